This design comes from an exercise in tuning for small area, a short achievable clock period and few clock cycles on the open sky130 flow, not from production work.
In this exercise RTL edits were held to simulation tests only and were not proved equivalent to the original.
Order is by start time. A run may have started before the one above it ended, and the first run may already hold edits.
The series may have gaps, and a smaller design here may also do less where the tests do not look.

`design/flow/config.mk`:
```
export PLATFORM = sky130hd
export DESIGN_NAME = ca_core
export DESIGN_NICKNAME = ca_core
export VERILOG_FILES = /design/flow/design.v
export SDC_FILE = /design/flow/constraint.sdc
export NUM_CORES = 4
export LEC_CHECK = 0
export CAP_MARGIN = 20
export CORE_MARGIN = 2
export CORE_UTILIZATION = 40
export SLEW_MARGIN = 20
```
`design/flow/design.v`:
```
module ca_divider (
    input  wire        clk,
    input  wire        rst,
    input  wire        start,
    input  wire [31:0] dividend,
    input  wire [31:0] divisor,
    output reg         busy,
    output reg         done,
    output wire [31:0] quo,
    output wire [31:0] rem
);
    reg [31:0] q;         
    reg [31:0] r;         
    reg [31:0] d;         
    reg [31:0] n;         
    reg [5:0]  count;
    reg        neg_q;
    reg        neg_r;
    wire [31:0] dividend_abs = dividend[31] ? (~dividend + 32'd1) : dividend;
    wire [31:0] divisor_abs  = divisor[31]  ? (~divisor  + 32'd1) : divisor;
    wire [32:0] r_shift = {r, n[31]};
    wire [32:0] r_sub   = r_shift - {1'b0, d};
    always @(posedge clk) begin
        if (rst) begin
            busy <= 1'b0;
            done <= 1'b0;
        end else begin
            done <= 1'b0;
            if (start) begin
                busy  <= 1'b1;
                n     <= dividend_abs;
                d     <= divisor_abs;
                r     <= 32'd0;
                q     <= 32'd0;
                count <= 6'd32;
                neg_q <= dividend[31] ^ divisor[31];
                neg_r <= dividend[31];
            end else if (busy) begin
                n <= {n[30:0], 1'b0};
                if (!r_sub[32]) begin
                    r <= r_sub[31:0];
                    q <= {q[30:0], 1'b1};
                end else begin
                    r <= r_shift[31:0];
                    q <= {q[30:0], 1'b0};
                end
                count <= count - 6'd1;
                if (count == 6'd1) begin
                    busy <= 1'b0;
                    done <= 1'b1;
                end
            end
        end
    end
    assign quo = neg_q ? (~q + 32'd1) : q;
    assign rem = neg_r ? (~r + 32'd1) : r;
endmodule
module ca_core (
    input  wire        clk,
    input  wire        rst,
    output reg         imem_en,
    output reg  [9:0]  imem_addr,
    input  wire [47:0] imem_rdata,
    output reg         dmem_en,
    output reg         dmem_we,
    output reg  [9:0]  dmem_addr,
    output reg  [31:0] dmem_wdata,
    input  wire [31:0] dmem_rdata,
    input  wire        in_valid,
    input  wire [31:0] in_tick,
    input  wire [20:0] in_char,
    output reg         in_ack,
    output reg         out_valid,
    output reg  [20:0] out_data,
    output reg         halted,
    output reg         faulted,
    output reg  [2:0]  fault_code,
    output reg  [31:0] tick,
    output reg  [31:0] icount
);
    localparam DMEM_SIZE = 1024;
    localparam [2:0] F_NONE  = 3'd0,
                     F_ARITH = 3'd1,
                     F_MEMD  = 3'd2,
                     F_MEMI  = 3'd3,
                     F_IO    = 3'd4,
                     F_ILL   = 3'd5;
    localparam [4:0] OP_ADD = 5'd0,  OP_SUB = 5'd1,  OP_DIV = 5'd2,  OP_MOD = 5'd3,
                     OP_MUL = 5'd4,  OP_CMP = 5'd5,  OP_JE  = 5'd6,  OP_JNE = 5'd7,
                     OP_JMP = 5'd8,  OP_OUT = 5'd9,  OP_IN  = 5'd10, OP_LD  = 5'd11,
                     OP_SV  = 5'd12, OP_IRET = 5'd13, OP_STI = 5'd14, OP_CLI = 5'd15,
                     OP_HALT = 5'd16;
    localparam [3:0] S_CHECK = 4'd0, S_PUSH = 4'd1, S_VEC = 4'd2, S_VECW = 4'd3,
                     S_FETCH = 4'd4, S_DECODE = 4'd5, S_EXEC = 4'd6, S_MEM = 4'd7,
                     S_DIV = 4'd8, S_DONE = 4'd9;
    reg [3:0]  state;
    reg [31:0] r1, r2, r3, r4;     
    reg [31:0] sp;
    reg [31:0] pc;
    reg        ie;                 
    reg        in_intr;            
    reg        latch_full;
    reg [20:0] latch_char;
    reg [47:0] ir;
    reg        mem_is_iret;
    wire [4:0]  op     = ir[47:43];
    wire [2:0]  f_out  = ir[42:40];
    wire [2:0]  f_arg1 = ir[39:37];
    wire        f_t    = ir[36];
    wire [3:0]  f_rsv  = ir[35:32];
    wire [31:0] f_arg2 = ir[31:0];
    wire fmt_a = (op <= OP_CMP);
    wire fmt_b = (op == OP_JE) || (op == OP_JNE) || (op == OP_SV);
    wire fmt_j = (op == OP_JMP) || (op == OP_OUT);
    wire fmt_l = (op == OP_LD);
    wire fmt_i = (op == OP_IN);
    wire has_out  = fmt_a || fmt_l || fmt_i;
    wire has_arg1 = fmt_a || fmt_b;
    wire has_arg2 = fmt_a || fmt_b || fmt_j || fmt_l;
    wire out_ok  = has_out  ? (f_out >= 3'd1 && f_out <= 3'd5) : (f_out == 3'd0);
    wire arg1_ok = has_arg1 ? (f_arg1 <= 3'd5) : (f_arg1 == 3'd0);
    wire arg2_ok = has_arg2 ? (f_t || (f_arg2[31:3] == 29'd0 && f_arg2[2:0] <= 3'd5))
                            : (!f_t && f_arg2 == 32'd0);
    wire legal   = (op <= OP_HALT) && (f_rsv == 4'd0) && out_ok && arg1_ok && arg2_ok;
    reg [31:0] a_reg, b_reg;
    always @* begin
        case (f_arg1)
        3'd1:    a_reg = r1;
        3'd2:    a_reg = r2;
        3'd3:    a_reg = r3;
        3'd4:    a_reg = r4;
        3'd5:    a_reg = sp;
        default: a_reg = 32'd0;
        endcase
        case (f_arg2[2:0])
        3'd1:    b_reg = r1;
        3'd2:    b_reg = r2;
        3'd3:    b_reg = r3;
        3'd4:    b_reg = r4;
        3'd5:    b_reg = sp;
        default: b_reg = 32'd0;
        endcase
    end
    wire [31:0] sp_val  = sp;
    wire [31:0] a_val   = a_reg;
    wire [31:0] b_val   = f_t ? f_arg2 : b_reg;
    wire [31:0] pc_next = pc + 32'd1;
    wire        b_addr_ok  = (b_val[31:10] == 22'd0);
    wire        sp_addr_ok = (sp_val[31:10] == 22'd0);
    wire [31:0] sp_dec     = sp_val - 32'd1;
    wire        push_ok    = (sp_dec[31:10] == 22'd0);
    wire [31:0] alu_add = a_val + b_val;
    wire [31:0] alu_sub = a_val - b_val;
    wire [31:0] alu_mul = a_val * b_val;
    reg         div_start;
    wire        div_busy, div_done;
    wire [31:0] div_quo, div_rem;
    ca_divider u_div (
        .clk      (clk),
        .rst      (rst),
        .start    (div_start),
        .dividend (a_val),
        .divisor  (b_val),
        .busy     (div_busy),
        .done     (div_done),
        .quo      (div_quo),
        .rem      (div_rem)
    );
    wire in_due = in_valid && (in_tick <= tick);
    wire exec_ok  = (state == S_EXEC) && legal;
    wire wb_alu   = exec_ok && (op == OP_ADD || op == OP_SUB || op == OP_CMP || op == OP_MUL);
    wire wb_in    = exec_ok && (op == OP_IN) && latch_full;
    wire wb_ld    = (state == S_MEM) && !mem_is_iret;
    wire wb_div   = (state == S_DIV) && div_done;
    wire rf_we    = wb_alu || wb_in || wb_ld || wb_div;
    reg [31:0] rf_wdata;
    always @* begin
        if (wb_ld)
            rf_wdata = dmem_rdata;
        else if (wb_div)
            rf_wdata = (op == OP_DIV) ? div_quo : div_rem;
        else if (wb_in)
            rf_wdata = {11'd0, latch_char};
        else if (op == OP_ADD)
            rf_wdata = alu_add;
        else if (op == OP_MUL)
            rf_wdata = alu_mul;
        else
            rf_wdata = alu_sub;
    end
    always @(posedge clk) begin
        if (rf_we && f_out == 3'd1) r1 <= rf_wdata;
        if (rf_we && f_out == 3'd2) r2 <= rf_wdata;
        if (rf_we && f_out == 3'd3) r3 <= rf_wdata;
        if (rf_we && f_out == 3'd4) r4 <= rf_wdata;
    end
    always @(posedge clk) begin
        if (rst)
            sp <= DMEM_SIZE - 1;
        else if (state == S_PUSH)
            sp <= sp_dec;
        else if (state == S_MEM && mem_is_iret)
            sp <= sp_val + 32'd1;
        else if (rf_we && f_out == 3'd5)
            sp <= rf_wdata;
    end
    always @* begin
        imem_en    = 1'b0;
        imem_addr  = pc[9:0];
        dmem_en    = 1'b0;
        dmem_we    = 1'b0;
        dmem_addr  = b_val[9:0];
        dmem_wdata = a_val;
        in_ack     = 1'b0;
        case (state)
        S_CHECK: in_ack = in_intr && in_due;
        S_PUSH: begin
            dmem_en    = 1'b1;
            dmem_we    = 1'b1;
            dmem_addr  = sp_dec[9:0];
            dmem_wdata = pc;
            in_ack     = 1'b1;
        end
        S_VEC: begin
            dmem_en   = 1'b1;
            dmem_addr = 10'd0;
        end
        S_FETCH: imem_en = (pc[31:10] == 22'd0);
        S_EXEC: begin
            if (legal && (op == OP_LD || op == OP_SV) && b_addr_ok) begin
                dmem_en = 1'b1;
                dmem_we = (op == OP_SV);
            end else if (legal && op == OP_IRET && sp_addr_ok) begin
                dmem_en   = 1'b1;
                dmem_addr = sp_val[9:0];
            end
        end
        default: ;
        endcase
    end
    always @(posedge clk) begin
        if (rst) begin
            state      <= S_CHECK;
            pc         <= 32'd0;
            ie         <= 1'b0;
            in_intr    <= 1'b0;
            latch_full <= 1'b0;
            halted     <= 1'b0;
            faulted    <= 1'b0;
            fault_code <= F_NONE;
            tick       <= 32'd0;
            icount     <= 32'd0;
            out_valid  <= 1'b0;
            div_start  <= 1'b0;
        end else begin
            out_valid <= 1'b0;
            div_start <= 1'b0;
            case (state)
            S_CHECK: begin
                if (in_intr && in_due) begin
                end else if (!in_intr && ie && in_due) begin
                    if (push_ok) begin
                        state <= S_PUSH;
                    end else begin
                        faulted    <= 1'b1;
                        fault_code <= F_MEMD;
                        state      <= S_DONE;
                    end
                end else begin
                    state <= S_FETCH;
                end
            end
            S_PUSH: begin
                latch_full <= 1'b1;
                latch_char <= in_char;
                state      <= S_VEC;
            end
            S_VEC: begin
                state     <= S_VECW;
            end
            S_VECW: begin
                pc      <= dmem_rdata;
                in_intr <= 1'b1;
                ie      <= 1'b0;
                tick    <= tick + 32'd4;
                state   <= S_FETCH;
            end
            S_FETCH: begin
                if (pc[31:10] != 22'd0) begin
                    faulted    <= 1'b1;
                    fault_code <= F_MEMI;
                    state      <= S_DONE;
                end else begin
                    state     <= S_DECODE;
                end
            end
            S_DECODE: begin
                ir    <= imem_rdata;
                state <= S_EXEC;
            end
            S_EXEC: begin
                if (!legal) begin
                    faulted    <= 1'b1;
                    fault_code <= F_ILL;
                    state      <= S_DONE;
                end else begin
                    case (op)
                    OP_ADD, OP_SUB, OP_CMP, OP_MUL: begin
                        pc     <= pc_next;
                        tick   <= tick + 32'd1;
                        icount <= icount + 32'd1;
                        state  <= S_CHECK;
                    end
                    OP_DIV, OP_MOD: begin
                        if (b_val == 32'd0) begin
                            faulted    <= 1'b1;
                            fault_code <= F_ARITH;
                            state      <= S_DONE;
                        end else begin
                            div_start <= 1'b1;
                            state     <= S_DIV;
                        end
                    end
                    OP_JE, OP_JNE: begin
                        if ((a_val == 32'd0) == (op == OP_JE)) begin
                            pc   <= b_val;
                            tick <= tick + 32'd2;
                        end else begin
                            pc   <= pc_next;
                            tick <= tick + 32'd1;
                        end
                        icount <= icount + 32'd1;
                        state  <= S_CHECK;
                    end
                    OP_JMP: begin
                        pc     <= b_val;
                        tick   <= tick + 32'd1;
                        icount <= icount + 32'd1;
                        state  <= S_CHECK;
                    end
                    OP_OUT: begin
                        out_valid <= 1'b1;
                        out_data  <= b_val[20:0];
                        pc        <= pc_next;
                        tick      <= tick + 32'd1;
                        icount    <= icount + 32'd1;
                        state     <= S_CHECK;
                    end
                    OP_IN: begin
                        if (!latch_full) begin
                            faulted    <= 1'b1;
                            fault_code <= F_IO;
                            state      <= S_DONE;
                        end else begin
                            latch_full  <= 1'b0;
                            pc          <= pc_next;
                            tick        <= tick + 32'd1;
                            icount      <= icount + 32'd1;
                            state       <= S_CHECK;
                        end
                    end
                    OP_LD: begin
                        if (!b_addr_ok) begin
                            faulted    <= 1'b1;
                            fault_code <= F_MEMD;
                            state      <= S_DONE;
                        end else begin
                            mem_is_iret <= 1'b0;
                            state       <= S_MEM;
                        end
                    end
                    OP_SV: begin
                        if (!b_addr_ok) begin
                            faulted    <= 1'b1;
                            fault_code <= F_MEMD;
                            state      <= S_DONE;
                        end else begin
                            pc         <= pc_next;
                            tick       <= tick + 32'd1;
                            icount     <= icount + 32'd1;
                            state      <= S_CHECK;
                        end
                    end
                    OP_IRET: begin
                        if (!sp_addr_ok) begin
                            faulted    <= 1'b1;
                            fault_code <= F_MEMD;
                            state      <= S_DONE;
                        end else begin
                            mem_is_iret <= 1'b1;
                            state       <= S_MEM;
                        end
                    end
                    OP_STI, OP_CLI: begin
                        ie     <= (op == OP_STI);
                        pc     <= pc_next;
                        tick   <= tick + 32'd1;
                        icount <= icount + 32'd1;
                        state  <= S_CHECK;
                    end
                    default: begin  
                        halted <= 1'b1;
                        pc     <= pc_next;
                        tick   <= tick + 32'd1;
                        icount <= icount + 32'd1;
                        state  <= S_DONE;
                    end
                    endcase
                end
            end
            S_MEM: begin
                if (mem_is_iret) begin
                    pc      <= dmem_rdata;
                    in_intr <= 1'b0;
                    ie      <= 1'b1;
                    tick    <= tick + 32'd2;
                end else begin
                    pc          <= pc_next;
                    tick        <= tick + 32'd1;
                end
                icount <= icount + 32'd1;
                state  <= S_CHECK;
            end
            S_DIV: begin
                if (div_done) begin
                    pc          <= pc_next;
                    tick        <= tick + 32'd1;
                    icount      <= icount + 32'd1;
                    state       <= S_CHECK;
                end
            end
            default: begin  
            end
            endcase
        end
    end
endmodule
```
`design/flow/run.sh`:
```
#!/bin/bash
# synth_recipe.tcl (not shown) runs the flow's synth.tcl, then flattens the netlist and writes it again
# the make line also repeats each setting of config.mk as NAME=value (left out here)
make -C /OpenROAD-flow-scripts/flow DESIGN_CONFIG=/design/flow/config.mk WORK_HOME=/design/flow/orfs CLKGATE_MAP_FILE= SYNTH_SCRIPT=/design/flow/synth_recipe.tcl finish
```
`design/flow/constraint.sdc`:
```
create_clock -name core_clock -period 15.0 [get_ports {clk}]
set_input_delay 3.0000 -clock core_clock [delete_from_list [all_inputs] [get_ports {clk}]]
set_output_delay 3.0000 -clock core_clock [all_outputs]
set_load 0.01 [all_outputs]
```
==> results of run 1 <==
logic make-up after synthesis:
logic type                 after synthesis  synth area share, %
and+or+nand+nor                       1869                 16.4
AOI/OAI and AO/OA                     1353                 17.4
buffers and inverters                 1083                 8.25
adders and majority gates              673                 22.2
DFF                                    499                 26.2
xor gates and xnor gates               319                 5.64
muxes                                  189                 3.85
stage by stage:
step	setup WS (ns)	area, µm²	hold WS [ns]
2_1_floorplan	5.83	51700	0.462
6_report	3.46	58800	0.442
3_3_place_gp	4.10	56400	0.435
5_1_grt	3.19	58800	0.468
4_1_cts	3.77	58800	0.446
3_5_place_dp	3.85	56400	0.439
area by class of cell:
type	instances	area (µm²)	share of cell area (%)
Inverter	704	2640	4.49
Timing Repair Buffer	437	4000	6.81
Clock inverter	34	514	0.874
Antenna cell	3	7.51	0.0128
Multi-Input combinational cell	4403	34100	58.0
Tap cell	1729	2160	3.68
Clock buffer	87	1840	3.13
Sequential cell	499	13500	23.0
registers in the layout, summed over array words and instances (netlist names), 3 cells and up:
register / cells
u_div.r: 32
icount: 32
sp: 32
r3: 32
u_div.q: 32
ir: 48
pc: 32
u_div.n: 32
state: 4
r4: 32
out_data: 21
latch_char: 21
r2: 32
u_div.d: 32
u_div.count: 6
r1: 32
fault_code: 3
tick: 32
Yosys cell counts, types with 13 or more instances:
| cell | instances | area share, % |
|---|---|---|
| a221o_1 | 18 | 0.35 |
| a22oi_1 | 52 | 0.75 |
| nor2b_1 | 73 | 0.88 |
| nand4_1 | 44 | 0.53 |
| o41ai_1 | 17 | 0.29 |
| o2bb2ai_1 | 25 | 0.42 |
| buf_4 | 19 | 0.28 |
| o22ai_1 | 46 | 0.56 |
| clkbuf_1 | 264 | 1.9 |
| nor2_1 | 730 | 5.3 |
| xnor2_1 | 218 | 3.7 |
| ha_1 | 262 | 6.3 |
| and3_1 | 44 | 0.53 |
| o21ai_0 | 271 | 2.6 |
| nand2_1 | 518 | 3.8 |
| inv_1 | 679 | 4.9 |
| a211oi_1 | 64 | 0.93 |
| buf_1 | 46 | 0.33 |
| and4_1 | 14 | 0.24 |
| nand3_1 | 94 | 0.91 |
| a222oi_1 | 15 | 0.29 |
| nand2b_1 | 36 | 0.44 |
| dfxtp_1 | 144 | 5.6 |
| or4_1 | 27 | 0.39 |
| a221oi_1 | 39 | 0.66 |
| a31oi_1 | 67 | 0.81 |
| o31ai_1 | 41 | 0.60 |
| inv_2 | 13 | 0.094 |
| fa_1 | 411 | 16 |
| a21o_1 | 64 | 0.93 |
| nor4_1 | 59 | 0.71 |
| a21oi_1 | 344 | 3.3 |
| o211ai_1 | 30 | 0.44 |
| edfxtp_1 | 355 | 21 |
| nor3_1 | 115 | 1.1 |
| buf_2 | 39 | 0.38 |
| mux2_2 | 68 | 1.5 |
| xor2_1 | 92 | 1.6 |
| o221ai_1 | 28 | 0.47 |
| and2_1 | 22 | 0.27 |
| o22a_1 | 14 | 0.24 |
| o21a_1 | 37 | 0.54 |
| mux2i_1 | 115 | 2.2 |
| o21bai_1 | 23 | 0.33 |
| or3_1 | 39 | 0.47 |
layer usage:
layer  up-vias  GRT usage [%]  wire, µm
met5         -              0        84
met4        14           20.3     15800
met3       691           12.4     31700
met2      3313           50.8     97500
met1     24100           45.5     90900
li1      20900              -         -
worst max-delay path, delay by kind of cell, from the launching register on:
kind                     cells  cell delay [ns]
AO/OA/AOI/OAI               10             3.48
XOR/XNOR                     1             0.12
adder cells (fa/ha/maj)      9             4.37
buffers and inverters       10             2.01
flip-flops                   1             0.32
AND/OR/NAND/NOR              4             0.84
worst paths after layout:
kind	endpoint	slack [ns]	cells after the start
worst max-delay path	r3[29]	3.46	34
worst min-delay path	faulted	0.44	2
worst max register to register	r3[29]	3.46	34
worst min register to register	faulted	0.44	2
placed cells by master (no fill, tap or decap), types with 62 or more instances in the layout:
cell               n
nor2b_1           73
a211oi_1          62
xnor2_1          217
ha_1             262
fa_1             411
a21o_1            64
clkbuf_16         68
edfxtp_1         355
dfxtp_1          143
a31oi_1           67
clkdlybuf4s50_1  281
nor2_1           714
mux2i_1          114
inv_1            679
buf_4            153
o21ai_0          269
nor3_1           111
nand2_1          516
nand3_1           94
mux2_2            68
xor2_1            92
a21oi_1          344
==> run summary, run 1 <==
IO Port Bufs - 282
Avg Inst Size Synth - 8.64 µm²
H-Tree Depth - 3
crit path DAT - 11.97 ns
status - finished clean
layout filler cell count - 12400
GRT Total Usage - 35.2%
Crit. Startpoint - ir[0]
EDFF count, synth - 355
CP max-delay cell - a32o_1
I/O pin count - 283
Final min period - 11.54 ns
Fin Clk Skew - 0.0611 ns
total grt overflow - 0
synthesized flop and latch total - 499
crit path capture type - flip-flop
Num CTS Buffers - 66
crit path max fanout - 55
Max-slew headroom - 13.8%
Worst Max-Slew Pin Slew - 1.28 ns
via count - 49000
row count - 131
launch point of the worst hold path - faulted
maxcap violations - 0
fmax - 86.6 MHz
clock latency (worst-skew pair) - 0.73 ns
fin util - 46.0%
CP max stage delay - 0.94 ns
Synth Warn # - 2
startpoint types - flip-flop
Cell Count, Final, Fillers Out - 7896
share of cells above drive strength 1 - 7.17%
syn_nets - 6794
Cell Area, Synth - 51700 µm²
Clk pin slew, worst setup/hold paths - 0.06 ns
Critical Path RT - 15.42 ns
cells after synthesis - 5985
Final period util - 76.9%
WL/cell - 29.9 µm
CTS Buffer Depth - 3
Initial DRT Pass Iterations - 8
Main synth FF type - edfxtp_1
# resized after CTS - 0
Placer Congestion - 1.08
Core Area - 128000 µm²
DP HPWL - 176000 µm
global-route wire length before repair - 337000 µm
# DRC - 0
initial core utilization - 40.4%
CP Class - flip-flop to flip-flop
Routed Antenna Nets - 0
initial DRC count - 6890
die width - 364 µm
nets - 6920
antenna violations before repair - 15
FF-to-FF Start - ir[0]
Slew Limit Fails - 0
vias per cell - 6.21
Post-CTS Hold Buffers - 0
largest net degree at the start of global routing - 75
Die H - 364 µm
Synth async-reset ratio - 0%
synth unique cells - 102
CTS Root Cell - clkbuf_16
CTS tree - done
Total Wirelength - 236000 µm
RSZ-0062 raised after global routing - no
most used cell, CP - fa_1
vias in the first global route - 47100
endpoints failing hold - 0
placed cells - 7769
die footprint - 132000 µm²
Post-CTS Setup Bufs - 0
Hold WC Path Type - flip-flop to flip-flop
Setup TNS - 0 ns
P&R area growth vs syn - 13.8%
TritonCTS Sinks - 499
sequential element share of the synthesized area - 26.2%
Final setup viols - 0
Testbench counts, summed over its fixed seeds: cycles 113,664.
Power of run 1 is not shown: the default activity estimate is doubtful for this run.
==> run 2: changes to the inputs <==
==> design/flow/design.v (replaced) <==
module ca_divider (
    input  wire        clk,
    input  wire        rst,
    input  wire        start_div,
    input  wire        start_mul,
    input  wire        is_mod,
    input  wire [31:0] a,
    input  wire [31:0] b,
    output wire        done,
    output wire [31:0] result
);
    localparam [2:0] U_IDLE = 3'd0, U_NORM = 3'd1, U_DIV = 3'd2, U_WB = 3'd3, U_MUL = 3'd4;
    reg [2:0]  st;
    reg [31:0] r;         
    reg [31:0] d;         
    reg [31:0] q;         
    reg [31:0] ca, cb;    
    reg        cv;        
    reg [4:0]  cnt;
    function [5:0] lzc32(input [31:0] x);
        reg [15:0] y16;
        reg [7:0]  y8;
        reg [3:0]  y4;
        reg [1:0]  y2;
        reg z16, z8, z4, z2, z1;
        begin
            z16 = (x[31:16] == 16'd0);
            y16 = z16 ? x[15:0] : x[31:16];
            z8  = (y16[15:8] == 8'd0);
            y8  = z8 ? y16[7:0] : y16[15:8];
            z4  = (y8[7:4] == 4'd0);
            y4  = z4 ? y8[3:0] : y8[7:4];
            z2  = (y4[3:2] == 2'd0);
            y2  = z2 ? y4[1:0] : y4[3:2];
            z1  = ~y2[1];
            lzc32 = (z16 & z8 & z4 & z2 & z1 & ~y2[0]) ? 6'd32 : {1'b0, z16, z8, z4, z2, z1};
        end
    endfunction
    wire [31:0] a_abs = a[31] ? (~a + 32'd1) : a;
    wire [31:0] b_abs = b[31] ? (~b + 32'd1) : b;
    wire        hit   = cv && (a == ca) && (b == cb);
    wire [5:0]  lz_r  = lzc32(r);
    wire [5:0]  lz_d  = lzc32(d);
    wire [5:0]  shamt = lz_d - lz_r;
    wire        a_small = (lz_r > lz_d);           
    wire [32:0] diff  = {1'b0, r} - {1'b0, d};
    wire [31:0] pnew  = r + (d & {32{q[0]}}) + ({d[30:0], 1'b0} & {32{q[1]}})
                          + ({d[29:0], 2'b0} & {32{q[2]}}) + ({d[28:0], 3'b0} & {32{q[3]}});
    wire        mul_last = (q[31:4] == 28'd0);
    always @(posedge clk) begin
        if (rst) begin
            st <= U_IDLE;
            cv <= 1'b0;
        end else begin
            case (st)
            U_IDLE: begin
                if (start_div) begin
                    if (hit) begin
                        st <= U_WB;
                    end else begin
                        r  <= a_abs;
                        d  <= b_abs;
                        q  <= 32'd0;
                        ca <= a;
                        cb <= b;
                        cv <= 1'b0;
                        st <= U_NORM;
                    end
                end else if (start_mul) begin
                    r  <= 32'd0;
                    d  <= a;
                    q  <= b;
                    cv <= 1'b0;
                    st <= U_MUL;
                end
            end
            U_NORM: begin
                if (a_small) begin
                    st <= U_WB;
                end else begin
                    d   <= d << shamt[4:0];
                    cnt <= shamt[4:0];
                    st  <= U_DIV;
                end
            end
            U_DIV: begin
                if (!diff[32]) r <= diff[31:0];
                q   <= {q[30:0], ~diff[32]};
                d   <= {1'b0, d[31:1]};
                cnt <= cnt - 5'd1;
                if (cnt == 5'd0) st <= U_WB;
            end
            U_WB: begin
                cv <= 1'b1;
                st <= U_IDLE;
            end
            U_MUL: begin
                r <= pnew;
                d <= {d[27:0], 4'd0};
                q <= {4'd0, q[31:4]};
                if (mul_last) st <= U_IDLE;
            end
            default: st <= U_IDLE;
            endcase
        end
    end
    wire [31:0] quo = (ca[31] ^ cb[31]) ? (~q + 32'd1) : q;
    wire [31:0] rem = ca[31] ? (~r + 32'd1) : r;
    assign done   = (st == U_WB) || (st == U_MUL && mul_last);
    assign result = (st == U_MUL) ? pnew : (is_mod ? rem : quo);
endmodule
module ca_core (
    input  wire        clk,
    input  wire        rst,
    output wire        imem_en,
    output wire [9:0]  imem_addr,
    input  wire [47:0] imem_rdata,
    output reg         dmem_en,
    output reg         dmem_we,
    output reg  [9:0]  dmem_addr,
    output reg  [31:0] dmem_wdata,
    input  wire [31:0] dmem_rdata,
    input  wire        in_valid,
    input  wire [31:0] in_tick,
    input  wire [20:0] in_char,
    output wire        in_ack,
    output reg         out_valid,
    output reg  [20:0] out_data,
    output reg         halted,
    output reg         faulted,
    output reg  [2:0]  fault_code,
    output reg  [31:0] tick,
    output reg  [31:0] icount
);
    localparam [2:0] F_NONE  = 3'd0,
                     F_ARITH = 3'd1,
                     F_MEMD  = 3'd2,
                     F_MEMI  = 3'd3,
                     F_IO    = 3'd4,
                     F_ILL   = 3'd5;
    localparam [4:0] OP_ADD = 5'd0,  OP_SUB = 5'd1,  OP_DIV = 5'd2,  OP_MOD = 5'd3,
                     OP_MUL = 5'd4,  OP_CMP = 5'd5,  OP_JE  = 5'd6,  OP_JNE = 5'd7,
                     OP_JMP = 5'd8,  OP_OUT = 5'd9,  OP_IN  = 5'd10, OP_LD  = 5'd11,
                     OP_SV  = 5'd12, OP_IRET = 5'd13, OP_STI = 5'd14, OP_CLI = 5'd15,
                     OP_HALT = 5'd16;
    localparam [2:0] E_IDLE = 3'd0,    
                     E_LD   = 3'd1,    
                     E_IRET = 3'd2,    
                     E_MD   = 3'd3,    
                     E_INT2 = 3'd4,    
                     E_INT3 = 3'd5;    
    reg [31:0] r1, r2, r3, r4;
    reg [31:0] sp;
    reg [31:0] pc;                 
    reg        ie;
    reg        in_intr;
    reg        latch_full;
    reg [20:0] latch_char;
    reg [9:0]  fpc;                
    reg        dv;                 
    reg        ev;                 
    reg [47:0] ir;
    reg        ir_legal;
    reg        ir_single;          
    reg [2:0]  es;
    reg        due_r;              
    reg        due_stale;          
    wire done = halted | faulted;
    function legal_word(input [47:0] w);
        reg [4:0] o;
        reg fa, fb, fj, fl, fi, ho, h1, h2, ook, a1ok, a2ok;
        begin
            o  = w[47:43];
            fa = (o <= OP_CMP);
            fb = (o == OP_JE) || (o == OP_JNE) || (o == OP_SV);
            fj = (o == OP_JMP) || (o == OP_OUT);
            fl = (o == OP_LD);
            fi = (o == OP_IN);
            ho = fa || fl || fi;
            h1 = fa || fb;
            h2 = fa || fb || fj || fl;
            ook  = ho ? (w[42:40] >= 3'd1 && w[42:40] <= 3'd5) : (w[42:40] == 3'd0);
            a1ok = h1 ? (w[39:37] <= 3'd5) : (w[39:37] == 3'd0);
            a2ok = h2 ? (w[36] || (w[31:3] == 29'd0 && w[2:0] <= 3'd5))
                      : (!w[36] && w[31:0] == 32'd0);
            legal_word = (o <= OP_HALT) && (w[35:32] == 4'd0) && ook && a1ok && a2ok;
        end
    endfunction
    wire [4:0] w_op = imem_rdata[47:43];
    wire w_single = !(w_op == OP_DIV || w_op == OP_MOD || w_op == OP_MUL ||
                      w_op == OP_LD  || w_op == OP_IRET);
    wire [4:0]  op     = ir[47:43];
    wire [2:0]  f_out  = ir[42:40];
    wire [2:0]  f_arg1 = ir[39:37];
    wire        f_t    = ir[36];
    wire [31:0] f_arg2 = ir[31:0];
    reg [31:0] a_val, b_reg;
    always @* begin
        case (f_arg1)
        3'd1:    a_val = r1;
        3'd2:    a_val = r2;
        3'd3:    a_val = r3;
        3'd4:    a_val = r4;
        3'd5:    a_val = sp;
        default: a_val = 32'd0;
        endcase
        case (f_arg2[2:0])
        3'd1:    b_reg = r1;
        3'd2:    b_reg = r2;
        3'd3:    b_reg = r3;
        3'd4:    b_reg = r4;
        3'd5:    b_reg = sp;
        default: b_reg = 32'd0;
        endcase
    end
    wire [31:0] b_val = f_t ? f_arg2 : b_reg;
    wire        pc_bad  = (pc[31:10] != 22'd0);
    wire [31:0] pc_inc  = {21'd0, {1'b0, pc[9:0]} + 11'd1};
    wire        b_ok    = (b_val[31:10] == 22'd0);
    wire        sp_ok   = (sp[31:10] == 22'd0);
    wire [31:0] sp_dec  = sp - 32'd1;
    wire        push_ok = (sp_dec[31:10] == 22'd0);
    wire        a_zero  = (a_val == 32'd0);
    wire chk      = (es == E_IDLE) && !done;
    wire due_ok   = due_r && !due_stale;
    wire drop     = chk && in_intr && due_ok;
    wire take_int = chk && !in_intr && ie && due_ok;
    wire go       = chk && ev && !due_stale && !(due_r && (in_intr || ie));
    wire x        = go && !pc_bad && ir_legal;
    wire is_alu  = (op == OP_ADD) || (op == OP_SUB) || (op == OP_CMP);
    wire is_div  = (op == OP_DIV) || (op == OP_MOD);
    wire br_take = (op == OP_JMP) || (op == OP_JE && a_zero) || (op == OP_JNE && !a_zero);
    wire is_br   = (op == OP_JMP) || (op == OP_JE) || (op == OP_JNE);
    wire f_arith = is_div && (b_val == 32'd0);
    wire f_io    = (op == OP_IN) && !latch_full;
    wire f_memd  = ((op == OP_LD || op == OP_SV) && !b_ok) || (op == OP_IRET && !sp_ok);
    wire ok      = x && !f_arith && !f_io && !f_memd;
    wire redirect = x && br_take;
    wire        md_done;
    wire [31:0] md_result;
    ca_divider u_div (
        .clk       (clk),
        .rst       (rst),
        .start_div (x && is_div),
        .start_mul (x && op == OP_MUL),
        .is_mod    (op == OP_MOD),
        .a         (a_val),
        .b         (b_val),
        .done      (md_done),
        .result    (md_result)
    );
    wire fin = (ok && ir_single) || (es == E_LD) || (es == E_IRET) || (es == E_MD && md_done);
    wire adv = (go && ir_single) || (es == E_LD) || (es == E_MD && md_done);
    assign imem_en   = redirect || !dv || !ev || adv;
    assign imem_addr = redirect ? b_val[9:0] : fpc;
    wire flush = take_int || (es == E_INT2) || (es == E_INT3) || (es == E_IRET);
    wire rf_we = (ok && (is_alu || op == OP_IN)) || (es == E_LD) || (es == E_MD && md_done);
    wire [31:0] alu_res = (op == OP_ADD) ? (a_val + b_val) : (a_val - b_val);
    reg  [31:0] rf_wdata;
    always @* begin
        if (es == E_LD)
            rf_wdata = dmem_rdata;
        else if (es == E_MD)
            rf_wdata = md_result;
        else if (op == OP_IN)
            rf_wdata = {11'd0, latch_char};
        else
            rf_wdata = alu_res;
    end
    always @(posedge clk) begin
        if (rf_we && f_out == 3'd1) r1 <= rf_wdata;
        if (rf_we && f_out == 3'd2) r2 <= rf_wdata;
        if (rf_we && f_out == 3'd3) r3 <= rf_wdata;
        if (rf_we && f_out == 3'd4) r4 <= rf_wdata;
    end
    wire push = take_int && push_ok;
    always @(posedge clk) begin
        if (rst)
            sp <= 32'd1023;
        else if (push)
            sp <= sp_dec;
        else if (es == E_IRET)
            sp <= sp + 32'd1;
        else if (rf_we && f_out == 3'd5)
            sp <= rf_wdata;
    end
    assign in_ack = drop || push;
    always @* begin
        dmem_en    = 1'b0;
        dmem_we    = 1'b0;
        dmem_addr  = b_val[9:0];
        dmem_wdata = a_val;
        if (push) begin
            dmem_en    = 1'b1;
            dmem_we    = 1'b1;
            dmem_addr  = sp_dec[9:0];
            dmem_wdata = pc;
        end else if (es == E_INT2) begin
            dmem_en    = 1'b1;
            dmem_addr  = 10'd0;
        end else if (x && op == OP_IRET) begin
            dmem_en    = 1'b1;
            dmem_addr  = sp[9:0];
        end else if (x && (op == OP_LD || op == OP_SV)) begin
            dmem_en    = 1'b1;
            dmem_we    = (op == OP_SV) && b_ok;
        end
    end
    wire [31:0] tick_p1 = tick + 32'd1;
    wire c0 = (in_tick <= tick);
    wire c1 = (in_tick <= tick_p1);
    always @(posedge clk) begin
        if (rst) begin
            es         <= E_IDLE;
            pc         <= 32'd0;
            fpc        <= 10'd0;
            dv         <= 1'b0;
            ev         <= 1'b0;
            ie         <= 1'b0;
            in_intr    <= 1'b0;
            latch_full <= 1'b0;
            halted     <= 1'b0;
            faulted    <= 1'b0;
            fault_code <= F_NONE;
            tick       <= 32'd0;
            icount     <= 32'd0;
            out_valid  <= 1'b0;
            due_r      <= 1'b0;
            due_stale  <= 1'b1;
        end else begin
            if (flush)
                dv <= 1'b0;
            else if (imem_en)
                dv <= 1'b1;
            if (es == E_IRET || es == E_INT3)
                fpc <= dmem_rdata[9:0];
            else if (redirect)
                fpc <= b_val[9:0] + 10'd1;
            else if (imem_en)
                fpc <= fpc + 10'd1;
            if (flush || redirect) begin
                ev <= 1'b0;
            end else if (!ev || adv) begin
                ev       <= dv;
                ir       <= imem_rdata;
                ir_legal <= legal_word(imem_rdata);
                ir_single <= w_single;
            end
            due_r     <= in_valid && (adv ? c1 : c0);
            due_stale <= in_ack;
            out_valid <= ok && (op == OP_OUT);
            if (ok && op == OP_OUT) out_data <= b_val[20:0];
            if (fin) begin
                icount <= icount + 32'd1;
                if ((redirect && op != OP_JMP) || es == E_IRET)
                    tick <= tick + 32'd2;
                else
                    tick <= tick_p1;
                if (!redirect && es != E_IRET)
                    pc <= pc_inc;
            end
            if (redirect)
                pc <= b_val;
            if (take_int) begin
                if (!push_ok) begin
                    faulted    <= 1'b1;
                    fault_code <= F_MEMD;
                end else begin
                    latch_full <= 1'b1;
                    latch_char <= in_char;
                    es         <= E_INT2;
                end
            end
            if (es == E_INT2)
                es <= E_INT3;
            if (es == E_INT3) begin
                pc      <= dmem_rdata;
                in_intr <= 1'b1;
                ie      <= 1'b0;
                tick    <= tick + 32'd4;
                es      <= E_IDLE;
            end
            if (go) begin
                if (pc_bad) begin
                    faulted    <= 1'b1;
                    fault_code <= F_MEMI;
                end else if (!ir_legal) begin
                    faulted    <= 1'b1;
                    fault_code <= F_ILL;
                end else if (f_arith) begin
                    faulted    <= 1'b1;
                    fault_code <= F_ARITH;
                end else if (f_io) begin
                    faulted    <= 1'b1;
                    fault_code <= F_IO;
                end else if (f_memd) begin
                    faulted    <= 1'b1;
                    fault_code <= F_MEMD;
                end else begin
                    case (op)
                    OP_LD:   es <= E_LD;
                    OP_IRET: es <= E_IRET;
                    OP_DIV, OP_MOD, OP_MUL: es <= E_MD;
                    OP_IN:   latch_full <= 1'b0;
                    OP_STI:  ie <= 1'b1;
                    OP_CLI:  ie <= 1'b0;
                    OP_HALT: halted <= 1'b1;
                    default: ;
                    endcase
                end
            end
            if (es == E_LD)
                es <= E_IDLE;
            if (es == E_IRET) begin
                pc      <= dmem_rdata;
                in_intr <= 1'b0;
                ie      <= 1'b1;
                es      <= E_IDLE;
            end
            if (es == E_MD && md_done)
                es <= E_IDLE;
        end
    end
endmodule
==> run summary, run 2 <==
Fin Clk Skew - 0.0371 ns
Num CTS Buffers - 66
syn_nets - 5485
Synth async-reset ratio - 0%
Avg Inst Size Synth - 8.68 µm²
share of cells above drive strength 1 - 7.55%
crit path DAT - 6.23 ns
nets - 5643
Critical Path RT - 12.00 ns
cells after synthesis - 5075
CP max stage delay - 0.76 ns
top cells by area, synth - edfxtp_1, dfxtp_1, xnor2_1, ha_1, nor2_1
Placer Congestion - 1.08
P&R area growth vs syn - 15.3%
via count - 44000
Core Area - 109000 µm²
initial DRC count - 6433
Crit. Startpoint - ir[38]
# DRC - 0
vias in the first global route - 40800
WL/cell - 31.9 µm
Setup crit end - imem_addr[6]
Slew Limit Fails - 0
placed cells - 6579
Setup TNS - 0 ns
CP max-delay cell - a221oi_2
Die H - 336 µm
Final WS setup - 5.77 ns
FF-to-FF Start - ir[0]
status - finished clean
die width - 336 µm
Final setup viols - 0
max FFs per register - 44
sequential element share of the synthesized area - 33.1%
maxcap violations - 0
CTS Buffer Depth - 3
Final period util - 61.5%
most frequent cells in the layout - nor2_1, nand2_1, edfxtp_1
crit path max fanout - 41
r2r endpoint - sp[30]
Clk pin slew, worst setup/hold paths - 0.06 ns
most instantiated cells after synthesis - nor2_1, nand2_1, edfxtp_1
CTS tree - done
CP cell instances - buf_4 > and3b_1 > a221oi_2 > inv_1 > or2_1 > or4_1 > nor4_4 > xnor2_1 > o41ai_4 > buf_4 > nand2_1 > o21a_1 > clkdlybuf4s50_1
TritonCTS Sinks - 539
fin util - 46.6%
startpoint types - flip-flop
initial core utilization - 40.4%
clock latency (worst-skew pair) - 0.67 ns
vias per cell - 6.56
Synth Warn # - 2
synth unique cells - 101
Routed Antenna Nets - 0
antenna violations before repair - 12
Synth area leader - edfxtp_1
CTS Root Cell - clkbuf_16
Final min period - 9.23 ns
Hold WC Path Type - flip-flop to flip-flop
Top reg by flops - ir
Worst Max-Slew Pin Slew - 1.29 ns
I/O pin count - 283
largest net degree at the start of global routing - 89
most common cell after layout, fill and taps aside - nor2_1
endpoints failing hold - 0
RSZ-0062 raised after global routing - no
Multi-input gate area - 27300 µm²
global-route wire length before repair - 299000 µm
layout filler cell count - 10600
synthesized flop and latch total - 539
most frequent cell after synthesis - nor2_1
fmax - 108 MHz
IO Port Bufs - 282
CP bufs+invs - 4
Post-CTS Setup Bufs - 0
crit path capture type - output pin
EDFF count, synth - 381
Cell Count, Final, Fillers Out - 6701
GRT Total Usage - 36.7%
R2R Setup Slk - 6.92 ns
Total Wirelength - 214000 µm
pre-CTS setup slack - 6.58 ns
FF+latch area - 14600 µm²
row count - 121
most used cell, CP - buf_4
Initial DRT Pass Iterations - 9
Cell Area, Synth - 44100 µm²
family with the most delay on the worst path - simple AND/OR/NAND/NOR gates
top-area cell type share of the netlist area - 26.0%
CP Class - flip-flop to output pin
cell count along the critical path - 13
R2R depth - 23
H-Tree Depth - 3
Max-slew headroom - 13.3%
total grt overflow - 0
# resized after CTS - 0
die footprint - 113000 µm²
Post-CTS Hold Buffers - 0
Main synth FF type - edfxtp_1
DP HPWL - 162000 µm
-- run 2: cell types whose count changed after synthesis, sizes merged, moves of 48 or more --
cell and change:
buf -58, ha -79, inv -433, nor2 -237, nand2 -48, xnor2 +71
fa -320
-- run 2: kinds of logic after synthesis --
family	share of synthesized area (%)
compound gates	21.4
buf+inv	5.24
flops	33.1
mux	5.02
xor+xnor	7.83
simple gates	18.1
fa+ha+maj	9.33
-- run 2: layer usage --
metal | vias to the layer above | track usage (%) | wire length, µm
met2 | 2980 | 55.0 | 90700
li1 | 19000 | - | -
met5 | - | 0 | 124
met4 | 18 | 20.5 | 14200
met3 | 622 | 10.0 | 25400
met1 | 21400 | 47.8 | 83100
-- run 2: final cells by class --
cell class,instances,share of cell area (%)
Clock inverter,40,0.988
Inverter,266,1.97
Clock buffer,80,3.42
Antenna cell,2,0.00985
Timing Repair Buffer,418,7.56
Multi-Input combinational cell,3942,53.8
Sequential cell,539,28.8
Tap cell,1414,3.48
-- run 2: worst min-delay path by stage --
| stage | cells after the start | from | endpoint | slack, ns |
|---|---|---|---|---|
| after floorplan | 1 | latch_full | latch_full | 0.42 |
| final | 1 | latch_full | latch_full | 0.46 |
| after CTS | 1 | latch_full | latch_full | 0.46 |
| after global placement | 1 | latch_full | latch_full | 0.44 |
| after global routing | 1 | latch_full | latch_full | 0.49 |
| after detailed placement | 1 | latch_full | latch_full | 0.45 |
-- run 2: metrics by stage --
step                      hold slack, ns  area, µm²
after floorplan                    0.423      44100
after global placement             0.440      48500
after detailed placement           0.450      48500
after CTS                          0.456      50800
after global routing               0.491      50800
final                              0.456      50800
Testbench counts for the RTL of run 2, summed over its fixed seeds: cycles 31,178.
Power of run 2 is not shown: the default activity estimate is doubtful for this run.
==> run 3: changes to the inputs <==
--- a/design/flow/design.v
+++ b/design/flow/design.v
@@ -14,7 +14,8 @@
     reg [31:0] r;         
     reg [31:0] d;         
     reg [31:0] q;         
-    reg [31:0] ca, cb;    
+    reg [31:0] ca;        
+    reg        cbs;       
     reg        cv;        
     reg [4:0]  cnt;
     function [5:0] lzc32(input [31:0] x);
@@ -38,7 +39,7 @@
     endfunction
     wire [31:0] a_abs = a[31] ? (~a + 32'd1) : a;
     wire [31:0] b_abs = b[31] ? (~b + 32'd1) : b;
-    wire        hit   = cv && (a == ca) && (b == cb);
+    wire        hit   = cv && (a == ca) && (b[31] == cbs) && (b_abs == d);
     wire [5:0]  lz_r  = lzc32(r);
     wire [5:0]  lz_d  = lzc32(d);
     wire [5:0]  shamt = lz_d - lz_r;
@@ -62,7 +63,7 @@
                         d  <= b_abs;
                         q  <= 32'd0;
                         ca <= a;
-                        cb <= b;
+                        cbs <= b[31];
                         cv <= 1'b0;
                         st <= U_NORM;
                     end
@@ -86,9 +87,9 @@
             U_DIV: begin
                 if (!diff[32]) r <= diff[31:0];
                 q   <= {q[30:0], ~diff[32]};
-                d   <= {1'b0, d[31:1]};
                 cnt <= cnt - 5'd1;
                 if (cnt == 5'd0) st <= U_WB;
+                else             d  <= {1'b0, d[31:1]};
             end
             U_WB: begin
                 cv <= 1'b1;
@@ -104,10 +105,11 @@
             endcase
         end
     end
-    wire [31:0] quo = (ca[31] ^ cb[31]) ? (~q + 32'd1) : q;
-    wire [31:0] rem = ca[31] ? (~r + 32'd1) : r;
+    wire        neg  = is_mod ? ca[31] : (ca[31] ^ cbs);
+    wire [31:0] mag  = is_mod ? r : q;
+    wire [31:0] dres = neg ? (~mag + 32'd1) : mag;
     assign done   = (st == U_WB) || (st == U_MUL && mul_last);
-    assign result = (st == U_MUL) ? pnew : (is_mod ? rem : quo);
+    assign result = (st == U_MUL) ? pnew : dres;
 endmodule
 module ca_core (
     input  wire        clk,
@@ -124,8 +126,8 @@
     input  wire [31:0] in_tick,
     input  wire [20:0] in_char,
     output wire        in_ack,
-    output reg         out_valid,
-    output reg  [20:0] out_data,
+    output wire        out_valid,
+    output wire [20:0] out_data,
     output reg         halted,
     output reg         faulted,
     output reg  [2:0]  fault_code,
@@ -159,12 +161,15 @@
     reg [9:0]  fpc;                
     reg        dv;                 
     reg        ev;                 
-    reg [47:0] ir;
+    reg [4:0]  op;
+    reg [2:0]  f_out;
+    reg [31:0] a_val, b_val;       
     reg        ir_legal;
     reg        ir_single;          
     reg [2:0]  es;
     reg        due_r;              
     reg        due_stale;          
+    reg        no_chk;             
     wire done = halted | faulted;
     function legal_word(input [47:0] w);
         reg [4:0] o;
@@ -189,43 +194,38 @@
     wire [4:0] w_op = imem_rdata[47:43];
     wire w_single = !(w_op == OP_DIV || w_op == OP_MOD || w_op == OP_MUL ||
                       w_op == OP_LD  || w_op == OP_IRET);
-    wire [4:0]  op     = ir[47:43];
-    wire [2:0]  f_out  = ir[42:40];
-    wire [2:0]  f_arg1 = ir[39:37];
-    wire        f_t    = ir[36];
-    wire [31:0] f_arg2 = ir[31:0];
-    reg [31:0] a_val, b_reg;
-    always @* begin
-        case (f_arg1)
-        3'd1:    a_val = r1;
-        3'd2:    a_val = r2;
-        3'd3:    a_val = r3;
-        3'd4:    a_val = r4;
-        3'd5:    a_val = sp;
-        default: a_val = 32'd0;
-        endcase
-        case (f_arg2[2:0])
-        3'd1:    b_reg = r1;
-        3'd2:    b_reg = r2;
-        3'd3:    b_reg = r3;
-        3'd4:    b_reg = r4;
-        3'd5:    b_reg = sp;
-        default: b_reg = 32'd0;
+    wire        rf_we;
+    wire [31:0] rf_wdata;
+    function [31:0] rd(input [2:0] n, input [31:0] v1, input [31:0] v2, input [31:0] v3,
+                       input [31:0] v4, input [31:0] v5);
+        case (n)
+        3'd1:    rd = v1;
+        3'd2:    rd = v2;
+        3'd3:    rd = v3;
+        3'd4:    rd = v4;
+        3'd5:    rd = v5;
+        default: rd = 32'd0;
         endcase
-    end
-    wire [31:0] b_val = f_t ? f_arg2 : b_reg;
+    endfunction
+    wire [2:0]  w_a1    = imem_rdata[39:37];
+    wire [2:0]  w_a2    = imem_rdata[2:0];
+    wire [31:0] w_a_val = (rf_we && f_out == w_a1 && w_a1 != 3'd0) ? rf_wdata :
+                          rd(w_a1, r1, r2, r3, r4, sp);
+    wire [31:0] w_b_reg = (rf_we && f_out == w_a2 && w_a2 != 3'd0) ? rf_wdata :
+                          rd(w_a2, r1, r2, r3, r4, sp);
+    wire [31:0] w_b_val = imem_rdata[36] ? imem_rdata[31:0] : w_b_reg;
     wire        pc_bad  = (pc[31:10] != 22'd0);
     wire [31:0] pc_inc  = {21'd0, {1'b0, pc[9:0]} + 11'd1};
     wire        b_ok    = (b_val[31:10] == 22'd0);
     wire        sp_ok   = (sp[31:10] == 22'd0);
-    wire [31:0] sp_dec  = sp - 32'd1;
-    wire        push_ok = (sp_dec[31:10] == 22'd0);
+    wire [31:0] sp_adj  = sp + {{31{es != E_IRET}}, 1'b1};
+    wire        push_ok = (sp_adj[31:10] == 22'd0);
     wire        a_zero  = (a_val == 32'd0);
     wire chk      = (es == E_IDLE) && !done;
-    wire due_ok   = due_r && !due_stale;
+    wire due_ok   = due_r && !due_stale && !no_chk;
     wire drop     = chk && in_intr && due_ok;
     wire take_int = chk && !in_intr && ie && due_ok;
-    wire go       = chk && ev && !due_stale && !(due_r && (in_intr || ie));
+    wire go       = chk && ev && (no_chk || (!due_stale && !(due_r && (in_intr || ie))));
     wire x        = go && !pc_bad && ir_legal;
     wire is_alu  = (op == OP_ADD) || (op == OP_SUB) || (op == OP_CMP);
     wire is_div  = (op == OP_DIV) || (op == OP_MOD);
@@ -254,19 +254,13 @@
     assign imem_en   = redirect || !dv || !ev || adv;
     assign imem_addr = redirect ? b_val[9:0] : fpc;
     wire flush = take_int || (es == E_INT2) || (es == E_INT3) || (es == E_IRET);
-    wire rf_we = (ok && (is_alu || op == OP_IN)) || (es == E_LD) || (es == E_MD && md_done);
-    wire [31:0] alu_res = (op == OP_ADD) ? (a_val + b_val) : (a_val - b_val);
-    reg  [31:0] rf_wdata;
-    always @* begin
-        if (es == E_LD)
-            rf_wdata = dmem_rdata;
-        else if (es == E_MD)
-            rf_wdata = md_result;
-        else if (op == OP_IN)
-            rf_wdata = {11'd0, latch_char};
-        else
-            rf_wdata = alu_res;
-    end
+    assign rf_we = (ok && (is_alu || op == OP_IN)) || (es == E_LD) || (es == E_MD && md_done);
+    wire        alu_sub = (op != OP_ADD);
+    wire [32:0] alu_sum = {a_val, 1'b1} + {b_val ^ {32{alu_sub}}, alu_sub};
+    wire [31:0] alu_res = alu_sum[32:1];
+    assign rf_wdata = (es == E_LD) ? dmem_rdata :
+                      (es == E_MD) ? md_result :
+                      (op == OP_IN) ? {11'd0, latch_char} : alu_res;
     always @(posedge clk) begin
         if (rf_we && f_out == 3'd1) r1 <= rf_wdata;
         if (rf_we && f_out == 3'd2) r2 <= rf_wdata;
@@ -277,10 +271,8 @@
     always @(posedge clk) begin
         if (rst)
             sp <= 32'd1023;
-        else if (push)
-            sp <= sp_dec;
-        else if (es == E_IRET)
-            sp <= sp + 32'd1;
+        else if (push || es == E_IRET)
+            sp <= sp_adj;
         else if (rf_we && f_out == 3'd5)
             sp <= rf_wdata;
     end
@@ -293,7 +285,7 @@
         if (push) begin
             dmem_en    = 1'b1;
             dmem_we    = 1'b1;
-            dmem_addr  = sp_dec[9:0];
+            dmem_addr  = sp_adj[9:0];
             dmem_wdata = pc;
         end else if (es == E_INT2) begin
             dmem_en    = 1'b1;
@@ -306,7 +298,11 @@
             dmem_we    = (op == OP_SV) && b_ok;
         end
     end
+    assign out_valid = ok && (op == OP_OUT);
+    assign out_data  = b_val[20:0];
     wire [31:0] tick_p1 = tick + 32'd1;
+    wire [2:0]  tinc    = (es == E_INT3) ? 3'd4 :
+                          (((redirect && op != OP_JMP) || es == E_IRET) ? 3'd2 : 3'd1);
     wire c0 = (in_tick <= tick);
     wire c1 = (in_tick <= tick_p1);
     always @(posedge clk) begin
@@ -324,10 +320,14 @@
             fault_code <= F_NONE;
             tick       <= 32'd0;
             icount     <= 32'd0;
-            out_valid  <= 1'b0;
             due_r      <= 1'b0;
             due_stale  <= 1'b1;
+            no_chk     <= 1'b0;
         end else begin
+            if (es == E_INT3)
+                no_chk <= 1'b1;
+            else if (go)
+                no_chk <= 1'b0;
             if (flush)
                 dv <= 1'b0;
             else if (imem_en)
@@ -342,20 +342,19 @@
                 ev <= 1'b0;
             end else if (!ev || adv) begin
                 ev       <= dv;
-                ir       <= imem_rdata;
+                op       <= imem_rdata[47:43];
+                f_out    <= imem_rdata[42:40];
+                a_val    <= w_a_val;
+                b_val    <= w_b_val;
                 ir_legal <= legal_word(imem_rdata);
                 ir_single <= w_single;
             end
             due_r     <= in_valid && (adv ? c1 : c0);
             due_stale <= in_ack;
-            out_valid <= ok && (op == OP_OUT);
-            if (ok && op == OP_OUT) out_data <= b_val[20:0];
+            if (fin || es == E_INT3)
+                tick <= tick + {29'd0, tinc};
             if (fin) begin
                 icount <= icount + 32'd1;
-                if ((redirect && op != OP_JMP) || es == E_IRET)
-                    tick <= tick + 32'd2;
-                else
-                    tick <= tick_p1;
                 if (!redirect && es != E_IRET)
                     pc <= pc_inc;
             end
@@ -377,7 +376,6 @@
                 pc      <= dmem_rdata;
                 in_intr <= 1'b1;
                 ie      <= 1'b0;
-                tick    <= tick + 32'd4;
                 es      <= E_IDLE;
             end
             if (go) begin
==> run summary, run 3 <==
status - finished clean
Max-slew headroom - 18.8%
Clk pin slew, worst setup/hold paths - 0.06 ns
GR Layer Usage met2 - 51.2%
Core Area - 111000 µm²
adder-cell area share of the yosys netlist - 10.1%
Avg Inst Size Synth - 8.51 µm²
maxcap violations - 0
Placer Congestion - 1.05
global-route wire length before repair - 287000 µm
Top Usage Layer GRT - met2
Final setup viols - 0
largest net degree at the start of global routing - 67
die footprint - 114000 µm²
post-synthesis mux area share - 5.17%
CP Class - flip-flop to output pin
Setup TNS - 0 ns
top cells by area, synth - edfxtp_1, dfxtp_1, ha_1, xnor2_1, nand2_1
Critical Path RT - 12.00 ns
M1 GR Usage - 43.5%
synthesized flop and latch total - 515
Synth area leader - edfxtp_1
initial DRC count - 6588
Slew Limit Fails - 0
Hold WC Path Type - flip-flop to flip-flop
RSZ-0062 raised after global routing - no
GRT Total Usage - 33.5%
initial core utilization - 40.4%
most instantiated cells after synthesis - nand2_1, nor2_1, o21ai_0
nets - 5808
Total Wirelength - 199000 µm
Worst Max-Slew Pin Slew - 1.21 ns
synth unique cells - 99
top-area cell type share of the netlist area - 24.0%
share of cells above drive strength 1 - 7.64%
Initial DRT Pass Iterations - 10
IO Port Bufs - 282
post-synthesis simple-gate area fraction - 18.3%
row count - 122
most frequent cell after synthesis - nand2_1
# DRC - 0
antenna violations before repair - 12
cells after synthesis - 5251
crit path capture type - output pin
total grt overflow - 0
Final min period - 9.99 ns
Routed Antenna Nets - 0
Fin Clk Skew - 0.0519 ns
via count - 43900
crit path DAT - 6.99 ns
vias per cell - 6.36
complex-gate fraction of the synthesized area - 21.4%
crit path max fanout - 45
TritonCTS Sinks - 515
syn_nets - 5692
Num CTS Buffers - 67
most frequent cells in the layout - nand2_1, nor2_1, o21ai_0
CTS Root Cell - clkbuf_16
Main synth FF type - edfxtp_1
WL/cell - 28.8 µm
Die H - 338 µm
# resized after CTS - 0
CTS Buffer Depth - 3
EDFF count, synth - 357
H-Tree Depth - 3
Post-CTS Hold Buffers - 0
die width - 338 µm
clock latency (worst-skew pair) - 0.68 ns
CTS tree - done
vias in the first global route - 41300
largest family of logic cells by synthesized area - compound AO/OA/AOI/OAI gates
fmax - 100 MHz
startpoint types - flip-flop
Post-CTS Setup Bufs - 0
met3 Use GR - 7.55%
endpoints failing hold - 0
most common cell after layout, fill and taps aside - nand2_1
Final period util - 66.6%
I/O pin count - 283
XOR/XNOR Fraction of Synth Area - 7.80%
Synth Warn # - 2
Cell Area, Synth - 44700 µm²
DP HPWL - 152000 µm
P&R area growth vs syn - 15.1%
Synth async-reset ratio - 0%
sequential element share of the synthesized area - 31.1%
run 3: cell count changes after synthesis, moves of 30 or more:
cell      before  now
xnor2_1      289  235
xor2_1       105  145
ha_1         183  213
nand2_1      470  545
nor2_1       495  402
inv_1        259  311
clkbuf_1     271  318
and2_1        67  123
o21ai_0      303  373
run 3: kinds of logic after synthesis:
| kind of cell | after synthesis |
|---|---|
| AND/OR/NAND/NOR | 1691 |
| AO/OA/AOI/OAI | 1460 |
| buffers and inverters | 694 |
| flip-flops | 515 |
| XOR/XNOR | 387 |
| adder cells (fa/ha/maj) | 305 |
| multiplexers | 199 |
run 3: final timing paths:
path | depth (start not counted) | end | slack [ns] | from
worst max-delay path | 17 | dmem_wdata[7] | 5.01 | es[2]
worst min-delay path | 2 | fault_code[2] | 0.48 | fault_code[2]
worst max register to register | 25 | u_div.d[31] | 6.92 | u_div.d[29]
worst min register to register | 2 | fault_code[2] | 0.48 | fault_code[2]
run 3: final cells by class:
cell class | instances | area, µm²
Antenna cell | 3 | 7.51
Clock buffer | 83 | 1860
Clock inverter | 40 | 389
Fill cell | 10900 | 59300
Inverter | 314 | 1180
Multi-Input combinational cell | 4042 | 28300
Sequential cell | 515 | 13900
Tap cell | 1488 | 1860
Timing Repair Buffer | 427 | 3910
run 3: routing by layer:
layer | vias to the layer above | routed length, µm
li1 | 19400 | -
met1 | 21200 | 78200
met2 | 2710 | 86200
met3 | 576 | 21800
met4 | 10 | 13000
met5 | - | 59
run 3: worst max-delay path: stages (launching register included):
cell	delay [ns]
dfxtp_1	0.40
nor2_1	0.10
nand2_2	0.07
buf_4	0.45
inv_1	0.15
fa_1	0.43
nor2b_1	0.26
o31a_1	0.27
o2111ai_1	0.21
o21ai_1	0.33
a31oi_1	0.20
xnor2_1	0.18
or4_1	0.49
or3_1	0.32
or4_2	1.07
buf_4	0.45
mux2_1	0.39
clkdlybuf4s50_1	0.48
run 3: per-stage QoR:
stage | setup slack, ns | std cells | utilization [%] | instance area (µm²) | hold WS [ns]
CTS | 4.97 | 6908 | 46.4 | 51400 | 0.487
detailed placement | 5.70 | 6785 | 44.4 | 49100 | 0.467
finish | 5.01 | 6912 | 46.4 | 51400 | 0.479
global route | 4.69 | 6909 | 46.4 | 51400 | 0.499
floorplan | 6.33 | 5251 | - | 44700 | 0.424
global placement | 5.80 | 6784 | 44.3 | 49100 | 0.465
Testbench counts for the RTL of run 3, summed over its fixed seeds: cycles 31,178.
Power of run 3 is not shown: the default activity estimate is doubtful for this run.
==> run 4: changes to the inputs <==
--- a/design/flow/design.v
+++ b/design/flow/design.v
@@ -45,6 +45,12 @@
     wire [5:0]  shamt = lz_d - lz_r;
     wire        a_small = (lz_r > lz_d);           
     wire [32:0] diff  = {1'b0, r} - {1'b0, d};
+    wire        qb1   = ~diff[32];
+    wire [31:0] r1    = qb1 ? diff[31:0] : r;
+    wire [31:0] d_h   = {1'b0, d[31:1]};
+    wire [32:0] diff2 = {1'b0, r1} - {1'b0, d_h};
+    wire        qb2   = ~diff2[32];
+    wire [31:0] r2    = qb2 ? diff2[31:0] : r1;
     wire [31:0] pnew  = r + (d & {32{q[0]}}) + ({d[30:0], 1'b0} & {32{q[1]}})
                           + ({d[29:0], 2'b0} & {32{q[2]}}) + ({d[28:0], 3'b0} & {32{q[3]}});
     wire        mul_last = (q[31:4] == 28'd0);
@@ -85,11 +91,21 @@
                 end
             end
             U_DIV: begin
-                if (!diff[32]) r <= diff[31:0];
-                q   <= {q[30:0], ~diff[32]};
-                cnt <= cnt - 5'd1;
-                if (cnt == 5'd0) st <= U_WB;
-                else             d  <= {1'b0, d[31:1]};
+                if (cnt == 5'd0) begin
+                    r  <= r1;
+                    q  <= {q[30:0], qb1};
+                    st <= U_WB;
+                end else begin
+                    r   <= r2;
+                    q   <= {q[29:0], qb1, qb2};
+                    cnt <= cnt - 5'd2;
+                    if (cnt == 5'd1) begin
+                        d  <= d_h;
+                        st <= U_WB;
+                    end else begin
+                        d  <= {2'b0, d[31:2]};
+                    end
+                end
             end
             U_WB: begin
                 cv <= 1'b1;
@@ -150,7 +166,8 @@
                      E_IRET = 3'd2,    
                      E_MD   = 3'd3,    
                      E_INT2 = 3'd4,    
-                     E_INT3 = 3'd5;    
+                     E_INT3 = 3'd5,    
+                     E_PUSH = 3'd6;    
     reg [31:0] r1, r2, r3, r4;
     reg [31:0] sp;
     reg [31:0] pc;                 
@@ -159,11 +176,19 @@
     reg        latch_full;
     reg [20:0] latch_char;
     reg [9:0]  fpc;                
+    reg        btb_v;              
+    reg [9:0]  btb_pc;             
+    reg [9:0]  btb_tgt;            
+    reg        d_pred;             
+    reg        e_pred;             
+    reg        e_t;                
     reg        dv;                 
     reg        ev;                 
     reg [4:0]  op;
     reg [2:0]  f_out;
     reg [31:0] a_val, b_val;       
+    reg        a_zero;             
+    reg        pc_bad;             
     reg        ir_legal;
     reg        ir_single;          
     reg [2:0]  es;
@@ -214,13 +239,15 @@
     wire [31:0] w_b_reg = (rf_we && f_out == w_a2 && w_a2 != 3'd0) ? rf_wdata :
                           rd(w_a2, r1, r2, r3, r4, sp);
     wire [31:0] w_b_val = imem_rdata[36] ? imem_rdata[31:0] : w_b_reg;
-    wire        pc_bad  = (pc[31:10] != 22'd0);
+    wire z1 = (r1 == 32'd0), z2 = (r2 == 32'd0), z3 = (r3 == 32'd0), z4 = (r4 == 32'd0), zs = (sp == 32'd0);
+    wire w_a_zero = (rf_we && f_out == w_a1 && w_a1 != 3'd0) ? (rf_wdata == 32'd0) :
+                    rd(w_a1, {31'd0, z1}, {31'd0, z2}, {31'd0, z3}, {31'd0, z4}, {31'd0, zs}) != 32'd0 || w_a1 == 3'd0 || w_a1 > 3'd5;
     wire [31:0] pc_inc  = {21'd0, {1'b0, pc[9:0]} + 11'd1};
     wire        b_ok    = (b_val[31:10] == 22'd0);
     wire        sp_ok   = (sp[31:10] == 22'd0);
     wire [31:0] sp_adj  = sp + {{31{es != E_IRET}}, 1'b1};
-    wire        push_ok = (sp_adj[31:10] == 22'd0);
-    wire        a_zero  = (a_val == 32'd0);
+    wire        push_ok = ((sp[31:10] == 22'd0) && (sp[9:0] != 10'd0)) || (sp == 32'd1024);
+    wire [9:0]  push_addr = sp[9:0] - 10'd1;
     wire chk      = (es == E_IDLE) && !done;
     wire due_ok   = due_r && !due_stale && !no_chk;
     wire drop     = chk && in_intr && due_ok;
@@ -235,7 +262,9 @@
     wire f_io    = (op == OP_IN) && !latch_full;
     wire f_memd  = ((op == OP_LD || op == OP_SV) && !b_ok) || (op == OP_IRET && !sp_ok);
     wire ok      = x && !f_arith && !f_io && !f_memd;
-    wire redirect = x && br_take;
+    wire taken    = x && br_take;
+    wire redirect = x && (is_br ? (br_take != e_pred) : e_pred);
+    wire [9:0] redirect_addr = br_take ? b_val[9:0] : pc_inc[9:0];
     wire        md_done;
     wire [31:0] md_result;
     ca_divider u_div (
@@ -252,8 +281,10 @@
     wire fin = (ok && ir_single) || (es == E_LD) || (es == E_IRET) || (es == E_MD && md_done);
     wire adv = (go && ir_single) || (es == E_LD) || (es == E_MD && md_done);
     assign imem_en   = redirect || !dv || !ev || adv;
-    assign imem_addr = redirect ? b_val[9:0] : fpc;
-    wire flush = take_int || (es == E_INT2) || (es == E_INT3) || (es == E_IRET);
+    wire [9:0] req_addr = redirect ? redirect_addr : fpc;
+    wire       req_pred = btb_v && (req_addr == btb_pc);
+    assign imem_addr = req_addr;
+    wire flush = take_int || (es == E_PUSH) || (es == E_INT2) || (es == E_INT3) || (es == E_IRET);
     assign rf_we = (ok && (is_alu || op == OP_IN)) || (es == E_LD) || (es == E_MD && md_done);
     wire        alu_sub = (op != OP_ADD);
     wire [32:0] alu_sum = {a_val, 1'b1} + {b_val ^ {32{alu_sub}}, alu_sub};
@@ -267,7 +298,7 @@
         if (rf_we && f_out == 3'd3) r3 <= rf_wdata;
         if (rf_we && f_out == 3'd4) r4 <= rf_wdata;
     end
-    wire push = take_int && push_ok;
+    wire push = (es == E_PUSH);
     always @(posedge clk) begin
         if (rst)
             sp <= 32'd1023;
@@ -285,7 +316,7 @@
         if (push) begin
             dmem_en    = 1'b1;
             dmem_we    = 1'b1;
-            dmem_addr  = sp_adj[9:0];
+            dmem_addr  = push_addr;
             dmem_wdata = pc;
         end else if (es == E_INT2) begin
             dmem_en    = 1'b1;
@@ -300,16 +331,21 @@
     end
     assign out_valid = ok && (op == OP_OUT);
     assign out_data  = b_val[20:0];
+    wire [31:0] pc_d = (es == E_IRET || es == E_INT3) ? dmem_rdata :
+                       taken ? b_val :
+                       fin ? pc_inc : pc;
     wire [31:0] tick_p1 = tick + 32'd1;
     wire [2:0]  tinc    = (es == E_INT3) ? 3'd4 :
-                          (((redirect && op != OP_JMP) || es == E_IRET) ? 3'd2 : 3'd1);
+                          (((taken && op != OP_JMP) || es == E_IRET) ? 3'd2 : 3'd1);
     wire c0 = (in_tick <= tick);
     wire c1 = (in_tick <= tick_p1);
     always @(posedge clk) begin
         if (rst) begin
             es         <= E_IDLE;
             pc         <= 32'd0;
+            pc_bad     <= 1'b0;
             fpc        <= 10'd0;
+            btb_v      <= 1'b0;
             dv         <= 1'b0;
             ev         <= 1'b0;
             ie         <= 1'b0;
@@ -334,17 +370,25 @@
                 dv <= 1'b1;
             if (es == E_IRET || es == E_INT3)
                 fpc <= dmem_rdata[9:0];
-            else if (redirect)
-                fpc <= b_val[9:0] + 10'd1;
             else if (imem_en)
-                fpc <= fpc + 10'd1;
+                fpc <= req_pred ? btb_tgt : req_addr + 10'd1;
+            if (imem_en)
+                d_pred <= req_pred;
+            if (taken && !e_pred && e_t && b_val[31:10] == 22'd0) begin
+                btb_v   <= 1'b1;
+                btb_pc  <= pc[9:0];
+                btb_tgt <= b_val[9:0];
+            end
             if (flush || redirect) begin
                 ev <= 1'b0;
             end else if (!ev || adv) begin
                 ev       <= dv;
+                e_pred   <= d_pred;
+                e_t      <= imem_rdata[36];
                 op       <= imem_rdata[47:43];
                 f_out    <= imem_rdata[42:40];
                 a_val    <= w_a_val;
+                a_zero   <= w_a_zero;
                 b_val    <= w_b_val;
                 ir_legal <= legal_word(imem_rdata);
                 ir_single <= w_single;
@@ -353,27 +397,26 @@
             due_stale <= in_ack;
             if (fin || es == E_INT3)
                 tick <= tick + {29'd0, tinc};
-            if (fin) begin
+            if (fin)
                 icount <= icount + 32'd1;
-                if (!redirect && es != E_IRET)
-                    pc <= pc_inc;
-            end
-            if (redirect)
-                pc <= b_val;
+            pc     <= pc_d;
+            pc_bad <= (pc_d[31:10] != 22'd0);
             if (take_int) begin
                 if (!push_ok) begin
                     faulted    <= 1'b1;
                     fault_code <= F_MEMD;
                 end else begin
-                    latch_full <= 1'b1;
-                    latch_char <= in_char;
-                    es         <= E_INT2;
+                    es         <= E_PUSH;
                 end
             end
+            if (push) begin
+                latch_full <= 1'b1;
+                latch_char <= in_char;
+                es         <= E_INT2;
+            end
             if (es == E_INT2)
                 es <= E_INT3;
             if (es == E_INT3) begin
-                pc      <= dmem_rdata;
                 in_intr <= 1'b1;
                 ie      <= 1'b0;
                 es      <= E_IDLE;
@@ -410,7 +453,6 @@
             if (es == E_LD)
                 es <= E_IDLE;
             if (es == E_IRET) begin
-                pc      <= dmem_rdata;
                 in_intr <= 1'b0;
                 ie      <= 1'b1;
                 es      <= E_IDLE;
==> design/flow/flow/run.sh (new file) <==
#!/bin/bash
set -euo pipefail
bash standard.sh SETUP_SLACK_MARGIN=8.5 finish > standard.log 2>&1
==> design/flow/standard.sh (new file) <==
#!/bin/bash
# synth_recipe.tcl (not shown) runs the flow's synth.tcl, then flattens the netlist and writes it again
# the make line also repeats each setting of config.mk as NAME=value (left out here)
make -C /OpenROAD-flow-scripts/flow DESIGN_CONFIG=/design/flow/config.mk WORK_HOME=/design/flow/orfs CLKGATE_MAP_FILE= SYNTH_SCRIPT=/design/flow/synth_recipe.tcl "${@:-finish}"
removed: design/flow/run.sh
==> run summary, run 4 <==
nets - 6529
Num CTS Buffers - 68
most frequent cells in the layout - nand2_1, a21oi_1, nor2_1
most frequent cell after synthesis - nand2_1
Synth area leader - edfxtp_1
vias in the first global route - 46800
share of cells above drive strength 1 - 11.3%
Critical Path RT - 12.00 ns
Fin Clk Skew - 0.0418 ns
Post-CTS Hold Buffers - 0
total grt overflow - 0
initial core utilization - 40.2%
synth unique cells - 92
largest net degree at the start of global routing - 102
status - finished clean
Hold WC Path Type - flip-flop to flip-flop
Die H - 353 µm
initial DRC count - 6949
Main synth FF type - edfxtp_1
Clk pin slew, worst setup/hold paths - 0.06 ns
TritonCTS Sinks - 541
Core Area - 121000 µm²
EDFF count, synth - 381
endpoints failing hold - 0
Slew Limit Fails - 0
Synth async-reset ratio - 0%
Final WS setup - 8.52 ns
most common cell after layout, fill and taps aside - nand2_1
row count - 128
DP HPWL - 175000 µm
Final min period - 6.48 ns
Final Hold Slack - 0.440 ns
H-Tree Depth - 3
WL/cell - 30.2 µm
Final period util - 43.2%
Cell Area, Synth - 48800 µm²
vias per cell - 6.44
IO Port Bufs - 282
RSZ-0062 raised after global routing - yes
sequential element share of the synthesized area - 30.0%
Total Wirelength - 234000 µm
placed cells - 7463
Placer Congestion - 1.04
top-area cell type share of the netlist area - 23.4%
maxcap violations - 0
# DRC - 0
CTS tree - done
I/O pin count - 283
antenna violations before repair - 12
Max-slew headroom - 13.6%
startpoint types - flip-flop
cells after synthesis - 5822
most instantiated cells after synthesis - nand2_1, a21oi_1, nor2_1
crit path max fanout - 36
Worst Max-Slew Pin Slew - 1.28 ns
via count - 49800
Setup TNS - 0 ns
P&R area growth vs syn - 19.1%
CTS Root Cell - clkbuf_16
syn_nets - 6292
FF+latch area - 14600 µm²
Final setup viols - 0
pre-CTS setup slack - 6.78 ns
die width - 353 µm
layout filler cell count - 11900
CP Class - flip-flop to output pin
crit path DAT - 3.48 ns
Initial DRT Pass Iterations - 7
CTS Buffer Depth - 3
crit path capture type - output pin
Cell Count, Final, Fillers Out - 7739
fmax - 154 MHz
top cells by area, synth - edfxtp_1, dfxtp_1, ha_1, nand2_1, xnor2_1
Routed Antenna Nets - 0
Multi-input gate area - 32600 µm²
synthesized flop and latch total - 541
global-route wire length before repair - 331000 µm
GRT Total Usage - 35.9%
clock latency (worst-skew pair) - 0.69 ns
Synth Warn # - 2
die footprint - 125000 µm²
Avg Inst Size Synth - 8.38 µm²
==> run 4: metrics by stage <==
stage               utilization, %  cell area (µm²)
floorplan                        -            48800
global placement              43.9            53300
detailed placement            43.9            53300
CTS                           46.8            56900
global route                  47.9            58100
finish                        47.9            58100
==> run 4: metal layers <==
layer | track usage, % | share of wire (%) | vias to the layer above
li1 | - | - | 21800
met5 | 0 | 0.053 | -
met3 | 7.90 | 11 | 684
met4 | 20.0 | 6.7 | 20
met2 | 54.1 | 43 | 3277
met1 | 47.6 | 39 | 24100
==> run 4: cell type report <==
class | count | share of cell area [%]
antenna | 1 | 0.00431
clock buffer | 85 | 3.18
clock inverter | 39 | 0.902
inverter | 290 | 1.91
multi-input combinational | 4583 | 56.2
sequential | 541 | 25.2
tap | 1625 | 3.50
timing repair buffer | 575 | 9.12
==> run 4: timing repair <==
item | in CTS | in global routing
gates resized for setup | 143 | 124
pin swaps | 17 | 42
setup endpoints to repair | 185 | 122
cloned | 0 | 5
setup buffers | 73 | 73
==> run 4: final timing paths <==
path	from	to	slack, ns	depth (start not counted)
setup / recovery	es[0]	dmem_wdata[1]	8.52	5
hold / removal	d_pred	e_pred	0.44	0
setup reg to reg	u_div.d[19]	u_div.d[29]	8.60	22
hold reg to reg	d_pred	e_pred	0.44	0
==> run 4: cells by family (layout without fill, tap and decap cells) <==
family / after synthesis / after routing / share of synthesized area [%]
simple gates: 1949 / 1950 / 19.3
compound gates: 1657 / 1657 / 22.2
buf+inv: 699 / 989 / 5.57
flops: 541 / 541 / 30.0
xor+xnor: 433 / 433 / 8.22
fa+ha+maj: 334 / 334 / 10.0
mux: 209 / 209 / 4.71
other cells: 0 / 1 / 0
==> run 4: critical path, stage by stage, from the launching register on <==
cell,delay (ns)
dfxtp_1,0.61
nand2b_4,0.44
nor2_2,0.07
buf_6,0.22
o21ai_0,0.76
clkdlybuf4s50_1,0.70
Testbench counts for the RTL of run 4, summed over its fixed seeds: cycles 26,875.
Power of run 4 is not shown: the default activity estimate is doubtful for this run.
==> run 5: changes to the inputs <==
--- a/design/flow/design.v
+++ b/design/flow/design.v
@@ -18,6 +18,7 @@
     reg        cbs;       
     reg        cv;        
     reg [4:0]  cnt;
+    reg        mul_last;   
     function [5:0] lzc32(input [31:0] x);
         reg [15:0] y16;
         reg [7:0]  y8;
@@ -53,7 +54,6 @@
     wire [31:0] r2    = qb2 ? diff2[31:0] : r1;
     wire [31:0] pnew  = r + (d & {32{q[0]}}) + ({d[30:0], 1'b0} & {32{q[1]}})
                           + ({d[29:0], 2'b0} & {32{q[2]}}) + ({d[28:0], 3'b0} & {32{q[3]}});
-    wire        mul_last = (q[31:4] == 28'd0);
     always @(posedge clk) begin
         if (rst) begin
             st <= U_IDLE;
@@ -77,6 +77,7 @@
                     r  <= 32'd0;
                     d  <= a;
                     q  <= b;
+                    mul_last <= (b[31:4] == 28'd0);
                     cv <= 1'b0;
                     st <= U_MUL;
                 end
@@ -115,6 +116,7 @@
                 r <= pnew;
                 d <= {d[27:0], 4'd0};
                 q <= {4'd0, q[31:4]};
+                mul_last <= (q[31:8] == 24'd0);
                 if (mul_last) st <= U_IDLE;
             end
             default: st <= U_IDLE;
@@ -187,7 +189,6 @@
     reg [4:0]  op;
     reg [2:0]  f_out;
     reg [31:0] a_val, b_val;       
-    reg        a_zero;             
     reg        pc_bad;             
     reg        ir_legal;
     reg        ir_single;          
@@ -239,15 +240,13 @@
     wire [31:0] w_b_reg = (rf_we && f_out == w_a2 && w_a2 != 3'd0) ? rf_wdata :
                           rd(w_a2, r1, r2, r3, r4, sp);
     wire [31:0] w_b_val = imem_rdata[36] ? imem_rdata[31:0] : w_b_reg;
-    wire z1 = (r1 == 32'd0), z2 = (r2 == 32'd0), z3 = (r3 == 32'd0), z4 = (r4 == 32'd0), zs = (sp == 32'd0);
-    wire w_a_zero = (rf_we && f_out == w_a1 && w_a1 != 3'd0) ? (rf_wdata == 32'd0) :
-                    rd(w_a1, {31'd0, z1}, {31'd0, z2}, {31'd0, z3}, {31'd0, z4}, {31'd0, zs}) != 32'd0 || w_a1 == 3'd0 || w_a1 > 3'd5;
     wire [31:0] pc_inc  = {21'd0, {1'b0, pc[9:0]} + 11'd1};
     wire        b_ok    = (b_val[31:10] == 22'd0);
     wire        sp_ok   = (sp[31:10] == 22'd0);
     wire [31:0] sp_adj  = sp + {{31{es != E_IRET}}, 1'b1};
     wire        push_ok = ((sp[31:10] == 22'd0) && (sp[9:0] != 10'd0)) || (sp == 32'd1024);
     wire [9:0]  push_addr = sp[9:0] - 10'd1;
+    wire        a_zero  = (a_val == 32'd0);
     wire chk      = (es == E_IDLE) && !done;
     wire due_ok   = due_r && !due_stale && !no_chk;
     wire drop     = chk && in_intr && due_ok;
@@ -388,7 +387,6 @@
                 op       <= imem_rdata[47:43];
                 f_out    <= imem_rdata[42:40];
                 a_val    <= w_a_val;
-                a_zero   <= w_a_zero;
                 b_val    <= w_b_val;
                 ir_legal <= legal_word(imem_rdata);
                 ir_single <= w_single;
==> design/flow/flow/run.sh (replaced) <==
#!/bin/bash
set -euo pipefail
bash standard.sh SETUP_SLACK_MARGIN=9.5 finish > standard.log 2>&1
==> run summary, run 5 <==
CP max stage delay - 0.52 ns
global-route wire length before repair - 342000 µm
CP Class - flip-flop to flip-flop
crit path max fanout - 7
Post-CTS Hold Buffers - 0
r2r endpoint - u_div.r[5]
die footprint - 125000 µm²
Setup crit end - u_div.r[5]
vias in the first global route - 47900
Placer Congestion - 1.03
CTS Buffer Depth - 3
status - finished clean
IO Port Bufs - 282
most frequent cell after synthesis - nand2_1
most used cell, CP - a21oi_4
Main synth FF type - edfxtp_1
crit path DAT - 7.11 ns
startpoint types - flip-flop
via count - 52200
nets - 6849
Total Wirelength - 247000 µm
Num CTS Buffers - 72
FF+latch area - 14700 µm²
total grt overflow - 0
syn_nets - 6302
cells after synthesis - 5831
synthesized flop and latch total - 541
fmax - 149 MHz
Hold WC Path Type - flip-flop to flip-flop
Cell Area, Synth - 48700 µm²
Synth Warn # - 2
row count - 127
R2R depth - 26
most instantiated cells after synthesis - nand2_1, nor2_1, a21oi_1
most frequent cells in the layout - nand2_1, nor2_1, buf_4
Synth area leader - edfxtp_1
antenna violations before repair - 16
die width - 353 µm
crit path capture type - flip-flop
Setup TNS - 0 ns
most common cell after layout, fill and taps aside - nand2_1
maxcap violations - 0
layout filler cell count - 11000
Critical Path RT - 15.42 ns
Avg Inst Size Synth - 8.35 µm²
clock latency (worst-skew pair) - 0.69 ns
Final period util - 44.6%
share of cells above drive strength 1 - 21.6%
TritonCTS Sinks - 541
endpoints failing hold - 0
Crit. Startpoint - u_div.d[0]
Fin Clk Skew - 0.0332 ns
Initial DRT Pass Iterations - 8
DP HPWL - 174000 µm
Clk pin slew, worst setup/hold paths - 0.06 ns
Synth async-reset ratio - 0%
Routed Antenna Nets - 0
RSZ-0062 raised after global routing - yes
H-Tree Depth - 3
largest net degree at the start of global routing - 105
# DRC - 0
initial core utilization - 40.5%
vias per cell - 6.48
GRT Total Usage - 37.2%
synth unique cells - 119
FF-to-FF Start - u_div.d[0]
I/O pin count - 283
R2R Setup Slk - 8.30 ns
Die H - 353 µm
Max-slew headroom - 8.54%
P&R area growth vs syn - 30.2%
WL/cell - 30.7 µm
top-area cell type share of the netlist area - 23.5%
Multi-input gate area - 35000 µm²
Core Area - 120000 µm²
top cells by area, synth - edfxtp_1, dfxtp_1, ha_1, a21oi_1, xnor2_1
initial DRC count - 6909
sequential element share of the synthesized area - 30.1%
Worst Max-Slew Pin Slew - 1.36 ns
CP max-delay cell - edfxtp_1
Slew Limit Fails - 0
CTS Root Cell - clkbuf_16
Final min period - 6.70 ns
Final setup viols - 0
CTS tree - done
EDFF count, synth - 381
run 5: changes by cell type in the layout (fill, tap and decap cells not counted), sizes merged, moves of 23 or more:
cell	change
a21oi	+34
a221oi	+34
a22oi	-28
buf	+309
clkdlybuf4s50	-45
nand2	-37
nor2	+102
nor4	-27
o2111ai	-23
o211ai	+27
o21a	-32
o21ai	-33
run 5: metal layers:
| metal | GRT usage [%] | up-vias | routed length (µm) |
|---|---|---|---|
| met1 | 47.6 | 25400 | 94500 |
| li1 | - | 22500 | - |
| met4 | 22.8 | 20 | 19200 |
| met3 | 10.1 | 857 | 28600 |
| met5 | 0 | - | 120 |
| met2 | 55.7 | 3483 | 104000 |
run 5: worst min path at each step:
stage | depth (start not counted) | endpoint | startpoint
3_3_place_gp | 1 | btb_v | btb_v
4_1_cts | 0 | e_pred | d_pred
6_report | 0 | e_pred | d_pred
2_1_floorplan | 0 | e_pred | d_pred
5_1_grt | 0 | e_pred | d_pred
3_5_place_dp | 0 | e_pred | d_pred
run 5: worst max-delay path, delay by kind of cell (launching register included):
kind	cells	cell delay [ns]
AOI/OAI and AO/OA	16	3.60
adders and majority gates	3	0.97
buffers and inverters	4	0.67
DFF	1	0.52
muxes	2	0.48
and+or+nand+nor	1	0.16
run 5: cell type report:
class / count / area share (%)
clock buffer: 94 / 3.05
timing repair buffer: 863 / 12.8
clock inverter: 38 / 0.679
sequential: 541 / 23.1
multi-input combinational: 4589 / 55.2
inverter: 311 / 1.89
antenna: 3 / 0.0118
tap: 1612 / 3.18
run 5: cell families after synthesis:
| logic type | synth area share (%) |
|---|---|
| flip-flops | 30.1 |
| AND/OR/NAND/NOR | 19.5 |
| XOR/XNOR | 7.33 |
| AO/OA/AOI/OAI | 23.2 |
| multiplexers | 4.05 |
| adder cells (fa/ha/maj) | 10.0 |
| buffers and inverters | 5.80 |
run 5: what timing repair did:
item	4_1_cts	5_1_grt
cloned	19	5
setup endpoints to repair	370	385
resized for setup	561	509
pin swaps	107	221
setup buffers	258	177
run 5: metrics by stage:
| stage | area [µm²] | instances | hold WS (ns) | worst slack [ns] | util, % |
|---|---|---|---|---|---|
| 6_report | 63400 | 8051 | 0.457 | 8.30 | 52.7 |
| 5_1_grt | 63400 | 8048 | 0.451 | 8.21 | 52.7 |
| 4_1_cts | 59900 | 7866 | 0.454 | 8.07 | 49.8 |
| 3_5_place_dp | 53300 | 7457 | 0.440 | 7.14 | 44.3 |
| 3_3_place_gp | 53300 | 7457 | 0.446 | 7.22 | 44.3 |
| 2_1_floorplan | 49000 | 5831 | 0.400 | 8.68 | - |
Testbench counts for the RTL of run 5, summed over its fixed seeds: cycles 26,875.
Power of run 5 is not shown: the default activity estimate is doubtful for this run.
==> run 6: changes to the inputs <==
--- a/design/flow/design.v
+++ b/design/flow/design.v
@@ -46,12 +46,6 @@
     wire [5:0]  shamt = lz_d - lz_r;
     wire        a_small = (lz_r > lz_d);           
     wire [32:0] diff  = {1'b0, r} - {1'b0, d};
-    wire        qb1   = ~diff[32];
-    wire [31:0] r1    = qb1 ? diff[31:0] : r;
-    wire [31:0] d_h   = {1'b0, d[31:1]};
-    wire [32:0] diff2 = {1'b0, r1} - {1'b0, d_h};
-    wire        qb2   = ~diff2[32];
-    wire [31:0] r2    = qb2 ? diff2[31:0] : r1;
     wire [31:0] pnew  = r + (d & {32{q[0]}}) + ({d[30:0], 1'b0} & {32{q[1]}})
                           + ({d[29:0], 2'b0} & {32{q[2]}}) + ({d[28:0], 3'b0} & {32{q[3]}});
     always @(posedge clk) begin
@@ -92,21 +86,11 @@
                 end
             end
             U_DIV: begin
-                if (cnt == 5'd0) begin
-                    r  <= r1;
-                    q  <= {q[30:0], qb1};
-                    st <= U_WB;
-                end else begin
-                    r   <= r2;
-                    q   <= {q[29:0], qb1, qb2};
-                    cnt <= cnt - 5'd2;
-                    if (cnt == 5'd1) begin
-                        d  <= d_h;
-                        st <= U_WB;
-                    end else begin
-                        d  <= {2'b0, d[31:2]};
-                    end
-                end
+                if (!diff[32]) r <= diff[31:0];
+                q   <= {q[30:0], ~diff[32]};
+                cnt <= cnt - 5'd1;
+                if (cnt == 5'd0) st <= U_WB;
+                else             d  <= {1'b0, d[31:1]};
             end
             U_WB: begin
                 cv <= 1'b1;
==> design/flow/flow/run.sh (replaced) <==
#!/bin/bash
set -euo pipefail
bash standard.sh SETUP_SLACK_MARGIN=8.5 finish > standard.log 2>&1
==> run summary, run 6 <==
vias in the first global route - 41600
Initial DRT Pass Iterations - 9
CTS Buffer Depth - 3
Synth area leader - edfxtp_1
die width - 340 µm
CP max-delay cell - or4_4
R2R Setup Slk - 8.69 ns
global-route wire length before repair - 289000 µm
antenna violations before repair - 11
CTS tree - done
CP Class - flip-flop to output pin
row count - 123
fmax - 147 MHz
Fin Clk Skew - 0.0512 ns
most used cell, CP - buf_6
total grt overflow - 0
Total Wirelength - 201000 µm
R2R depth - 20
synthesized flop and latch total - 541
CP cell instances - or4_4 > or3_4 > nor4_4 > buf_6 > a31o_4 > o31ai_4 > buf_4 > a21o_4 > buf_6 > a221oi_4 > inv_2 > buf_6
Final min period - 6.79 ns
I/O pin count - 283
most common cell after layout, fill and taps aside - nand2_1
clock latency (worst-skew pair) - 0.66 ns
CTS Root Cell - clkbuf_16
P&R area growth vs syn - 18.3%
Hold WC Path Type - flip-flop to flip-flop
Post-CTS Hold Buffers - 0
most frequent cell after synthesis - nand2_1
most instantiated cells after synthesis - nand2_1, nor2_1, edfxtp_1
WL/cell - 28.6 µm
family with the most delay on the worst path - simple AND/OR/NAND/NOR gates
CP max stage delay - 0.56 ns
Max-slew headroom - 20.0%
Slew Limit Fails - 0
RSZ-0062 raised after global routing - yes
worst hold path depth - 0
startpoint types - flip-flop
Clk pin slew, worst setup/hold paths - 0.06 ns
top cells by area, synth - edfxtp_1, dfxtp_1, ha_1, xnor2_1, a21oi_1
nets - 5902
Routed Antenna Nets - 0
initial core utilization - 40.2%
Multi-input gate area - 28600 µm²
crit path capture type - output pin
Avg Inst Size Synth - 8.65 µm²
synth unique cells - 108
die footprint - 116000 µm²
cells after synthesis - 5223
endpoints failing hold - 0
top-area cell type share of the netlist area - 25.3%
via count - 44700
Core Area - 112000 µm²
launch point of the worst hold path - d_pred
Main synth FF type - edfxtp_1
fin util - 47.6%
initial DRC count - 6524
worst hold endpoint - e_pred
DP HPWL - 148000 µm
Worst Max-Slew Pin Slew - 1.20 ns
crit path max fanout - 6
TritonCTS Sinks - 541
H-Tree Depth - 3
syn_nets - 5662
sequential element share of the synthesized area - 32.4%
Placer Congestion - 0.989
EDFF count, synth - 381
Synth async-reset ratio - 0%
Final setup viols - 0
Post-Place Cell Area - 49500 µm²
maxcap violations - 0
Cell Area, Synth - 45200 µm²
status - finished clean
Final Cell Area - 53400 µm²
Final period util - 45.3%
Setup TNS - 0 ns
crit path DAT - 3.79 ns
layout filler cell count - 10800
most frequent cells in the layout - nand2_1, nor2_1, edfxtp_1
Die H - 340 µm
CP bufs+invs - 5
IO Port Bufs - 282
Num CTS Buffers - 69
FF+latch area - 14600 µm²
Final Hold Slack - 0.443 ns
FF-to-FF Start - u_div.d[1]
vias per cell - 6.37
GRT Total Usage - 33.5%
share of cells above drive strength 1 - 11.2%
Synth Warn # - 2
# DRC - 0
largest net degree at the start of global routing - 69
Critical Path RT - 12.00 ns
r2r endpoint - b_val[15]
[run 6: changes by cell type after synthesis, moves of 30 or more]
cell / before / now
o21ai_0: 279 / 336
a21oi_1: 490 / 377
clkbuf_1: 327 / 283
a221o_1: 36 / 6
xor2_1: 128 / 182
nand2_1: 600 / 479
ha_1: 242 / 211
xnor2_1: 277 / 222
nand4_1: 83 / 53
mux2_2: 30 / 62
a21o_1: 118 / 82
nor2_1: 535 / 403
[run 6: worst reg2reg max path, stage by stage, from the launching register on]
cell and delay [ns]:
edfxtp_1 0.59, and2_1 0.25, fa_1 0.48, fa_1 0.55, inv_1 0.06, fa_1 0.53
inv_1 0.04, ha_1 0.20, inv_1 0.07, fa_1 0.21, nor2b_1 0.08, o31ai_2 0.36
a211oi_2 0.18, a211oi_2 0.36, xnor2_1 0.23, nand2_1 0.22, o211ai_1 0.38, o21ai_0 0.36
a21oi_2 0.52, o21ai_1 0.25, o21ai_1 0.21
[run 6: area by class of cell]
| class | instances | area share (%) |
|---|---|---|
| antenna | 3 | 0.0140 |
| clock inverter | 36 | 0.773 |
| inverter | 321 | 2.26 |
| multi-input combinational | 4004 | 53.5 |
| timing repair buffer | 526 | 8.89 |
| sequential | 541 | 27.4 |
| tap | 1500 | 3.51 |
| clock buffer | 92 | 3.66 |
[run 6: stage by stage]
step                cells  setup slack, ns
floorplan            5223             8.43
global placement     6772             7.80
detailed placement   6772             7.68
CTS                  6967             8.24
global route         7020             8.15
finish               7023             8.21
[run 6: worst max-delay path by stage]
| stage | cells after the start | slack, ns | to | start |
|---|---|---|---|---|
| 6_report | 12 | 8.21 | imem_addr[5] | a_val[14] |
| 5_1_grt | 12 | 8.15 | imem_addr[5] | a_val[14] |
| 4_1_cts | 10 | 8.24 | imem_addr[1] | a_val[15] |
| 3_5_place_dp | 18 | 7.68 | u_div.d[20] | u_div.d[24] |
| 3_3_place_gp | 18 | 7.80 | u_div.d[13] | u_div.d[29] |
| 2_1_floorplan | 10 | 8.43 | r4[0] | b_val[23] |
[run 6: repair_timing]
action,4_1_cts,5_1_grt
pin swaps,28,29
endpoints found under the setup margin,177,148
resized for setup,141,80
setup buffers,67,53
[run 6: cells by family after synthesis]
kind of cell               after synthesis  share of synthesized area (%)
AOI/OAI and AO/OA                     1457                           21.0
xor gates and xnor gates               404                           7.84
adders and majority gates              303                           9.93
buffers and inverters                  678                           5.98
DFF                                    541                           32.4
muxes                                  200                           5.10
and+or+nand+nor                       1640                           17.7
[run 6: per-layer routing]
layer	GRT usage (%)	vias up	share of wire [%]
met4	17.3	16	6.0
met2	50.5	3002	43
met5	0	-	0.052
li1	-	19500	-
met1	44.6	21600	39
met3	7.85	578	12
Testbench counts for the RTL of run 6, summed over its fixed seeds: cycles 29,493.
Power of run 6 is not shown: the default activity estimate is doubtful for this run.
==> run 7: changes to the inputs <==
--- a/design/flow/design.v
+++ b/design/flow/design.v
@@ -46,6 +46,12 @@
     wire [5:0]  shamt = lz_d - lz_r;
     wire        a_small = (lz_r > lz_d);           
     wire [32:0] diff  = {1'b0, r} - {1'b0, d};
+    wire        qb1   = ~diff[32];
+    wire [31:0] r1    = qb1 ? diff[31:0] : r;
+    wire [31:0] d_h   = {1'b0, d[31:1]};
+    wire [32:0] diff2 = {1'b0, r1} - {1'b0, d_h};
+    wire        qb2   = ~diff2[32];
+    wire [31:0] r2    = qb2 ? diff2[31:0] : r1;
     wire [31:0] pnew  = r + (d & {32{q[0]}}) + ({d[30:0], 1'b0} & {32{q[1]}})
                           + ({d[29:0], 2'b0} & {32{q[2]}}) + ({d[28:0], 3'b0} & {32{q[3]}});
     always @(posedge clk) begin
@@ -86,11 +92,21 @@
                 end
             end
             U_DIV: begin
-                if (!diff[32]) r <= diff[31:0];
-                q   <= {q[30:0], ~diff[32]};
-                cnt <= cnt - 5'd1;
-                if (cnt == 5'd0) st <= U_WB;
-                else             d  <= {1'b0, d[31:1]};
+                if (cnt == 5'd0) begin
+                    r  <= r1;
+                    q  <= {q[30:0], qb1};
+                    st <= U_WB;
+                end else begin
+                    r   <= r2;
+                    q   <= {q[29:0], qb1, qb2};
+                    cnt <= cnt - 5'd2;
+                    if (cnt == 5'd1) begin
+                        d  <= d_h;
+                        st <= U_WB;
+                    end else begin
+                        d  <= {2'b0, d[31:2]};
+                    end
+                end
             end
             U_WB: begin
                 cv <= 1'b1;
==> design/flow/flow/run.sh (replaced) <==
#!/bin/bash
set -euo pipefail
bash standard.sh SETUP_SLACK_MARGIN=8 finish > standard.log 2>&1
==> run summary, run 7 <==
DP HPWL - 171000 µm
total grt overflow - 0
R2R Setup Slk - 8.12 ns
Final min period - 6.97 ns
CP Class - flip-flop to output pin
Routed Antenna Nets - 0
Cell Area, Synth - 48700 µm²
largest net degree at the start of global routing - 73
Max-slew headroom - 15.5%
Setup TNS - 0 ns
# DRC - 0
antenna violations before repair - 7
IO Port Bufs - 282
Setup crit end - imem_addr[9]
vias per cell - 6.47
r2r endpoint - u_div.r[5]
vias in the first global route - 46200
CP max stage delay - 0.73 ns
top-area cell type share of the netlist area - 23.5%
Synth area leader - edfxtp_1
crit path max fanout - 25
cell count along the critical path - 9
crit path DAT - 3.97 ns
CTS Buffer Depth - 3
crit path capture type - output pin
initial core utilization - 40.5%
fmax - 143 MHz
Hold WC Path Type - flip-flop to flip-flop
endpoints failing hold - 0
Placer Congestion - 1.01
die width - 353 µm
share of cells above drive strength 1 - 10.1%
maxcap violations - 0
Die H - 353 µm
Fin Clk Skew - 0.0459 ns
Synth async-reset ratio - 0%
layout filler cell count - 11700
TritonCTS Sinks - 541
Final Hold Slack - 0.424 ns
RSZ-0062 raised after global routing - yes
cells after synthesis - 5831
startpoint types - flip-flop
CP cell instances - nor4b_2 > nand4_1 > buf_4 > or3_4 > a31oi_2 > buf_12 > nand3_1 > nand3_2 > clkdlybuf4s50_1
CTS Root Cell - clkbuf_16
nets - 6519
most frequent cells in the layout - nand2_1, nor2_1, a21oi_1
Avg Inst Size Synth - 8.35 µm²
synth unique cells - 119
WL/cell - 29.5 µm
H-Tree Depth - 3
CP max-delay cell - edfxtp_1
status - finished clean
Initial DRT Pass Iterations - 9
Total Wirelength - 228000 µm
most instantiated cells after synthesis - nand2_1, nor2_1, a21oi_1
Crit. Startpoint - a_val[17]
via count - 49900
die footprint - 125000 µm²
top cells by area, synth - edfxtp_1, dfxtp_1, ha_1, a21oi_1, xnor2_1
global-route wire length before repair - 324000 µm
FF-to-FF Start - u_div.d[5]
Slew Limit Fails - 0
Final setup viols - 0
Main synth FF type - edfxtp_1
GRT Total Usage - 35.1%
clock latency (worst-skew pair) - 0.68 ns
CP bufs+invs - 3
CTS tree - done
initial DRC count - 7071
Critical Path RT - 12.00 ns
sequential element share of the synthesized area - 30.1%
most common cell after layout, fill and taps aside - nand2_1
Num CTS Buffers - 68
P&R area growth vs syn - 17.2%
most frequent cell after synthesis - nand2_1
Core Area - 120000 µm²
R2R depth - 27
Worst Max-Slew Pin Slew - 1.25 ns
synthesized flop and latch total - 541
Clk pin slew, worst setup/hold paths - 0.06 ns
Synth Warn # - 2
family with the most delay on the worst path - simple AND/OR/NAND/NOR gates
row count - 127
I/O pin count - 283
syn_nets - 6302
Final period util - 46.5%
EDFF count, synth - 381
==> run 7: cell types whose count changed after synthesis, sizes merged, moves of 44 or more <==
| cell | change |
|---|---|
| nor2 | +132 |
| nand2 | +121 |
| a21oi | +113 |
| xnor2 | +55 |
| xor2 | -54 |
| clkbuf | +44 |
==> run 7: logic make-up after synthesis <==
group           count (synthesis)  share of synthesized area, %
compound gates               1697                          23.2
mux                           177                          4.05
fa+ha+maj                     335                          10.0
xor+xnor                      406                          7.33
flops                         541                          30.1
buf+inv                       710                          5.80
simple gates                 1965                          19.5
==> run 7: worst reg2reg max path, stage by stage (launching register included) <==
cell and delay (ns):
edfxtp_1 0.44, inv_1 0.26, ha_1 0.33, o211ai_1 0.18, a21oi_4 0.07, o21ai_2 0.26
a21oi_4 0.11, o211ai_1 0.32, o211ai_1 0.16, buf_4 0.17, a41oi_4 0.17, buf_12 0.16
mux2_2 0.20, ha_1 0.14, inv_1 0.06, fa_2 0.38, a21o_1 0.20, a311oi_2 0.34
a21o_1 0.30, a211oi_4 0.12, o22a_1 0.26, a311o_1 0.40, a2111o_1 0.48, a31oi_4 0.20
a21oi_4 0.11, buf_12 0.21, mux2_2 0.28, a221o_1 0.30
==> run 7: how the worst min path moves through the flow <==
stage                start      to  slack [ns]  cells after the start
floorplan           d_pred  e_pred        0.40                      0
global placement    d_pred  e_pred        0.41                      0
detailed placement  d_pred  e_pred        0.41                      0
CTS                 d_pred  e_pred        0.43                      0
global route        d_pred  e_pred        0.45                      0
finish              d_pred  e_pred        0.42                      0
==> run 7: what timing repair did <==
item	4_1_cts	5_1_grt
pin swaps	23	17
gates resized for setup	63	57
setup buffers	66	63
cloned	4	0
hold buffers	0	0
setup endpoints to repair	57	109
==> run 7: routing by layer <==
layer / vias up / track usage, % / share of wire, %
met1: 24200 / 46.7 / 39
met4: 6 / 20.1 / 6.8
met3: 642 / 7.54 / 12
met5: - / 0 / 0.018
met2: 3323 / 52.6 / 42
li1: 21700 / - / -
==> run 7: per-stage QoR <==
| step | cell area (µm²) | setup WS [ns] | instances | utilization (%) |
|---|---|---|---|---|
| after global placement | 53100 | 6.56 | 7456 | 44.1 |
| final | 57100 | 8.03 | 7717 | 47.5 |
| after detailed placement | 53100 | 6.47 | 7457 | 44.2 |
| after global routing | 57100 | 7.96 | 7716 | 47.4 |
| after floorplan | 48700 | 8.29 | 5831 | - |
| after CTS | 56300 | 7.91 | 7653 | 46.8 |
==> run 7: final cells by class <==
class	instances	area, µm²	area share, %
clock inverter	25	305	0.535
tap	1612	2020	3.53
sequential	541	14700	25.7
multi-input combinational	4581	32000	56.1
clock buffer	101	1970	3.45
timing repair buffer	545	4930	8.63
inverter	311	1180	2.07
antenna	1	2.50	0.00438
Testbench counts for the RTL of run 7, summed over its fixed seeds: cycles 26,875.
Power of run 7 is not shown: the default activity estimate is doubtful for this run.
==> run 8: changes to the inputs <==
==> design/flow/design.v: back to that of run 4 <==
==> design/flow/flow/run.sh (replaced) <==
#!/bin/bash
set -euo pipefail
bash standard.sh SETUP_SLACK_MARGIN=8.5 finish > standard.log 2>&1
--- a/design/flow/config.mk
+++ b/design/flow/config.mk
@@ -7,5 +7,5 @@
 export LEC_CHECK = 0
 export CAP_MARGIN = 20
 export CORE_MARGIN = 2
-export CORE_UTILIZATION = 40
+export CORE_UTILIZATION = 55
 export SLEW_MARGIN = 20
==> run summary, run 8 <==
Cell Area, Synth - 48800 µm²
nets - 6528
CP max-delay cell - edfxtp_1
total grt overflow - 0
I/O pin count - 283
sequential element share of the synthesized area - 30.0%
Final min period - 6.67 ns
Placer Congestion - 1.15
Critical Path RT - 15.45 ns
Initial DRT Pass Iterations - 11
# DRC - 0
RSZ-0062 raised after global routing - yes
startpoint types - flip-flop
Clk pin slew, worst setup/hold paths - 0.06 ns
vias per cell - 6.96
most used cell, CP - a21oi_1
synth unique cells - 92
Routed Antenna Nets - 0
CP max stage delay - 0.65 ns
share of cells above drive strength 1 - 11.2%
most instantiated cells after synthesis - nand2_1, a21oi_1, nor2_1
initial core utilization - 55.4%
vias in the first global route - 46300
clock latency (worst-skew pair) - 0.73 ns
Die H - 302 µm
TritonCTS Sinks - 541
antenna violations before repair - 24
CTS tree - done
global-route wire length before repair - 317000 µm
most common cell after layout, fill and taps aside - nand2_1
crit path DAT - 7.12 ns
Worst Max-Slew Pin Slew - 1.29 ns
EDFF count, synth - 381
largest net degree at the start of global routing - 77
Slew Limit Fails - 0
worst hold endpoint - e_pred
syn_nets - 6292
FF-to-FF Start - u_div.d[26]
r2r endpoint - u_div.d[21]
Num CTS Buffers - 61
die width - 302 µm
R2R depth - 22
Synth Warn # - 2
maxcap violations - 0
Final period util - 44.5%
Total Wirelength - 224000 µm
CP cell instances - nor4_1 > and4_4 > a21o_1 > nand3b_1 > nor3_2 > a21oi_1 > a221o_1 > a21oi_1 > or4_1 > or2_2 > nand2_1 > ha_1 > inv_1 > fa_2 > buf_12 > mux4_2 > a21oi_2 > and2_1 > a31o_2 > o22ai_1 > a222oi_1 > o21ai_0
R2R Setup Slk - 8.33 ns
row count - 109
Fin Clk Skew - 0.0384 ns
most frequent cell after synthesis - nand2_1
Synth area leader - edfxtp_1
cells after synthesis - 5822
via count - 50700
Final setup viols - 0
CP Class - flip-flop to flip-flop
worst hold path depth - 0
crit path max fanout - 44
most frequent cells in the layout - nand2_1, a21oi_1, nor2_1
die footprint - 91100 µm²
DP HPWL - 162000 µm
Avg Inst Size Synth - 8.38 µm²
Setup TNS - 0 ns
Max-slew headroom - 13.1%
Synth async-reset ratio - 0%
CTS Root Cell - clkbuf_16
H-Tree Depth - 2
crit path capture type - flip-flop
launch point of the worst hold path - d_pred
Core Area - 88100 µm²
Hold WC Path Type - flip-flop to flip-flop
WL/cell - 30.8 µm
fmax - 150 MHz
endpoints failing hold - 0
status - finished clean
P&R area growth vs syn - 17.5%
top-area cell type share of the netlist area - 23.4%
Main synth FF type - edfxtp_1
top cells by area, synth - edfxtp_1, dfxtp_1, ha_1, nand2_1, xnor2_1
GRT Total Usage - 47.4%
IO Port Bufs - 282
initial DRC count - 7805
synthesized flop and latch total - 541
CTS Buffer Depth - 3
[run 8: per-layer routing]
layer | GRT usage, % | routed length [µm] | vias to the layer above
met4 | 35.1 | 21000 | 30
met3 | 14.4 | 30800 | 1030
met1 | 58.7 | 78400 | 23900
li1 | - | - | 21800
met2 | 69.6 | 93800 | 3971
met5 | 0.466 | 220 | -
[run 8: worst max path at each step]
| stage | slack (ns) | end | from |
|---|---|---|---|
| after floorplan | 8.53 | u_div.r[24] | u_div.d[1] |
| after global placement | 6.95 | u_div.r[7] | u_div.d[0] |
| after detailed placement | 6.90 | u_div.r[7] | u_div.d[0] |
| after CTS | 8.50 | imem_addr[2] | op[4] |
| after global routing | 8.16 | u_div.d[21] | u_div.d[22] |
| final | 8.33 | u_div.d[21] | u_div.d[26] |
[run 8: critical path, delay by kind of cell, from the launching register on]
family,cells,cell delay (ns)
AND/OR/NAND/NOR,8,2.29
flip-flops,1,0.65
adder cells (fa/ha/maj),2,0.72
AO/OA/AOI/OAI,9,1.81
multiplexers,1,0.59
buffers and inverters,2,0.30
[run 8: layout make-up]
class	instances	area, µm²
multi-input cells	4583	32600
fillers	7594	30800
flip-flops and latches	541	14700
repair buffers	581	5320
clock buffers	81	1730
well taps	1165	1460
inverters	290	1100
clock inverters	35	427
diodes	12	30.0
[run 8: timing repair]
action	CTS	global route
pin swaps	16	43
gates resized for setup	129	123
cloned	1	5
setup endpoints to repair	180	132
setup buffers	70	85
hold buffers	0	0
[run 8: cells by family (layout without fill, tap and decap cells)]
logic type                 Yosys count  count (layout)  share of synthesized area (%)
and+or+nand+nor                   1949            1949                           19.3
AOI/OAI and AO/OA                 1657            1658                           22.2
buffers and inverters              699             987                           5.57
DFF                                541             541                           30.0
xor gates and xnor gates           433             433                           8.22
adders and majority gates          334             334                           10.0
muxes                              209             209                           4.71
other                                0              12                              0
[run 8: through the flow]
| stage | util [%] | instance area (µm²) | cells | setup slack [ns] | hold WS [ns] |
|---|---|---|---|---|---|
| 2_1_floorplan | - | 48800 | 5822 | 8.53 | 0.400 |
| 3_3_place_gp | 59.8 | 52700 | 6998 | 6.95 | 0.422 |
| 3_5_place_dp | 59.8 | 52700 | 6998 | 6.90 | 0.410 |
| 4_1_cts | 63.5 | 56000 | 7185 | 8.50 | 0.433 |
| 5_1_grt | 65.1 | 57300 | 7279 | 8.16 | 0.458 |
| 6_report | 65.1 | 57300 | 7288 | 8.33 | 0.427 |
Testbench counts for the RTL of run 8, summed over its fixed seeds: cycles 26,875.
Power of run 8 is not shown: the default activity estimate is doubtful for this run.
==> run 9: changes to the inputs <==
--- a/design/flow/design.v
+++ b/design/flow/design.v
@@ -18,6 +18,7 @@
     reg        cbs;       
     reg        cv;        
     reg [4:0]  cnt;
+    reg        mul_last;   
     function [5:0] lzc32(input [31:0] x);
         reg [15:0] y16;
         reg [7:0]  y8;
@@ -53,7 +54,6 @@
     wire [31:0] r2    = qb2 ? diff2[31:0] : r1;
     wire [31:0] pnew  = r + (d & {32{q[0]}}) + ({d[30:0], 1'b0} & {32{q[1]}})
                           + ({d[29:0], 2'b0} & {32{q[2]}}) + ({d[28:0], 3'b0} & {32{q[3]}});
-    wire        mul_last = (q[31:4] == 28'd0);
     always @(posedge clk) begin
         if (rst) begin
             st <= U_IDLE;
@@ -77,6 +77,7 @@
                     r  <= 32'd0;
                     d  <= a;
                     q  <= b;
+                    mul_last <= (b[31:4] == 28'd0);
                     cv <= 1'b0;
                     st <= U_MUL;
                 end
@@ -115,6 +116,7 @@
                 r <= pnew;
                 d <= {d[27:0], 4'd0};
                 q <= {4'd0, q[31:4]};
+                mul_last <= (q[31:8] == 24'd0);
                 if (mul_last) st <= U_IDLE;
             end
             default: st <= U_IDLE;
--- a/design/flow/config.mk
+++ b/design/flow/config.mk
@@ -7,5 +7,5 @@
 export LEC_CHECK = 0
 export CAP_MARGIN = 20
 export CORE_MARGIN = 2
-export CORE_UTILIZATION = 55
+export CORE_UTILIZATION = 40
 export SLEW_MARGIN = 20
==> run summary, run 9 <==
status - finished clean
most used cell, CP - fa_1
vias in the first global route - 45800
Core Area - 120000 µm²
FF-to-FF Start - u_div.q[3]
routed wl met2 - 95000 µm
vias per cell - 6.45
I/O pin count - 283
CTS Buffer Depth - 3
CP Class - flip-flop to flip-flop
CTS tree - done
die footprint - 123000 µm²
via count - 49600
total grt overflow - 0
cells after synthesis - 5794
TritonCTS Sinks - 542
Final setup viols - 0
clock latency (worst-skew pair) - 0.71 ns
most frequent cell after synthesis - nand2_1
syn_nets - 6264
P&R area growth vs syn - 18.7%
Max-slew headroom - 16.2%
CTS Root Cell - clkbuf_16
Clk pin slew, worst setup/hold paths - 0.06 ns
Synth async-reset ratio - 0%
CP max stage delay - 0.57 ns
IO Port Bufs - 282
Setup TNS - 0 ns
crit path capture type - flip-flop
r2r endpoint - a_zero
DR WL met3 - 27100 µm
Antenna Cells - 0
Final period util - 43.6%
Crit. Startpoint - u_div.q[3]
CP cell instances - buf_4 > clkbuf_16 > and2_1 > fa_1 > fa_1 > fa_1 > ha_2 > a21o_1 > nand2_1 > or4bb_1 > o211ai_1 > o211ai_1 > and3_4 > or3b_1 > or4_4 > or4_1 > or4_1 > nor4_1 > a21o_1
Final min period - 6.54 ns
share of cells above drive strength 1 - 10.3%
synth unique cells - 92
layout filler cell count - 11600
synthesized flop and latch total - 542
most common cell after layout, fill and taps aside - nand2_1
Synth area leader - edfxtp_1
WL/cell - 29.4 µm
Num CTS Buffers - 69
row count - 127
most instantiated cells after synthesis - nand2_1, a21oi_1, nor2_1
GRT Total Usage - 35.3%
max layer used - met5
Fin Clk Skew - 0.0802 ns
startpoint types - flip-flop
Cell Area, Synth - 48100 µm²
die width - 351 µm
sequential element share of the synthesized area - 30.5%
Worst Max-Slew Pin Slew - 1.25 ns
fmax - 153 MHz
R2R depth - 19
Initial DRT Pass Iterations - 9
H-Tree Depth - 3
endpoints failing hold - 0
top cells by area, synth - edfxtp_1, dfxtp_1, ha_1, nand2_1, a21oi_1
Total Wirelength - 226000 µm
crit path DAT - 7.08 ns
most frequent cells in the layout - nand2_1, a21oi_1, nor2_1
Setup crit end - a_zero
initial DRC count - 6908
cell count along the critical path - 19
Placer Congestion - 1.06
maxcap violations - 0
Die H - 351 µm
family with the most delay on the worst path - simple AND/OR/NAND/NOR gates
RSZ-0062 raised after global routing - yes
initial core utilization - 40.2%
Avg Inst Size Synth - 8.30 µm²
Routed Antenna Nets - 0
Synth Warn # - 2
Hold WC Path Type - flip-flop to flip-flop
CP bufs+invs - 2
antenna violations before repair - 8
DP HPWL - 165000 µm
top-area cell type share of the netlist area - 23.9%
Slew Limit Fails - 0
R2R Setup Slk - 8.46 ns
CP max-delay cell - fa_1
Post-CTS Hold Buffers - 0
# DRC - 0
crit path max fanout - 6
nets - 6500
wl on met1 - 87100 µm
Critical Path RT - 15.54 ns
Main synth FF type - edfxtp_1
global-route wire length before repair - 321000 µm
EDFF count, synth - 382
largest net degree at the start of global routing - 129
[run 9: cell count changes after synthesis, moves of 18 or more]
| cell | before | now |
|---|---|---|
| clkbuf_1 | 355 | 337 |
| o21a_1 | 78 | 44 |
| nor2_1 | 434 | 464 |
| a21oi_1 | 457 | 488 |
| mux2i_1 | 153 | 122 |
| a21o_1 | 97 | 74 |
| nand3_1 | 123 | 97 |
| a22oi_1 | 95 | 77 |
| a221oi_1 | 18 | 46 |
| o221ai_1 | 72 | 52 |
| a31oi_1 | 57 | 36 |
| nand2_1 | 638 | 689 |
[run 9: stage by stage]
step                      worst slack [ns]  area, µm²  util (%)  hold WS [ns]  std cells
after detailed placement              6.40      52600      43.9         0.417       7426
after global routing                  8.39      57100      47.7         0.436       7698
after CTS                             8.50      56200      46.9         0.431       7634
after floorplan                       8.61      48100         -         0.400       5794
final                                 8.46      57100      47.7         0.429       7698
after global placement                6.47      52600      43.9         0.416       7426
[run 9: cell type report]
cell class / instances / area (µm²) / area share (%)
inverters: 288 / 1080 / 1.90
clock inverters: 42 / 509 / 0.892
repair buffers: 563 / 5310 / 9.31
well taps: 1612 / 2020 / 3.53
flip-flops and latches: 542 / 14700 / 25.7
clock buffers: 85 / 1860 / 3.26
multi-input cells: 4566 / 31600 / 55.4
[run 9: per-layer routing]
| metal | up-vias | track usage, % |
|---|---|---|
| met1 | 24000 | 46.4 |
| met4 | 8 | 21.4 |
| met2 | 3366 | 52.3 |
| li1 | 21600 | - |
| met5 | - | 0.118 |
| met3 | 673 | 8.86 |
[run 9: logic make-up after synthesis]
| family | share of synthesized area, % |
|---|---|
| mux | 3.90 |
| fa+ha+maj | 10.1 |
| flops | 30.5 |
| compound gates | 21.6 |
| xor+xnor | 7.83 |
| simple gates | 20.4 |
| buf+inv | 5.58 |
[run 9: how the worst min path moves through the flow]
stage / cells past startpoint / end / startpoint
floorplan: 0 / e_pred / d_pred
global placement: 0 / e_pred / d_pred
detailed placement: 0 / e_pred / d_pred
CTS: 0 / e_pred / d_pred
global route: 0 / e_pred / d_pred
finish: 0 / e_pred / d_pred
[run 9: what timing repair did]
| action | 4_1_cts | 5_1_grt |
|---|---|---|
| pin swaps | 22 | 29 |
| setup buffers | 75 | 60 |
| setup endpoints to repair | 223 | 205 |
| hold endpoints to repair | 0 | 0 |
| gates cloned | 6 | 4 |
| gates resized for setup | 123 | 97 |
Testbench counts for the RTL of run 9, summed over its fixed seeds: cycles 26,875.
Power of run 9 is not shown: the default activity estimate is doubtful for this run.
==> run 10: changes to the inputs <==
==> design/flow/flow/run.sh (replaced) <==
#!/bin/bash
set -euo pipefail
bash standard.sh SETUP_SLACK_MARGIN=9 finish > standard.log 2>&1
==> run summary, run 10 <==
XOR/XNOR Fraction of Synth Area - 7.83%
cells after synthesis - 5794
endpoints failing hold - 0
syn_nets - 6264
TritonCTS Sinks - 542
initial core utilization - 40.2%
Slew Limit Fails - 0
top-area cell type share of the netlist area - 23.9%
top cells by area, synth - edfxtp_1, dfxtp_1, ha_1, nand2_1, a21oi_1
Num CTS Buffers - 70
I/O pin count - 283
CP Class - flip-flop to flip-flop
most frequent cells in the layout - nand2_1, a21oi_1, nor2_1
crit path capture type - flip-flop
Final period util - 43.0%
EDFF count, synth - 382
CTS Root Cell - clkbuf_16
adder-cell area share of the yosys netlist - 10.1%
status - finished clean
Worst Max-Slew Pin Slew - 1.25 ns
Final setup viols - 0
Setup TNS - 0 ns
Final WS setup - 8.54 ns
Core Area - 120000 µm²
CP max-delay cell - fa_1
# DRC - 0
post-synthesis mux area share - 3.90%
Max-slew headroom - 16.2%
family with the most delay on the worst path - adder cells
P&R area growth vs syn - 23.6%
Synth async-reset ratio - 0%
Crit. Startpoint - u_div.q[3]
CP max stage delay - 0.58 ns
crit path DAT - 7.04 ns
Total Wirelength - 233000 µm
Hold WC Path Type - flip-flop to flip-flop
H-Tree Depth - 3
nets - 6609
CP cell instances - buf_4 > buf_4 > bufbuf_16 > and2_1 > fa_1 > fa_1 > inv_1 > fa_1 > inv_1 > ha_1 > o21a_1 > or2_2 > a2bb2oi_1 > o21ai_0 > xnor2_1 > o22ai_1 > a211oi_2 > and2_1 > or4bb_4 > or4_4 > nor4_4 > a21o_1
synthesized flop and latch total - 542
antenna violations before repair - 8
clock latency (worst-skew pair) - 0.72 ns
Routed Antenna Nets - 0
complex-gate fraction of the synthesized area - 21.6%
sequential element share of the synthesized area - 30.5%
most instantiated cells after synthesis - nand2_1, a21oi_1, nor2_1
Die H - 351 µm
global-route wire length before repair - 329000 µm
Fin Clk Skew - 0.0676 ns
RSZ-0062 raised after global routing - yes
initial DRC count - 6947
Cell Area, Synth - 48100 µm²
vias per cell - 6.45
largest net degree at the start of global routing - 69
startpoint types - flip-flop
total grt overflow - 0
crit path max fanout - 17
die width - 351 µm
Critical Path RT - 15.59 ns
fmax - 155 MHz
IO Port Bufs - 282
CP bufs+invs - 5
most common cell after layout, fill and taps aside - nand2_1
Synth Warn # - 2
Placer Congestion - 1.02
vias in the first global route - 47000
post-synthesis simple-gate area fraction - 20.4%
row count - 127
WL/cell - 29.8 µm
Main synth FF type - edfxtp_1
maxcap violations - 0
synth unique cells - 92
share of cells above drive strength 1 - 14.9%
Clk pin slew, worst setup/hold paths - 0.06 ns
Synth area leader - edfxtp_1
most frequent cell after synthesis - nand2_1
CTS tree - done
Initial DRT Pass Iterations - 9
pre-CTS setup slack - 7.32 ns
FF-to-FF Start - u_div.q[3]
largest family of logic cells by synthesized area - compound AO/OA/AOI/OAI gates
CTS Buffer Depth - 3
Avg Inst Size Synth - 8.30 µm²
GRT Total Usage - 36.5%
DP HPWL - 165000 µm
via count - 50400
launch point of the worst hold path - d_pred
Final min period - 6.46 ns
Post-CTS Hold Buffers - 0
most used cell, CP - fa_1
die footprint - 123000 µm²
==> run 10: cell counts after synthesis <==
No cell type changed its count.
==> run 10: through the flow <==
stage          util [%]  instance area, µm²  cells  hold WS, ns
2_1_floorplan         -               48200   5794        0.400
3_3_place_gp       44.0               52600   7432        0.408
3_5_place_dp       44.0               52700   7432        0.407
4_1_cts            48.2               57700   7725        0.421
5_1_grt            49.6               59400   7810        0.456
6_report           49.7               59400   7816        0.421
==> run 10: timing repair <==
item,CTS,global route
gates resized for setup,359,240
endpoints found under the setup margin,294,227
gates cloned,15,5
setup buffers,148,79
pin swaps,74,91
==> run 10: area by class of cell <==
cell class | instances | area (µm²)
Sequential cell | 542 | 14700
Antenna cell | 7 | 17.5
Multi-Input combinational cell | 4566 | 32700
Clock inverter | 42 | 459
Timing Repair Buffer | 671 | 6570
Clock buffer | 88 | 1900
Tap cell | 1612 | 2020
Fill cell | 11300 | 60200
Inverter | 288 | 1090
==> run 10: logic make-up after synthesis <==
kind of cell	count (synthesis)
compound gates	1603
xor+xnor	430
fa+ha+maj	334
buf+inv	688
flops	542
mux	165
simple gates	2032
==> run 10: path summary, 6_finish.rpt <==
check                           slack, ns     end  depth (start not counted)
worst max register to register       8.54  a_zero                         22
worst min-delay path                 0.42  e_pred                          0
worst max-delay path                 8.54  a_zero                         22
worst min register to register       0.42  e_pred                          0
==> run 10: worst register-to-register path, delay by kind of cell, from the launching register on <==
kind	cells	cell delay (ns)
AOI/OAI and AO/OA	6	1.13
xor gates and xnor gates	1	0.26
adders and majority gates	4	1.90
buffers and inverters	5	0.78
DFF	1	0.43
and+or+nand+nor	6	1.89
==> run 10: layer usage <==
metal  vias to the layer above  GRT usage (%)  wire, µm
li1                      21900              -         -
met1                     24300           46.5     87300
met2                      3458           54.2     98700
met3                       751           10.9     29400
met4                         6           22.3     17500
met5                         -              0        44
Power of run 10 is not shown: the default activity estimate is doubtful for this run.
==> run 11: changes to the inputs <==
==> design/flow/flow/run.sh (replaced) <==
#!/bin/bash
set -euo pipefail
bash standard.sh SETUP_SLACK_MARGIN=8.5 finish > standard.log 2>&1
--- a/design/flow/config.mk
+++ b/design/flow/config.mk
@@ -7,5 +7,5 @@
 export LEC_CHECK = 0
 export CAP_MARGIN = 20
 export CORE_MARGIN = 2
-export CORE_UTILIZATION = 40
+export CORE_UTILIZATION = 32
 export SLEW_MARGIN = 20
==> run summary, run 11 <==
status - finished clean
cells after synthesis - 5794
layout filler cell count - 15300
Final period util - 44.0%
fmax - 152 MHz
die footprint - 153000 µm²
Final min period - 6.60 ns
DP HPWL - 173000 µm
Clk pin slew, worst setup/hold paths - 0.06 ns
share of cells above drive strength 1 - 10.9%
Placer Congestion - 1.05
Synth area leader - edfxtp_1
row count - 142
most frequent cell after synthesis - nand2_1
CTS tree - done
Cell Area, Synth - 48100 µm²
Core Area - 150000 µm²
Routed Antenna Nets - 0
CTS Buffer Depth - 3
Die H - 392 µm
TritonCTS Sinks - 542
clock latency (worst-skew pair) - 0.71 ns
vias in the first global route - 46000
Setup TNS - 0 ns
most common cell after layout, fill and taps aside - nand2_1
via count - 49700
Num CTS Buffers - 70
most frequent cells in the layout - nand2_1, a21oi_1, nor2_1
startpoint types - flip-flop
R2R Setup Slk - 8.59 ns
global-route wire length before repair - 329000 µm
CP Class - flip-flop to output pin
RSZ-0062 raised after global routing - yes
Total Wirelength - 235000 µm
most instantiated cells after synthesis - nand2_1, a21oi_1, nor2_1
most used cell, CP - buf_4
CP max-delay cell - or4_4
IO Port Bufs - 282
crit path max fanout - 7
worst hold endpoint - e_pred
synthesized flop and latch total - 542
P&R area growth vs syn - 20.6%
Avg Inst Size Synth - 8.30 µm²
endpoints failing hold - 0
crit path capture type - output pin
FF-to-FF Start - u_div.r[25]
worst hold path depth - 0
Hold WC Path Type - flip-flop to flip-flop
total grt overflow - 0
CP cell instances - buf_4 > or4_4 > nor3_4 > buf_4 > a221oi_1 > nor3_1 > and3_1 > and4_1 > dlygate4sd2_1
initial core utilization - 32.1%
Synth async-reset ratio - 0%
R2R depth - 19
Fin Clk Skew - 0.0494 ns
GRT Total Usage - 29.2%
launch point of the worst hold path - d_pred
Worst Max-Slew Pin Slew - 1.29 ns
CTS Root Cell - clkbuf_16
CP max stage delay - 0.62 ns
r2r endpoint - u_div.d[28]
die width - 392 µm
# DRC - 0
crit path DAT - 3.60 ns
synth unique cells - 92
H-Tree Depth - 3
top cells by area, synth - edfxtp_1, dfxtp_1, ha_1, nand2_1, a21oi_1
antenna violations before repair - 7
EDFF count, synth - 382
I/O pin count - 283
sequential element share of the synthesized area - 30.5%
nets - 6543
Critical Path RT - 12.00 ns
largest net degree at the start of global routing - 72
maxcap violations - 0
top-area cell type share of the netlist area - 23.9%
Initial DRT Pass Iterations - 9
WL/cell - 28.9 µm
Slew Limit Fails - 0
Synth Warn # - 2
vias per cell - 6.10
Final setup viols - 0
Main synth FF type - edfxtp_1
syn_nets - 6264
Max-slew headroom - 13.2%
Post-CTS Hold Buffers - 0
initial DRC count - 7563
==> run 11: per-stage QoR <==
step / hold slack, ns / cell area [µm²] / std cells / util [%] / setup WS [ns]
3_5_place_dp: 0.413 / 53200 / 7842 / 35.5 / 6.45
6_report: 0.430 / 58000 / 8146 / 38.7 / 8.40
5_1_grt: 0.441 / 58000 / 8145 / 38.7 / 8.36
4_1_cts: 0.429 / 56800 / 8044 / 38.0 / 8.45
3_3_place_gp: 0.405 / 53200 / 7842 / 35.5 / 6.48
2_1_floorplan: 0.400 / 48100 / 5794 / - / 8.61
==> run 11: how the worst max path moves through the flow <==
stage	slack, ns	from	depth (start not counted)	to
global placement	6.48	u_div.d[0]	28	u_div.q[0]
detailed placement	6.45	u_div.d[0]	28	u_div.q[0]
global route	8.36	op[3]	8	out_valid
CTS	8.45	u_div.r[0]	30	u_div.q[0]
finish	8.40	b_val[12]	9	out_valid
floorplan	8.61	u_div.d[1]	27	u_div.q[0]
==> run 11: cell families after synthesis <==
| kind of cell | synth area share, % |
|---|---|
| xor+xnor | 7.83 |
| compound gates | 21.6 |
| simple gates | 20.4 |
| buf+inv | 5.58 |
| mux | 3.90 |
| flops | 30.5 |
| fa+ha+maj | 10.1 |
==> run 11: final cells by class <==
type	count	area (µm²)	share of cell area [%]
Antenna cell	1	2.50	0.00432
Clock buffer	87	1880	3.24
Clock inverter	41	578	0.997
Inverter	288	1090	1.88
Multi-Input combinational cell	4567	31600	54.5
Sequential cell	542	14700	25.3
Tap cell	2016	2520	4.35
Timing Repair Buffer	604	5600	9.66
==> run 11: critical path, delay by kind of cell, from the launching register on <==
family | cells | cell delay [ns]
AO/OA/AOI/OAI | 1 | 0.08
buffers and inverters | 3 | 0.74
flip-flops | 1 | 0.35
AND/OR/NAND/NOR | 5 | 1.71
==> run 11: what timing repair did <==
item | 4_1_cts | 5_1_grt
pin swaps | 22 | 34
gates cloned | 7 | 7
setup endpoints to repair | 255 | 193
setup buffers | 67 | 93
endpoints found under the hold margin | 0 | 0
resized for setup | 138 | 83
==> run 11: routing by layer <==
layer	track usage [%]	vias to the layer above	part of all wire, %
met2	43.3	3351	42
met1	37.5	24000	38
met5	0	-	0.021
met3	8.64	689	12
li1	-	21700	-
met4	17.0	8	7.2
Power of run 11 is not shown: the default activity estimate is doubtful for this run.

[what the ideal ports hide]
The results above use ideal ports. As a check the final layouts listed here were re-extracted and re-timed, cells and wires unchanged. Step 1 (the two cells are an assumption about what drives the block):
set clk [get_ports {clk}]
set_driving_cell -lib_cell sky130_fd_sc_hd__clkbuf_16 $clk
set_driving_cell -lib_cell sky130_fd_sc_hd__buf_2 [delete_from_list [all_inputs] $clk]
Step 2 also shifts input and output timing later by t, the mid clock arrival at the registers, as if the neighbouring blocks saw the same clock. a / b / c = ideal ports / drivers / drivers and shift; a / b = the first two.
run	t (ns)	slack for setup (ns)	worst hold slack (ns)	worst register clock-pin slew, ns
run 1	0.781	3.459 / 3.459 / 3.459	0.442 / 0.442 / 0.442	0.07 / 0.07
run 2	0.726	5.771 / 5.695 / 6.421	0.456 / 0.456 / 0.456	0.07 / 0.07
run 3	0.734	5.011 / 4.929 / 5.663	0.479 / 0.479 / 0.479	0.06 / 0.06
run 4	0.752	8.517 / 8.437 / 8.245	0.440 / 0.440 / 0.440	0.07 / 0.07
run 5	0.752	8.304 / 8.304 / 8.304	0.457 / 0.457 / 0.457	0.06 / 0.06
run 6	0.718	8.208 / 8.128 / 8.404	0.443 / 0.443 / 0.443	0.07 / 0.07
run 7	0.740	8.030 / 7.947 / 8.124	0.424 / 0.424 / 0.424	0.07 / 0.07
run 8	0.787	8.325 / 8.325 / 7.969	0.427 / 0.427 / 0.427	0.07 / 0.07
run 9	0.754	8.457 / 8.456 / 8.342	0.429 / 0.429 / 0.429	0.07 / 0.07
run 10	0.770	8.544 / 8.544 / 8.325	0.421 / 0.421 / 0.421	0.07 / 0.07
run 11	0.763	8.404 / 8.323 / 8.324	0.430 / 0.430 / 0.430	0.07 / 0.07
After both steps setup and hold are still met in every run listed. The setup slack of run 8, which loses most, moves by 0.000 ns with the drivers and by -0.356 ns with both steps.
